This design comes from an exercise in tuning for small area, a short achievable clock period and few clock cycles on the open sky130 flow, not from production work. RTL that was checked went through simulation tests only; none was proved equivalent to the original. The runs stand in the order in which they began. Some may have run side by side, so a run need not build on the results above it, and the first need not be the original design. Some runs may be left out. An edit can pass the tests and still lose a function that they never use. Only the layout flow was run in run 2; the RTL was not checked for function there. Power and IR drop assume default switching activity.

==> config.mk <==
export PLATFORM = sky130hd
export DESIGN_NAME = eddy_urlenc
export DESIGN_NICKNAME = eddy_urlenc
export VERILOG_FILES = /design/flow/design.v
export SDC_FILE = /design/flow/constraint.sdc
export NUM_CORES = 4
export LEC_CHECK = 0
export CAP_MARGIN = 20
export CORE_MARGIN = 2
export CORE_UTILIZATION = 20
export SLEW_MARGIN = 20
==> constraint.sdc <==
create_clock -name core_clock -period 10.0 [get_ports {clk}]
set_input_delay 2.0000 -clock core_clock [delete_from_list [all_inputs] [get_ports {clk}]]
set_output_delay 2.0000 -clock core_clock [all_outputs]
set_load 0.01 [all_outputs]
==> design.v <==
module eddy_urlenc (
    input  wire          clk,
    input  wire          rst,            
    input  wire          start,
    input  wire [6:0]    in_len,         
    input  wire [1015:0] txt_in,         
    output wire          busy,
    output reg           done,
    output reg           err,
    output reg  [2:0]    err_code,
    output reg  [4:0]    out_len,        
    output reg  [135:0]  out_buf         
);
    localparam [2:0] E_INVALID_ARG = 3'd1,
                     E_LENGTH      = 3'd4,
                     E_SCHEME      = 3'd5;
    localparam [1:0] S_IDLE = 2'd0,
                     S_PFX  = 2'd1,
                     S_SYM  = 2'd2;
    reg [1:0] state;
    reg [6:0] i;           
    reg [4:0] o;           
    assign busy = (state != S_IDLE);
    function [2:0] sfx_len(input [3:0] code);
        case (code)
            4'd4:  sfx_len = 3'd6;
            4'd11: sfx_len = 3'd5;
            default: sfx_len = (code < 4'd7) ? 3'd5 : 3'd4;
        endcase
    endfunction
    function [47:0] sfx_str(input [3:0] code);
        reg [47:0] s;
        begin
            case ((code < 4'd7) ? code : code - 4'd7)
                4'd0: s = {8'h00, "/moc."};
                4'd1: s = {8'h00, "/gro."};
                4'd2: s = {8'h00, "/ude."};
                4'd3: s = {8'h00, "/ten."};
                4'd4: s = "/ofni.";
                4'd5: s = {8'h00, "/zib."};
                default: s = {8'h00, "/vog."};
            endcase
            sfx_str = s;
        end
    endfunction
    wire [95:0] head = txt_in[95:0];
    wire m_https_www = (in_len >= 7'd12) && (head[95:0] == {".www//:sptth"});
    wire m_http_www  = (in_len >= 7'd11) && (head[87:0] == {".www//:ptth"});
    wire m_https     = (in_len >= 7'd8)  && (head[63:0] == {"//:sptth"});
    wire m_http      = (in_len >= 7'd7)  && (head[55:0] == {"//:ptth"});
    wire [1063:0] ext = {48'd0, txt_in};
    wire [47:0]   win = ext[8*i +: 48];
    wire [7:0]    c0  = win[7:0];
    reg        hit;
    reg [3:0]  hit_code;
    reg [2:0]  L;
    reg [47:0] s;
    reg        ok;
    integer    e, q;
    always @(*) begin
        hit = 1'b0;
        hit_code = 4'd0;
        for (e = 13; e >= 0; e = e - 1) begin
            L = sfx_len(e[3:0]);
            s = sfx_str(e[3:0]);
            ok = ({1'b0, i} + {5'd0, L} <= {1'b0, in_len});
            for (q = 0; q < 6; q = q + 1)
                if (q < L && win[8*q +: 8] != s[8*q +: 8]) ok = 1'b0;
            if (ok) begin
                hit = 1'b1;
                hit_code = e[3:0];
            end
        end
    end
    task clear_results;
        begin
            err      <= 1'b0;
            err_code <= 3'd0;
            out_len  <= 5'd0;
            out_buf  <= 136'd0;
        end
    endtask
    task fail(input [2:0] code);
        begin
            clear_results;
            err      <= 1'b1;
            err_code <= code;
            done     <= 1'b1;
            state    <= S_IDLE;
        end
    endtask
    always @(posedge clk) begin
        if (rst) begin
            state <= S_IDLE;
            done  <= 1'b0;
            i     <= 7'd0;
            o     <= 5'd0;
            clear_results;
        end else begin
            done <= 1'b0;
            case (state)
                S_IDLE: begin
                    if (start) begin
                        clear_results;
                        state <= S_PFX;
                    end
                end
                S_PFX: begin
                    o <= 5'd0;
                    if (in_len == 7'd0) fail(E_INVALID_ARG);
                    else if (m_https_www) begin out_buf[7:0] <= 8'd1; i <= 7'd12; state <= S_SYM; end
                    else if (m_http_www)  begin out_buf[7:0] <= 8'd0; i <= 7'd11; state <= S_SYM; end
                    else if (m_https)     begin out_buf[7:0] <= 8'd3; i <= 7'd8;  state <= S_SYM; end
                    else if (m_http)      begin out_buf[7:0] <= 8'd2; i <= 7'd7;  state <= S_SYM; end
                    else fail(E_SCHEME);
                end
                S_SYM: begin
                    if (i >= in_len) begin
                        out_len <= o + 5'd1;
                        done    <= 1'b1;
                        state   <= S_IDLE;
                    end else if (!hit && c0 < 8'd14) begin
                        fail(E_INVALID_ARG);
                    end else if (o == 5'd16) begin
                        fail(E_LENGTH);
                    end else begin
                        out_buf[8*(o + 5'd1) +: 8] <= hit ? {4'd0, hit_code} : c0;
                        o <= o + 5'd1;
                        i <= i + (hit ? {4'd0, sfx_len(hit_code)} : 7'd1);
                    end
                end
                default: state <= S_IDLE;
            endcase
        end
    end
endmodule
==> run.sh <==
#!/bin/bash
# synth_recipe.tcl (not shown) runs the flow's synth.tcl, then flattens the netlist and writes it again
# the make line also repeats each setting of config.mk as NAME=value (left out here)
make -C /OpenROAD-flow-scripts/flow DESIGN_CONFIG=/design/flow/config.mk WORK_HOME=/design/flow/orfs CLKGATE_MAP_FILE= SYNTH_SCRIPT=/design/flow/synth_recipe.tcl finish
==> results of run 1 <==
==> layout make-up <==
type / instances / area [um2] / area share
clock buffers: 17 / 425 / 0.00683
inverters: 63 / 246 / 0.00396
well taps: 3150 / 3940 / 0.0633
clock inverters: 15 / 193 / 0.00310
repair buffers: 1409 / 13800 / 0.222
diodes: 89 / 223 / 0.00358
multi-input cells: 4044 / 40200 / 0.645
flip-flops and latches: 159 / 3200 / 0.0515
==> metal layers <==
metal / vias up / part of all wire / global-route usage
li1: 21885 / - / -
met1: 29995 / 0.36 / 0.413
met2: 6003 / 0.43 / 0.541
met3: 1494 / 0.12 / 0.124
met4: 106 / 0.087 / 0.238
met5: - / 0.0015 / 0.000198
==> cells in the mapped netlist (73+ instances only) <==
cell type and n:
a21oi_1 172, mux2_2 106, a22oi_1 211, o21ai_0 134, nor2b_1 73, nand3_1 161
nand2_1 386, clkbuf_1 122, buf_2 121, mux4_2 668, o22ai_1 84, a22o_1 73
dfxtp_1 159, nor3_1 85, buf_4 94, buf_6 97, nor2_1 285, mux2i_1 502
==> where the power goes <==
part / switching [W] / internal (W) / leakage [nW]
logic: 0.00207 / 0.00142 / 17.8
clock network: 0.000317 / 0.000362 / 0.302
registers: 0.0000228 / 0.000634 / 1.29
==> flip-flops by register name (all words and copies together), names as in the netlist <==
register	flops
err_code	2
out_buf	136
done	1
err	1
i	7
o	5
out_len	5
state	2
==> critical path: cells and delay by family <==
family,cells,cell delay [ns]
AO/OA/AOI/OAI,8,1.93
AND/OR/NAND/NOR,7,1.58
multiplexers,3,1.57
buffers and inverters,1,0.87
adder cells (fa/ha/maj),2,0.70
XOR/XNOR,1,0.16
==> cells in the final DEF, fill, tap and decap left out, types with 28 or more instances in the layout <==
cell type	count
clkdlybuf4s50_1	1170
buf_4	211
mux4_1	66
mux4_2	668
nor2b_1	59
diode_2	89
a31oi_1	49
inv_1	55
o31ai_1	28
nor2_1	276
dfxtp_1	152
o21ai_0	133
a221oi_1	52
ha_1	44
a211oi_1	44
o22ai_1	84
a32oi_1	42
nand2b_1	47
mux2i_1	500
nor4_1	35
nand3b_1	29
nand3_1	161
mux2_2	106
and3_1	35
a22oi_1	211
nand2_1	381
nor3_1	82
o211ai_1	38
a21oi_1	172
a22o_1	73
o221ai_1	37
nand4_1	66
==> kinds of logic after synthesis <==
logic type | Yosys count
flops | 159
other cells | 1
fa+ha+maj | 45
simple gates | 1409
xor+xnor | 20
buf+inv | 582
mux | 1344
compound gates | 1225
==> final timing paths <==
path,startpoint,endpoint,cells past startpoint
worst max-delay path,txt_in[351],i[2],22
worst min-delay path,out_buf[97],out_buf[97],2
worst max register to register,i[0],i[2],23
worst min register to register,out_buf[97],out_buf[97],2
==> stage by stage <==
stage	setup WS, ns	utilization	cell area [um2]	hold slack [ns]
6_report	1.44	0.264	62200	0.449
5_1_grt	1.28	0.264	62100	0.467
4_1_cts	1.77	0.263	62000	0.451
3_5_place_dp	1.32	0.261	61400	0.440
3_3_place_gp	0.957	0.260	61400	0.436
2_1_floorplan	3.68	-	47500	0.470
==> results.toml, run 1 <==
[die]
initial_core_util = 0.201
io_pins = 1173
rows = 178
die-area_mm2 = 0.241
die_w_um = 491
core_area_mm2 = 0.236
dieHeight_um = 491

[timing]
fin_tns_setup_ns = 0
fin_crit_sh = 0.856
final.setup_skew_ns = 0.0115
finalHoldViolations = 0
worst_slew_pin_slew_ns = 1.30
drv_slew = 0
setup_viol = 0
fmax_mhz = 117
maxSlewHeadroom = 0.124
fin_crit_ns = 8.56
rsz0062_at_grt = "false"

[final_layout]
drive_above_1_share = 0.209
fin_cells = 8946
fillers = 25239
nets = 6765
area_growth_pct = 31.2

[critical_path]
worstPathRequired_ns = 10.30
crit_type = "in -> reg"
critPathCaptureType = "flip-flop"
reg2reg_slack_ns = 1.60
cp_common_cell = "nor2_1"
worst-endpoint-arrival_ns = 8.86
path_cells = "clkdlybuf4s50_1 -> mux4_1 -> mux2i_1 -> o32ai_1 -> a311o_1 -> nor4_1 -> o2111ai_1 -> nor3_1 -> and4_1 -> and2_1 -> a22oi_1 -> a21boi_0 -> o21ai_1 -> mux2_2 -> nand3_1 -> ha_1 -> fa_1 -> xor2_1 -> o21ai_0 -> nor2_1 -> a21oi_1 -> nor2_1"
cp_slowest_stage_delay_ns = 1.02
slowest_stage = "mux4_1"
start_kind = "input port"
critPathMaxFanout = 8

[global_route]
antenna_found_initial = 185
track_usage = 0.353
grt_max_degree = 132
grt_pass1_wl_um = 575000
grt_overflow = 0
grt_pass1_vias = 55882

[synth]
synthMuxAreaShare = 0.485
yosysUniqueCellTypes = 136
synthArstFlopShare = 0
netlist.top_cell.by_area = "mux4_2"
synth_comb_area_leader = "multiplexers"
synthCells = 4785
synth_area_leaders = "mux4_2 (32%), mux2i_1 (11%), dfxtp_1 (6.7%), mux4_1 (3.7%), a22oi_1 (3.3%)"
syn_area_mm2 = 0.0475
synth_ff_type = "dfxtp_1"
seq_area_frac_synth = 0.0671
yosys_warnings = 1
synthAdderAreaFrac = 0.0120
syn_area_per_cell_um2 = 9.92
yosys.area_share.simple = 0.152
synth_xor_xnor_area_share = 0.00369
synth_top_area_frac = 0.317
synth_compound_area_frac = 0.189
synth_edf_count = 0
yosys_register_bits = 159

[status]
status = "no timing/DRC/antenna violations"

[clock_network]
cts_buffer_depth = 2
cts-root-buf = "clkbuf_16"
clk_latency_ns = 0.44
cts_resized = 0
path_clk_slew_ns = 0.08
cts-hold-fix-buffers = 0
cts_tree = "done"
htree_num_levels = 4
post_cts_buffers = 0
cts_buffers = 17
cts_sinks = 159

[detailed_routing]
wl_per_cell_um = 50.1
drt.antenna.violating_nets = 0
route.detailed.drc = 0
drt-vias-per-instance = 6.65
drt-total-wl_um = 448000
via_count = 59483
drt-initial-drc-count = 10303
drt-pass1-iter-count = 9

[worst_hold_path]
timing.hold.worst.class = "reg -> reg"

[power_and_ir_drop]
powerDensity_mw_per_mm2 = 77.5
leakage_nw = 19.4
vdd_ir_drop_max_v = 0.000157
power_w = 0.00482

[placement]
portBuffers = 1171
gp_congestion = 1.08
dp.cells = 8825
dp_hpwl_um = 364000

[flow_run]
maxCapViolCount = 0
Testbench counts, summed over its fixed seeds: cycles 18,382.
==> inputs of run 2 (changes only) <==
==> design.v (replaced) <==
module eddy_urlenc (
    input  wire          clk,
    input  wire          rst,            
    input  wire          start,
    input  wire [6:0]    in_len,         
    input  wire [1015:0] txt_in,         
    output reg           busy,
    output reg           done,
    output reg           err,
    output reg  [2:0]    err_code,
    output reg  [4:0]    out_len,        
    output reg  [135:0]  out_buf         
);
    localparam [2:0] E_INVALID_ARG = 3'd1,
                     E_LENGTH      = 3'd4,
                     E_SCHEME      = 3'd5;
    localparam NT = 107;                 
    localparam W  = 21;                  
    reg [6:0] dd;          
    reg [4:0] o;           
    wire [95:0] head = txt_in[95:0];
    wire m_https_www = (in_len >= 7'd12) && (head[95:0] == {".www//:sptth"});
    wire m_http_www  = (in_len >= 7'd11) && (head[87:0] == {".www//:ptth"});
    wire m_https     = (in_len >= 7'd8)  && (head[63:0] == {"//:sptth"});
    wire m_http      = (in_len >= 7'd7)  && (head[55:0] == {"//:ptth"});
    wire       m_any = m_https_www | m_http_www | m_https | m_http;
    wire [1:0] pfx   = m_https_www ? 2'd1 : m_http_www ? 2'd0 : m_https ? 2'd3 : 2'd2;
    wire [2:0] st7   = m_https_www ? 3'd5 : m_http_www ? 3'd4 : m_https ? 3'd1 : 3'd0;
    wire [6:0] cd  = busy ? dd : {4'd0, st7};
    wire [6:0] rem = in_len - 7'd7 - cd;     
    wire [8*(NT+64)-1:0] s7 = {{(8*64){1'b0}}, txt_in[8*7 +: 8*NT]};
    wire [8*(63+W)-1:0]  s6;
    wire [8*(31+W)-1:0]  s5;
    wire [8*(15+W)-1:0]  s4;
    wire [8*(7+W)-1:0]   s3;
    wire [8*(3+W)-1:0]   s2;
    wire [8*(1+W)-1:0]   s1;
    wire [8*W-1:0]       win;
    assign s6  = cd[6] ? s7[8*64 +: 8*(63+W)] : s7[0 +: 8*(63+W)];
    assign s5  = cd[5] ? s6[8*32 +: 8*(31+W)] : s6[0 +: 8*(31+W)];
    assign s4  = cd[4] ? s5[8*16 +: 8*(15+W)] : s5[0 +: 8*(15+W)];
    assign s3  = cd[3] ? s4[8*8  +: 8*(7+W)]  : s4[0 +: 8*(7+W)];
    assign s2  = cd[2] ? s3[8*4  +: 8*(3+W)]  : s3[0 +: 8*(3+W)];
    assign s1  = cd[1] ? s2[8*2  +: 8*(1+W)]  : s2[0 +: 8*(1+W)];
    assign win = cd[0] ? s1[8*1  +: 8*W]      : s1[0 +: 8*W];
    function [7:0] wc(input integer k);
        wc = win[8*k +: 8];
    endfunction
    reg [15:0] hit;
    reg [16:0] inv, vld;
    reg [3:0]  code [0:15];
    reg [2:0]  slen [0:15];
    reg [7:0]  sym  [0:15];
    reg        b3, binfo, sl3, slinfo;
    reg [2:0]  base;
    integer    j;
    always @(*) begin
        for (j = 0; j <= 16; j = j + 1) begin
            inv[j] = (wc(j) < 8'd14);
            vld[j] = (rem > j);
        end
        for (j = 0; j < 16; j = j + 1) begin
            b3 = 1'b1;
            base = 3'd0;
            if      (wc(j+1) == "c" && wc(j+2) == "o" && wc(j+3) == "m") base = 3'd0;
            else if (wc(j+1) == "o" && wc(j+2) == "r" && wc(j+3) == "g") base = 3'd1;
            else if (wc(j+1) == "e" && wc(j+2) == "d" && wc(j+3) == "u") base = 3'd2;
            else if (wc(j+1) == "n" && wc(j+2) == "e" && wc(j+3) == "t") base = 3'd3;
            else if (wc(j+1) == "b" && wc(j+2) == "i" && wc(j+3) == "z") base = 3'd5;
            else if (wc(j+1) == "g" && wc(j+2) == "o" && wc(j+3) == "v") base = 3'd6;
            else b3 = 1'b0;
            b3     = b3 && (rem > j + 3);
            binfo  = (wc(j+1) == "i" && wc(j+2) == "n" && wc(j+3) == "f" && wc(j+4) == "o")
                     && (rem > j + 4);
            sl3    = (wc(j+4) == "/") && (rem > j + 4);
            slinfo = (wc(j+5) == "/") && (rem > j + 5);
            hit[j] = (wc(j) == ".") && (b3 || binfo);
            if (binfo) begin
                code[j] = slinfo ? 4'd4 : 4'd11;
                slen[j] = slinfo ? 3'd6 : 3'd5;
            end else begin
                code[j] = sl3 ? {1'b0, base} : {1'b0, base} + 4'd7;
                slen[j] = sl3 ? 3'd5 : 3'd4;
            end
            sym[j] = hit[j] ? {4'd0, code[j]} : wc(j);
        end
    end
    reg [16:0] geo;          
    reg [15:0] cand;         
    reg [16:0] pre;          
    reg [16:0] lit;          
    reg [15:0] first;        
    reg [15:0] wr;           
    reg        found, e_inv;
    reg [4:0]  p1;           
    reg [2:0]  lp;           
    always @(*) begin
        for (j = 0; j <= 16; j = j + 1)
            geo[j] = (j >= o);
        cand = hit & geo[15:0];
        pre[0] = ~cand[0];
        for (j = 1; j < 16; j = j + 1)
            pre[j] = pre[j-1] & ~cand[j];
        pre[16] = pre[15];
        found = ~pre[15];
        first[0] = cand[0];
        for (j = 1; j < 16; j = j + 1)
            first[j] = cand[j] & pre[j-1];
        lit = geo & pre & vld;
        e_inv = |(lit & inv);
        wr = lit[15:0] | first;
        p1 = 5'd0;
        lp = 3'd0;
        for (j = 0; j < 16; j = j + 1)
            if (first[j]) begin
                p1 = j + 1;
                lp = slen[j];
            end
    end
    wire e_len  = !found && !e_inv && vld[16];
    wire fin    = found ? ({2'd0, p1} + {4'd0, lp} == rem + 7'd1) : !vld[16];
    wire last   = fin || e_inv || e_len;
    wire [4:0] olast = found ? p1 : rem[4:0];
    reg [127:0] body_nxt;
    integer b;
    always @(*) begin
        for (b = 0; b < 16; b = b + 1)
            body_nxt[8*b +: 8] = wr[b] ? sym[b] : (busy ? out_buf[8 + 8*b +: 8] : 8'd0);
    end
    task clear_results;
        begin
            err      <= 1'b0;
            err_code <= 3'd0;
            out_len  <= 5'd0;
            out_buf  <= 136'd0;
        end
    endtask
    task fail(input [2:0] code);
        begin
            clear_results;
            err      <= 1'b1;
            err_code <= code;
            done     <= 1'b1;
            busy     <= 1'b0;
            o        <= 5'd0;
        end
    endtask
    always @(posedge clk) begin
        if (rst) begin
            busy  <= 1'b0;
            done  <= 1'b0;
            dd    <= 7'd0;
            o     <= 5'd0;
            clear_results;
        end else begin
            done <= 1'b0;
            if (busy || start) begin
                if (!busy && in_len == 7'd0) fail(E_INVALID_ARG);
                else if (!busy && !m_any) fail(E_SCHEME);
                else if (e_inv) fail(E_INVALID_ARG);
                else if (e_len) fail(E_LENGTH);
                else begin
                    if (!busy) out_buf[7:0] <= {6'd0, pfx};
                    out_buf[135:8] <= body_nxt;
                    dd <= cd + {4'd0, lp} - {6'd0, |lp};
                    if (fin) begin
                        err      <= 1'b0;
                        err_code <= 3'd0;
                        out_len  <= olast + 5'd1;
                        done     <= 1'b1;
                        busy     <= 1'b0;
                        o        <= 5'd0;
                    end else begin
                        busy     <= 1'b1;
                        o        <= p1;
                    end
                end
            end
        end
    end
endmodule
==> run 2 against run 1 <==
The layout now fails its checks (negative setup slack); maximum frequency shrank 17%; global-route usage rose by 17 points; non-clock buffer count up 3291; final cell count is 61% higher; clock skew rose by 0.022 ns; synthesized cell count rose by 47%; critical path type unchanged; largest cell class unchanged; largest power group unchanged; highest routed layer unchanged.
==> results.toml, run 2 <==
[final_layout]
drive_above_1_share = 0.393
top_regs = "out_buf (130), dd (7)"
nets = 12167
largest_reg_flops = 130
final_cell_mix = "buf_4 (3283), clkdlybuf4s50_1 (978), nand2_1 (541), nor2_1 (483), a21oi_1 (383)"
top_register = "out_buf"
area_growth_pct = 91.3
fin_cells = 14440
final_common_cell = "buf_4"

[global_route]
track_usage = 0.520
antenna_found_initial = 145
grt_max_degree = 98
grt_pass1_wl_um = 867000
grt_overflow = 0
grt_pass1_vias = 85043

[critical_path]
r2r_cells = 42
slowest_stage = "or4_4"
crit_type = "in -> reg"
cp_slowest_stage_delay_ns = 0.50
worstSetupStartpoint = "txt_in[74]"
critPathCaptureType = "flip-flop"
critPathMaxFanout = 8
worstPathRequired_ns = 10.40
cp_top_family = "compound AO/OA/AOI/OAI gates"
path_buf_inv = 15
r2r-end = "out_len[4]"
cp_common_cell = "buf_4"
worst-endpoint-arrival_ns = 10.72
reg2reg_slack_ns = 0.12
start_kind = "input port"
reg2reg_from = "dd[5]"

[detailed_routing]
drt-initial-drc-count = 16154
via_count = 93502
drt-pass1-iter-count = 9
drt-total-wl_um = 688000
route.detailed.drc = 0
drt-vias-per-instance = 6.48
wl_per_cell_um = 47.6
drt.antenna.violating_nets = 0

[synth]
yosysMostFrequentCell = "nand2_1"
yosys_register_bits = 152
seq_area_frac_synth = 0.0616
syn_area_per_cell_um2 = 7.02
synthArstFlopShare = 0
synthCells = 7037
netlist.top_cell.by_area = "dfxtp_1"
synth_area_leaders = "dfxtp_1 (6.2%), mux2i_1 (4.5%), nand2_1 (4.2%), a21oi_1 (4.1%), nor2_1 (3.8%)"
synth_ff_type = "dfxtp_1"
yosys_warnings = 4
synthTopCellsByCount = "nand2_1 (554), nor2_1 (500), a21oi_1 (404), o21ai_0 (367), nand3_1 (239)"
synth_edf_count = 0
syn_area_mm2 = 0.0494
yosysUniqueCellTypes = 138
synth_top_area_frac = 0.0616

[power_and_ir_drop]
internal-power_w = 0.00221
p_seq_frac = 0.147
clockPowerShare = 0.174
p_sw_frac = 0.465
vdd_ir_drop_max_v = 0.0000799
powerDensity_mw_per_mm2 = 43.6
p_comb_frac = 0.679
leakage_nw = 39.4
switching_power_w = 0.00192

[die]
io_pins = 1173
initial_core_util = 0.201
die_w_um = 501
die-area_mm2 = 0.251
core_area_mm2 = 0.246
rows = 182
dieHeight_um = 501

[timing]
worst_slew_pin_slew_ns = 1.36
finalHoldViolations = 0
fmax_mhz = 96.9
drv_slew = 0
setup_ws_ns = -0.323
fin_tns_setup_ns = -3.06
fin_crit_ns = 10.32
fin_crit_sh = 1.03
setup_viol = 17
maxSlewHeadroom = 0.0911
final.setup_skew_ns = 0.0339
rsz0062_at_grt = "true"

[status]
status = "failed layout checks"
check-failures = "negative setup slack"

[worst_hold_path]
hold_path_depth = 2
worstHoldStart = "out_buf[28]"
timing.hold.worst.class = "reg -> reg"
hold_end = "out_buf[28]"

[clock_network]
cts_buffer_depth = 2
htree_num_levels = 4
clk_latency_ns = 0.53
cts-root-buf = "clkbuf_16"
cts_buffers = 17
path_clk_slew_ns = 0.07
cts-hold-fix-buffers = 0
cts_sinks = 152
cts_tree = "done"

[placement]
dp_hpwl_um = 596000
gp_congestion = 1.18
portBuffers = 1061
dp.cells = 14203

[flow_run]
maxCapViolCount = 0
-- run 2: changes by cell type in the layout (fill, tap and decap cells not counted), moves of 161 or more --
| cell | previous run | this run |
|---|---|---|
| nor2_1 | 276 | 483 |
| mux2i_1 | 500 | 223 |
| a21oi_1 | 172 | 383 |
| clkdlybuf4s50_1 | 1170 | 978 |
| buf_12 | 27 | 320 |
| and4b_1 | 7 | 168 |
| o21ai_0 | 133 | 349 |
| buf_4 | 211 | 3283 |
| mux4_2 | 668 | 37 |
-- run 2: per-stage QoR --
stage	cell area, um2	total power (W)	hold WS (ns)	setup slack (ns)	utilization
global placement	91500	0.00321	0.425	-2.39	0.372
CTS	93200	0.00394	0.441	-0.0554	0.379
global route	94400	0.00411	0.475	-0.331	0.384
detailed placement	91500	0.00320	0.431	-2.42	0.372
floorplan	49700	0.00120	0.463	-0.886	-
finish	94600	0.00412	0.437	-0.323	0.384
-- run 2: how the worst max path moves through the flow --
stage | end | cells past startpoint
2_1_floorplan | out_len[2] | 52
3_3_place_gp | dd[6] | 47
3_5_place_dp | dd[6] | 47
4_1_cts | out_len[4] | 45
5_1_grt | dd[6] | 40
6_report | out_len[4] | 50
-- run 2: tightest hold or removal path: cells and delay by family, from the launching register on --
kind,cells,cell delay [ns]
simple gates,2,0.09
flops,1,0.31
-- run 2: layer usage --
layer  GRT usage  up-vias  wire length (um)
met1       0.639    46338            266000
met4       0.398       52             65400
met3       0.227     2048             96400
li1            -    36697                 -
met5           0        -               390
met2       0.703     8367            259000
-- run 2: power by group through the flow --
stage	combinational, W	clock [W]	sequential [W]
2_1_floorplan	0.000580	0	0.000621
3_3_place_gp	0.00259	0	0.000619
3_5_place_dp	0.00258	0	0.000619
4_1_cts	0.00260	0.000730	0.000605
5_1_grt	0.00276	0.000748	0.000605
6_report	0.00280	0.000717	0.000605
-- run 2: final cells by class --
class / instances / area, um2
fill: 26160 / 151000
clock buffer: 17 / 425
multi-input combinational: 6076 / 44100
timing repair buffer: 4700 / 42000
clock inverter: 14 / 168
inverter: 147 / 572
tap: 3220 / 4030
sequential: 152 / 3060
antenna: 114 / 285
-- run 2: what timing repair did --
action,CTS,global route
resized for setup,317,214
pin swaps,97,102
setup endpoints to repair,86,20
setup buffers,53,43
gates cloned,1,1
-- run 2: kinds of logic (layout without fill, tap and decap cells) --
kind of cell / Yosys count / after routing / synth area share
other: 1 / 121 / 0.0000759
multiplexers: 399 / 399 / 0.0937
adder cells (fa/ha/maj): 47 / 47 / 0.0124
buffers and inverters: 815 / 4878 / 0.0852
flip-flops: 152 / 152 / 0.0616
AO/OA/AOI/OAI: 2772 / 2772 / 0.417
XOR/XNOR: 49 / 49 / 0.00868
AND/OR/NAND/NOR: 2802 / 2802 / 0.321
==> inputs of run 3 (changes only) <==
--- a/design.v
+++ b/design.v
@@ -16,8 +16,9 @@
                      E_SCHEME      = 3'd5;
     localparam NT = 107;                 
     localparam W  = 21;                  
-    reg [6:0] dd;          
-    reg [4:0] o;           
+    reg [6:0]  dd;         
+    reg [6:0]  rr;         
+    reg [16:1] go;         
     wire [95:0] head = txt_in[95:0];
     wire m_https_www = (in_len >= 7'd12) && (head[95:0] == {".www//:sptth"});
     wire m_http_www  = (in_len >= 7'd11) && (head[87:0] == {".www//:ptth"});
@@ -27,22 +28,34 @@
     wire [1:0] pfx   = m_https_www ? 2'd1 : m_http_www ? 2'd0 : m_https ? 2'd3 : 2'd2;
     wire [2:0] st7   = m_https_www ? 3'd5 : m_http_www ? 3'd4 : m_https ? 3'd1 : 3'd0;
     wire [6:0] cd  = busy ? dd : {4'd0, st7};
-    wire [6:0] rem = in_len - 7'd7 - cd;     
-    wire [8*(NT+64)-1:0] s7 = {{(8*64){1'b0}}, txt_in[8*7 +: 8*NT]};
-    wire [8*(63+W)-1:0]  s6;
-    wire [8*(31+W)-1:0]  s5;
-    wire [8*(15+W)-1:0]  s4;
-    wire [8*(7+W)-1:0]   s3;
-    wire [8*(3+W)-1:0]   s2;
-    wire [8*(1+W)-1:0]   s1;
-    wire [8*W-1:0]       win;
-    assign s6  = cd[6] ? s7[8*64 +: 8*(63+W)] : s7[0 +: 8*(63+W)];
-    assign s5  = cd[5] ? s6[8*32 +: 8*(31+W)] : s6[0 +: 8*(31+W)];
-    assign s4  = cd[4] ? s5[8*16 +: 8*(15+W)] : s5[0 +: 8*(15+W)];
-    assign s3  = cd[3] ? s4[8*8  +: 8*(7+W)]  : s4[0 +: 8*(7+W)];
-    assign s2  = cd[2] ? s3[8*4  +: 8*(3+W)]  : s3[0 +: 8*(3+W)];
-    assign s1  = cd[1] ? s2[8*2  +: 8*(1+W)]  : s2[0 +: 8*(1+W)];
-    assign win = cd[0] ? s1[8*1  +: 8*W]      : s1[0 +: 8*W];
+    wire [6:0] rem = busy ? rr :
+                     m_https_www ? in_len - 7'd12 : m_http_www ? in_len - 7'd11 :
+                     m_https     ? in_len - 7'd8  : in_len - 7'd7;
+    wire [8*(NT+96+W)-1:0] s7 = {{(8*(96+W)){1'b0}}, txt_in[8*7 +: 8*NT]};
+    reg  [8*(31+W)-1:0] s5;
+    reg  [8*(7+W)-1:0]  s3;
+    reg  [8*(1+W)-1:0]  s1;
+    wire [8*W-1:0]      win = cd[0] ? s1[8 +: 8*W] : s1[0 +: 8*W];
+    always @(*) begin
+        case (cd[6:5])
+            2'd0: s5 = s7[0     +: 8*(31+W)];
+            2'd1: s5 = s7[8*32  +: 8*(31+W)];
+            2'd2: s5 = s7[8*64  +: 8*(31+W)];
+            default: s5 = s7[8*96 +: 8*(31+W)];
+        endcase
+        case (cd[4:3])
+            2'd0: s3 = s5[0     +: 8*(7+W)];
+            2'd1: s3 = s5[8*8   +: 8*(7+W)];
+            2'd2: s3 = s5[8*16  +: 8*(7+W)];
+            default: s3 = s5[8*24 +: 8*(7+W)];
+        endcase
+        case (cd[2:1])
+            2'd0: s1 = s3[0     +: 8*(1+W)];
+            2'd1: s1 = s3[8*2   +: 8*(1+W)];
+            2'd2: s1 = s3[8*4   +: 8*(1+W)];
+            default: s1 = s3[8*6 +: 8*(1+W)];
+        endcase
+    end
     function [7:0] wc(input integer k);
         wc = win[8*k +: 8];
     endfunction
@@ -85,18 +98,17 @@
             sym[j] = hit[j] ? {4'd0, code[j]} : wc(j);
         end
     end
-    reg [16:0] geo;          
-    reg [15:0] cand;         
-    reg [16:0] pre;          
-    reg [16:0] lit;          
-    reg [15:0] first;        
-    reg [15:0] wr;           
-    reg        found, e_inv;
-    reg [4:0]  p1;           
-    reg [2:0]  lp;           
-    always @(*) begin
-        for (j = 0; j <= 16; j = j + 1)
-            geo[j] = (j >= o);
+    wire [16:0] geo = busy ? {go, 1'b0} : 17'h1ffff;
+    reg  [15:0] cand;        
+    reg  [16:0] pre;         
+    reg  [16:0] lit;         
+    reg  [15:0] first;       
+    reg  [15:0] wr;          
+    reg  [16:1] go_nxt;
+    reg  [2:0]  lp;          
+    reg  [4:0]  p2;          
+    reg         found, e_inv, fin_m;
+    always @(*) begin
         cand = hit & geo[15:0];
         pre[0] = ~cand[0];
         for (j = 1; j < 16; j = j + 1)
@@ -109,18 +121,28 @@
         lit = geo & pre & vld;
         e_inv = |(lit & inv);
         wr = lit[15:0] | first;
-        p1 = 5'd0;
+        for (j = 1; j <= 16; j = j + 1)
+            go_nxt[j] = ~pre[j-1];
         lp = 3'd0;
+        p2 = 5'd0;
+        fin_m = 1'b0;
         for (j = 0; j < 16; j = j + 1)
             if (first[j]) begin
-                p1 = j + 1;
                 lp = slen[j];
+                p2 = j + 2;
+                fin_m = (rem == j + slen[j]);
             end
     end
-    wire e_len  = !found && !e_inv && vld[16];
-    wire fin    = found ? ({2'd0, p1} + {4'd0, lp} == rem + 7'd1) : !vld[16];
-    wire last   = fin || e_inv || e_len;
-    wire [4:0] olast = found ? p1 : rem[4:0];
+    wire e_len = !found && !e_inv && vld[16];
+    wire fin   = found ? fin_m : !vld[16];
+    reg [6:0] dd_nxt, rr_nxt;
+    always @(*) begin
+        case (lp)
+            3'd4:    begin dd_nxt = cd + 7'd3; rr_nxt = rem - 7'd3; end
+            3'd5:    begin dd_nxt = cd + 7'd4; rr_nxt = rem - 7'd4; end
+            default: begin dd_nxt = cd + 7'd5; rr_nxt = rem - 7'd5; end
+        endcase
+    end
     reg [127:0] body_nxt;
     integer b;
     always @(*) begin
@@ -142,7 +164,6 @@
             err_code <= code;
             done     <= 1'b1;
             busy     <= 1'b0;
-            o        <= 5'd0;
         end
     endtask
     always @(posedge clk) begin
@@ -150,7 +171,8 @@
             busy  <= 1'b0;
             done  <= 1'b0;
             dd    <= 7'd0;
-            o     <= 5'd0;
+            rr    <= 7'd0;
+            go    <= 16'd0;
             clear_results;
         end else begin
             done <= 1'b0;
@@ -162,17 +184,17 @@
                 else begin
                     if (!busy) out_buf[7:0] <= {6'd0, pfx};
                     out_buf[135:8] <= body_nxt;
-                    dd <= cd + {4'd0, lp} - {6'd0, |lp};
+                    dd <= dd_nxt;
+                    rr <= rr_nxt;
+                    go <= go_nxt;
                     if (fin) begin
                         err      <= 1'b0;
                         err_code <= 3'd0;
-                        out_len  <= olast + 5'd1;
+                        out_len  <= found ? p2 : rem[4:0] + 5'd1;
                         done     <= 1'b1;
                         busy     <= 1'b0;
-                        o        <= 5'd0;
                     end else begin
                         busy     <= 1'b1;
-                        o        <= p1;
                     end
                 end
             end
--- a/config.mk
+++ b/config.mk
@@ -5,6 +5,7 @@
 export SDC_FILE = /design/flow/constraint.sdc
 export NUM_CORES = 4
 export LEC_CHECK = 0
+export ABC_AREA = 1
 export CAP_MARGIN = 20
 export CORE_MARGIN = 2
 export CORE_UTILIZATION = 20
==> run 3 against run 2 <==
The run now finishes clean; critical path type unchanged; clock skew shrank 0.0038 ns; largest power group unchanged; total power shrank 19%; flip-flop and latch count grew 18; largest cell class unchanged; synthesized cell count grew 25%; area after synthesis shrank 13%; first-iteration DRC count shrank 27%; global-route usage shrank 11 points; sequential share of layout area grew 1.6 points.
==> results.toml, run 3 <==
[status]
status = "no timing/DRC/antenna violations"

[timing]
fmax_mhz = 104
maxSlewHeadroom = 0.181
worst_slew_pin_slew_ns = 1.23
setup_ws_ns = 0.403
rsz0062_at_grt = "false"
hold_ws_ns = 0.462
finalHoldViolations = 0
fin_crit_ns = 9.60
drv_slew = 0
final.setup_skew_ns = 0.0301
setup_viol = 0
fin_crit_sh = 0.960

[power_and_ir_drop]
p_comb_frac = 0.577
leakage_nw = 32.7
p_seq_frac = 0.210
vdd_ir_drop_max_v = 0.000129
p_sw_frac = 0.448
internal-power_w = 0.00185
switching_power_w = 0.00150
clockPowerShare = 0.213
powerDensity_mw_per_mm2 = 47.2

[flow_run]
maxCapViolCount = 0

[die]
core_area_mm2 = 0.215
initial_core_util = 0.201
rows = 170
dieHeight_um = 469
die_w_um = 469
io_pins = 1173
die-area_mm2 = 0.220

[placement]
dp_hpwl_um = 406000
portBuffers = 1061
gp_congestion = 1.13
dp_slack_ns = -0.153
place_area_mm2 = 0.0699

[worst_hold_path]
hold_path_depth = 2
timing.hold.worst.class = "reg -> reg"
worstHoldStart = "out_buf[42]"
hold_end = "out_buf[42]"

[clock_network]
cts_buffers = 17
cts-hold-fix-buffers = 0
cts_sinks = 170
htree_num_levels = 4
clk_latency_ns = 0.54
cts_buffer_depth = 2
cts_resized = 0
post_cts_buffers = 0
path_clk_slew_ns = 0.08
cts-root-buf = "clkbuf_16"
cts_tree = "done"

[synth]
seq_area_frac_synth = 0.0788
synthTopCellsByCount = "nand2_1 (3062), nor2_1 (1106), nand3_1 (1017), inv_1 (707), o21ai_0 (483)"
synth_ff_type = "dfxtp_1"
netlist.top_cell.by_area = "nand2_1"
synthArstFlopShare = 0
yosys_register_bits = 170
syn_area_per_cell_um2 = 4.90
synth_top_area_frac = 0.266
yosys_warnings = 4
synthCells = 8812
yosysUniqueCellTypes = 81
synth_area_leaders = "nand2_1 (27%), nand3_1 (12%), nor2_1 (9.6%), dfxtp_1 (7.9%), inv_1 (6.1%)"
synth_edf_count = 0
yosysMostFrequentCell = "nand2_1"
syn_area_mm2 = 0.0432

[final_layout]
area_growth_pct = 64.1
fin_area_mm2 = 0.0709
nets = 12310
top_register = "out_buf"
fillers = 24882
largest_reg_flops = 130
final_cell_mix = "nand2_1 (3059), buf_4 (1744), nor2_1 (1099), clkdlybuf4s50_1 (1060), nand3_1 (1017)"
top_regs = "out_buf (130), go (16)"
final_common_cell = "nand2_1"
drive_above_1_share = 0.185

[detailed_routing]
drt-met1-wl_um = 189000
drt-initial-drc-count = 11825
highest_layer = "met5"
drt-total-wl_um = 466000
drt-vias-per-instance = 5.40
met3_length_um = 60200
wl_per_cell_um = 32.7
via_count = 76976
wl_met2_um = 183000
drt.antenna.violating_nets = 0
route.detailed.drc = 0
drt-pass1-iter-count = 8

[global_route]
grt_overflow = 0
track_usage = 0.405
grt_pass1_vias = 69523
antenna_found_initial = 226
grt_max_degree = 102
grt_pass1_wl_um = 610000

[critical_path]
critPathCaptureType = "flip-flop"
r2r-end = "out_buf[111]"
reg2reg_slack_ns = 0.67
worst-endpoint-arrival_ns = 10.03
reg2reg_from = "dd[6]"
crit_type = "in -> reg"
worstPathRequired_ns = 10.43
slowest_stage = "clkdlybuf4s50_1"
r2r_cells = 42
start_kind = "input port"
critPathMaxFanout = 14
cp_common_cell = "nand2_1"
cp_slowest_stage_delay_ns = 0.51
## run 3: changes by cell type in the layout (fill, tap and decap cells not counted), sizes merged, moves of 169 or more
| cell | previous run | this run |
|---|---|---|
| and2 | 173 | 4 |
| and4b | 169 | 0 |
| buf | 3650 | 1833 |
| inv | 149 | 777 |
| mux2i | 224 | 8 |
| nand2 | 556 | 3082 |
| nand3 | 240 | 1026 |
| nand4 | 128 | 336 |
| nor2 | 507 | 1150 |
| o21ai | 393 | 610 |
## run 3: final cells by class
class | instances | area [um2] | share of cell area
clock inverter | 10 | 103 | 0.00145
multi-input combinational | 7383 | 34600 | 0.488
sequential | 170 | 3410 | 0.0482
clock buffer | 21 | 460 | 0.00650
tap | 2838 | 3550 | 0.0501
antenna | 149 | 373 | 0.00526
inverter | 780 | 2960 | 0.0418
timing repair buffer | 2893 | 25500 | 0.359
## run 3: cells by family after synthesis
group | synth area share
buffers and inverters | 0.125
xor gates and xnor gates | 0.00710
other | 0.0000868
adders and majority gates | 0.0115
and+or+nand+nor | 0.593
muxes | 0.00246
AOI/OAI and AO/OA | 0.182
DFF | 0.0788
## run 3: per-layer routing
metal  GRT usage  up-vias
li1            -    34445
met1       0.519    36259
met2       0.568     5204
met3       0.155      982
met4       0.244       86
met5           0        -
## run 3: worst max path at each step
stage / start / endpoint / slack [ns] / cells after the start
after floorplan: in_len[2] / dd[4] / 1.96 / 44
after global routing: txt_in[9] / dd[4] / 0.005 / 54
after global placement: txt_in[9] / dd[4] / -0.16 / 57
after CTS: txt_in[9] / dd[4] / 0.38 / 54
after detailed placement: txt_in[9] / dd[4] / -0.15 / 54
final: txt_in[9] / dd[4] / 0.40 / 50
## run 3: through the flow
stage          std cells  setup TNS [ns]  power (W)   util
2_1_floorplan       8818               0    0.00125      -
3_3_place_gp       14064          -0.552    0.00256  0.326
3_5_place_dp       14064          -0.709    0.00256  0.326
4_1_cts            14095               0    0.00328  0.328
5_1_grt            14184               0    0.00342  0.330
6_report           14244               0    0.00334  0.330
## run 3: worst max-delay path: cells and delay by family
| kind | cells | cell delay (ns) |
|---|---|---|
| adder cells (fa/ha/maj) | 1 | 0.33 |
| AND/OR/NAND/NOR | 30 | 4.21 |
| AO/OA/AOI/OAI | 6 | 1.13 |
| buffers and inverters | 13 | 2.31 |
## run 3: power by group through the flow
stage / sequential, W / combinational [W] / clock (W)
final: 0.000701 / 0.00193 / 0.000712
after global routing: 0.000703 / 0.00198 / 0.000744
after CTS: 0.000701 / 0.00185 / 0.000729
after detailed placement: 0.000717 / 0.00184 / 0
after floorplan: 0.000725 / 0.000529 / 0
after global placement: 0.000717 / 0.00185 / 0
Testbench counts for the RTL of run 3, summed over its fixed seeds: cycles 2,090.
==> inputs of run 4 (changes only) <==
--- a/design.v
+++ b/design.v
@@ -25,75 +25,84 @@
     wire m_https     = (in_len >= 7'd8)  && (head[63:0] == {"//:sptth"});
     wire m_http      = (in_len >= 7'd7)  && (head[55:0] == {"//:ptth"});
     wire       m_any = m_https_www | m_http_www | m_https | m_http;
-    wire [1:0] pfx   = m_https_www ? 2'd1 : m_http_www ? 2'd0 : m_https ? 2'd3 : 2'd2;
-    wire [2:0] st7   = m_https_www ? 3'd5 : m_http_www ? 3'd4 : m_https ? 3'd1 : 3'd0;
+    wire       s_f   = (head[39:32] == "s");
+    wire       w_f   = s_f ? (in_len >= 7'd12) && (head[95:64] == {".www"})
+                           : (in_len >= 7'd11) && (head[87:56] == {".www"});
+    wire [1:0] pfx   = {~w_f, s_f};
+    wire [2:0] st7   = {w_f, 1'b0, s_f};
     wire [6:0] cd  = busy ? dd : {4'd0, st7};
     wire [6:0] rem = busy ? rr :
-                     m_https_www ? in_len - 7'd12 : m_http_www ? in_len - 7'd11 :
-                     m_https     ? in_len - 7'd8  : in_len - 7'd7;
+                     in_len - 7'd7 - {4'd0, st7};
     wire [8*(NT+96+W)-1:0] s7 = {{(8*(96+W)){1'b0}}, txt_in[8*7 +: 8*NT]};
-    reg  [8*(31+W)-1:0] s5;
-    reg  [8*(7+W)-1:0]  s3;
-    reg  [8*(1+W)-1:0]  s1;
-    wire [8*W-1:0]      win = cd[0] ? s1[8 +: 8*W] : s1[0 +: 8*W];
+    reg  [8*(W+31)-1:0] s5;
+    reg  [8*(W+7)-1:0]  s3;
+    wire [8*(W+5)-1:0]  s1 = cd[1] ? s3[8*2 +: 8*(W+5)] : s3[0 +: 8*(W+5)];
+    reg  [8*W-1:0]      win;
     always @(*) begin
         case (cd[6:5])
-            2'd0: s5 = s7[0     +: 8*(31+W)];
-            2'd1: s5 = s7[8*32  +: 8*(31+W)];
-            2'd2: s5 = s7[8*64  +: 8*(31+W)];
-            default: s5 = s7[8*96 +: 8*(31+W)];
+            2'd0: s5 = s7[0     +: 8*(W+31)];
+            2'd1: s5 = s7[8*32  +: 8*(W+31)];
+            2'd2: s5 = s7[8*64  +: 8*(W+31)];
+            default: s5 = s7[8*96 +: 8*(W+31)];
         endcase
         case (cd[4:3])
-            2'd0: s3 = s5[0     +: 8*(7+W)];
-            2'd1: s3 = s5[8*8   +: 8*(7+W)];
-            2'd2: s3 = s5[8*16  +: 8*(7+W)];
-            default: s3 = s5[8*24 +: 8*(7+W)];
+            2'd0: s3 = s5[0     +: 8*(W+7)];
+            2'd1: s3 = s5[8*8   +: 8*(W+7)];
+            2'd2: s3 = s5[8*16  +: 8*(W+7)];
+            default: s3 = s5[8*24 +: 8*(W+7)];
         endcase
-        case (cd[2:1])
-            2'd0: s1 = s3[0     +: 8*(1+W)];
-            2'd1: s1 = s3[8*2   +: 8*(1+W)];
-            2'd2: s1 = s3[8*4   +: 8*(1+W)];
-            default: s1 = s3[8*6 +: 8*(1+W)];
+        case ({cd[2], cd[0]})
+            2'd0: win = s1[0     +: 8*W];
+            2'd1: win = s1[8     +: 8*W];
+            2'd2: win = s1[8*4   +: 8*W];
+            default: win = s1[8*5 +: 8*W];
         endcase
     end
     function [7:0] wc(input integer k);
         wc = win[8*k +: 8];
     endfunction
+    reg [21:0] vld;
+    reg [16:0] inv;
     reg [15:0] hit;
-    reg [16:0] inv, vld;
+    reg [15:0] endm;         
     reg [3:0]  code [0:15];
     reg [2:0]  slen [0:15];
     reg [7:0]  sym  [0:15];
+    reg [7:0]  mw   [0:W-1];
     reg        b3, binfo, sl3, slinfo;
     reg [2:0]  base;
     integer    j;
     always @(*) begin
-        for (j = 0; j <= 16; j = j + 1) begin
+        for (j = 0; j < 22; j = j + 1)
+            vld[j] = busy ? (rr > j) :
+                     w_f ? (s_f ? (in_len > j + 12) : (in_len > j + 11))
+                         : (s_f ? (in_len > j + 8)  : (in_len > j + 7));
+        for (j = 0; j < W; j = j + 1)
+            mw[j] = vld[j] ? wc(j) : 8'd0;
+        for (j = 0; j <= 16; j = j + 1)
             inv[j] = (wc(j) < 8'd14);
-            vld[j] = (rem > j);
-        end
         for (j = 0; j < 16; j = j + 1) begin
             b3 = 1'b1;
             base = 3'd0;
-            if      (wc(j+1) == "c" && wc(j+2) == "o" && wc(j+3) == "m") base = 3'd0;
-            else if (wc(j+1) == "o" && wc(j+2) == "r" && wc(j+3) == "g") base = 3'd1;
-            else if (wc(j+1) == "e" && wc(j+2) == "d" && wc(j+3) == "u") base = 3'd2;
-            else if (wc(j+1) == "n" && wc(j+2) == "e" && wc(j+3) == "t") base = 3'd3;
-            else if (wc(j+1) == "b" && wc(j+2) == "i" && wc(j+3) == "z") base = 3'd5;
-            else if (wc(j+1) == "g" && wc(j+2) == "o" && wc(j+3) == "v") base = 3'd6;
+            if      (mw[j+1] == "c" && mw[j+2] == "o" && mw[j+3] == "m") base = 3'd0;
+            else if (mw[j+1] == "o" && mw[j+2] == "r" && mw[j+3] == "g") base = 3'd1;
+            else if (mw[j+1] == "e" && mw[j+2] == "d" && mw[j+3] == "u") base = 3'd2;
+            else if (mw[j+1] == "n" && mw[j+2] == "e" && mw[j+3] == "t") base = 3'd3;
+            else if (mw[j+1] == "b" && mw[j+2] == "i" && mw[j+3] == "z") base = 3'd5;
+            else if (mw[j+1] == "g" && mw[j+2] == "o" && mw[j+3] == "v") base = 3'd6;
             else b3 = 1'b0;
-            b3     = b3 && (rem > j + 3);
-            binfo  = (wc(j+1) == "i" && wc(j+2) == "n" && wc(j+3) == "f" && wc(j+4) == "o")
-                     && (rem > j + 4);
-            sl3    = (wc(j+4) == "/") && (rem > j + 4);
-            slinfo = (wc(j+5) == "/") && (rem > j + 5);
+            binfo  = (mw[j+1] == "i" && mw[j+2] == "n" && mw[j+3] == "f" && mw[j+4] == "o");
+            sl3    = (mw[j+4] == "/");
+            slinfo = (mw[j+5] == "/");
             hit[j] = (wc(j) == ".") && (b3 || binfo);
             if (binfo) begin
                 code[j] = slinfo ? 4'd4 : 4'd11;
                 slen[j] = slinfo ? 3'd6 : 3'd5;
+                endm[j] = slinfo ? !vld[j+6] : !vld[j+5];
             end else begin
                 code[j] = sl3 ? {1'b0, base} : {1'b0, base} + 4'd7;
                 slen[j] = sl3 ? 3'd5 : 3'd4;
+                endm[j] = sl3 ? !vld[j+5] : !vld[j+4];
             end
             sym[j] = hit[j] ? {4'd0, code[j]} : wc(j);
         end
@@ -110,9 +119,8 @@
     reg         found, e_inv, fin_m;
     always @(*) begin
         cand = hit & geo[15:0];
-        pre[0] = ~cand[0];
-        for (j = 1; j < 16; j = j + 1)
-            pre[j] = pre[j-1] & ~cand[j];
+        for (j = 0; j < 16; j = j + 1)
+            pre[j] = ~|(cand & ~(16'hfffe << j));
         pre[16] = pre[15];
         found = ~pre[15];
         first[0] = cand[0];
@@ -130,18 +138,17 @@
             if (first[j]) begin
                 lp = slen[j];
                 p2 = j + 2;
-                fin_m = (rem == j + slen[j]);
+                fin_m = endm[j];
             end
     end
     wire e_len = !found && !e_inv && vld[16];
     wire fin   = found ? fin_m : !vld[16];
-    reg [6:0] dd_nxt, rr_nxt;
-    always @(*) begin
-        case (lp)
-            3'd4:    begin dd_nxt = cd + 7'd3; rr_nxt = rem - 7'd3; end
-            3'd5:    begin dd_nxt = cd + 7'd4; rr_nxt = rem - 7'd4; end
-            default: begin dd_nxt = cd + 7'd5; rr_nxt = rem - 7'd5; end
-        endcase
+    wire [6:0] dd3 = cd + 7'd3, dd4 = cd + 7'd4, dd5 = cd + 7'd5;
+    wire [6:0] rr3 = rem - 7'd3, rr4 = rem - 7'd4, rr5 = rem - 7'd5;
+    reg  [6:0] dd_nxt, rr_nxt;
+    always @(*) begin
+        dd_nxt = ({7{lp == 3'd4}} & dd3) | ({7{lp == 3'd5}} & dd4) | ({7{lp == 3'd6}} & dd5);
+        rr_nxt = ({7{lp == 3'd4}} & rr3) | ({7{lp == 3'd5}} & rr4) | ({7{lp == 3'd6}} & rr5);
     end
     reg [127:0] body_nxt;
     integer b;
--- a/config.mk
+++ b/config.mk
@@ -8,5 +8,8 @@
 export ABC_AREA = 1
 export CAP_MARGIN = 20
 export CORE_MARGIN = 2
-export CORE_UTILIZATION = 20
+export CORE_UTILIZATION = 35
+export GPL_ROUTABILITY_DRIVEN = 0
+export GPL_TIMING_DRIVEN = 0
+export SETUP_SLACK_MARGIN = 2.5
 export SLEW_MARGIN = 20
==> run 4 against run 3 <==
The run now fails in global routing; area after synthesis up 0.95%; synthesized cell count up 1.1%.
==> results.toml, run 4 <==
[synth]
synth_area_leaders = "nand2_1 (27%), nand3_1 (14%), nor2_1 (9.3%), dfxtp_1 (7.8%), inv_1 (5.4%)"
synth_edf_count = 0
seq_area_frac_synth = 0.0780
synthTopCellsByCount = "nand2_1 (3125), nand3_1 (1252), nor2_1 (1085), inv_1 (629), nand4_1 (366)"
synth_ff_type = "dfxtp_1"
syn_area_per_cell_um2 = 4.90
synthArstFlopShare = 0
yosysMostFrequentCell = "nand2_1"
yosysUniqueCellTypes = 75
yosys_warnings = 5
syn_area_mm2 = 0.0436
synthCells = 8905
synth_top_area_frac = 0.269
netlist.top_cell.by_area = "nand2_1"
yosys_register_bits = 170

[placement]
portBuffers = 1059
place_area_mm2 = 0.0563
dp.cells = 11608
dp_hpwl_um = 386000

[die]
io_pins = 1173
die_w_um = 357
dieHeight_um = 357
initial_core_util = 0.353
rows = 129

[global_route]
grt_max_degree = 17
track_usage = 0.804
grt_pass1_vias = 84831
grt_pass1_wl_um = 728000
grt_overflow = 1350

[clock_network]
cts_buffer_depth = 2
cts-root-buf = "clkbuf_16"
cts-hold-fix-buffers = 0
htree_num_levels = 4
cts_buffers = 17
cts_sinks = 170

[status]
status = "aborted with a tool error"
error = "[ERROR GRT-0116] Global routing finished with congestion. Check the congestion regions in the DRC Viewer."
haltStage = "global routing"
==> run 4: cell count changes after synthesis, sizes merged, moves of 23 or more <==
cell and change:
a31oi -28, nand4 +31, nand3 +239, a21oi +59, buf +34, a22oi +23, a221oi -30, nand2 +65
nor3 -38, a22o +48, o21ai -140, clkbuf -25, inv -33, nand3b -26
==> run 4: kinds of logic after synthesis <==
family,share of synthesized area
and+or+nand+nor,0.618
buffers and inverters,0.125
AOI/OAI and AO/OA,0.163
DFF,0.0780
adders and majority gates,0.00889
xor gates and xnor gates,0.00602
muxes,0.00138
other,0.0000860
==> run 4: worst min-delay path by stage <==
stage | startpoint | end | slack (ns) | cells past startpoint
global placement | go[16] | go[16] | 0.45 | 2
detailed placement | go[16] | go[16] | 0.45 | 2
CTS | go[16] | go[16] | 0.46 | 2
floorplan | go[16] | go[16] | 0.44 | 2
==> run 4: power groups by stage <==
stage	sequential [W]	combinational, W	clock [W]
2_1_floorplan	0.000728	0.000567	0
3_3_place_gp	0.000721	0.00160	0
3_5_place_dp	0.000721	0.00161	0
4_1_cts	0.000706	0.00170	0.000711
==> run 4: stage by stage <==
step                      worst slack [ns]  TNS [ns]  power (W)
after floorplan                       3.50         0    0.00130
after global placement              -0.847    -76.71    0.00233
after detailed placement            -0.784    -69.55    0.00233
after CTS                             2.43         0    0.00312
==> run 4: layer usage <==
layer  GRT usage  GRT overflow
met1       0.802           170
met2       0.916           534
met3       0.721           281
met4       0.768           326
met5       0.527            39
==> run 4: repair_timing <==
action / CTS
pin swaps: 163
resized for setup: 846
endpoints found under the setup margin: 170
setup buffers: 192
gates cloned: 7
Testbench counts for the RTL of run 4, summed over its fixed seeds: cycles 2,090.
==> inputs of run 5 (changes only) <==
==> flow/run.sh (new file) <==
#!/bin/bash
# The standard layout, except that the ports are buffered with buf_1 rather
# than the resizer's default choice (a slow, larger delay cell); repair then
# sizes the port buffers as timing needs. The layout's full output goes to
# standard_flow.log here, ORFS's own logs to orfs/logs.
set -euo pipefail
here=$(pwd)
export BUFFER_PORTS_ARGS="-buffer_cell sky130_fd_sc_hd__buf_1"
bash "$here/standard.sh" > "$here/standard_flow.log" 2>&1
==> standard.sh (new file) <==
#!/bin/bash
# synth_recipe.tcl (not shown) runs the flow's synth.tcl, then flattens the netlist and writes it again
# the make line also repeats each setting of config.mk as NAME=value (left out here)
make -C /OpenROAD-flow-scripts/flow DESIGN_CONFIG=/design/flow/config.mk WORK_HOME=/design/flow/orfs CLKGATE_MAP_FILE= SYNTH_SCRIPT=/design/flow/synth_recipe.tcl "${@:-finish}"
removed: run.sh
==> run 5 against run 4 <==
The run again fails in global routing; area after synthesis unchanged; synthesized cell count unchanged.
==> results.toml, run 5 <==
[status]
status = "aborted with a tool error"
haltStage = "global routing"
error = "[ERROR GRT-0116] Global routing finished with congestion. Check the congestion regions in the DRC Viewer."

[placement]
portBuffers = 1059
place_area_mm2 = 0.0497
dp_hpwl_um = 377000
dp.cells = 11609

[synth]
yosys_register_bits = 170
synthTopCellsByCount = "nand2_1 (3125), nand3_1 (1252), nor2_1 (1085), inv_1 (629), nand4_1 (366)"
syn_area_per_cell_um2 = 4.90
synthCells = 8905
synthArstFlopShare = 0
yosysMostFrequentCell = "nand2_1"
synth_edf_count = 0
synth_ff_type = "dfxtp_1"
yosys_warnings = 5
syn_area_mm2 = 0.0436
seq_area_frac_synth = 0.0780
yosysUniqueCellTypes = 75
synth_top_area_frac = 0.269
netlist.top_cell.by_area = "nand2_1"
synth_area_leaders = "nand2_1 (27%), nand3_1 (14%), nor2_1 (9.3%), dfxtp_1 (7.8%), inv_1 (5.4%)"

[clock_network]
cts_buffer_depth = 2
cts_buffers = 17
cts-root-buf = "clkbuf_16"
htree_num_levels = 4
cts-hold-fix-buffers = 0
cts_sinks = 170

[global_route]
grt_pass1_vias = 84117
grt_max_degree = 17
track_usage = 0.809
grt_pass1_wl_um = 730000
grt_overflow = 1802

[die]
initial_core_util = 0.353
die_w_um = 357
io_pins = 1173
dieHeight_um = 357
rows = 129
run 5: cell counts after synthesis:
No cell type changed its count.
run 5: repair_timing:
| action | 4_1_cts |
|---|---|
| pin swaps | 70 |
| gates resized for setup | 488 |
| cloned | 2 |
| setup endpoints to repair | 170 |
| setup buffers | 100 |
run 5: per-layer routing:
| metal | overflow | global-route usage |
|---|---|---|
| met1 | 319 | 0.805 |
| met2 | 733 | 0.922 |
| met3 | 315 | 0.731 |
| met4 | 405 | 0.765 |
| met5 | 30 | 0.534 |
run 5: stage by stage:
step / hold WS, ns / setup slack (ns)
CTS: 0.466 / 2.49
detailed placement: 0.455 / -0.339
global placement: 0.453 / -0.352
floorplan: 0.440 / 3.50
run 5: power by group through the flow:
stage	combinational (W)	clock, W	sequential, W
after CTS	0.00138	0.000714	0.000705
after floorplan	0.000567	0	0.000728
after global placement	0.00130	0	0.000720
after detailed placement	0.00131	0	0.000721
run 5: how the worst max path moves through the flow:
| stage | startpoint | end | slack (ns) | cells after the start |
|---|---|---|---|---|
| detailed placement | txt_in[85] | out_buf[133] | -0.34 | 39 |
| global placement | txt_in[85] | out_buf[133] | -0.35 | 39 |
| CTS | in_len[6] | out_buf[133] | 2.49 | 39 |
| floorplan | txt_in[39] | out_buf[60] | 3.50 | 37 |
run 5: cells by family after synthesis:
family                   Yosys count  share of synthesized area
buffers and inverters           1238                      0.125
AO/OA/AOI/OAI                   1190                      0.163
multiplexers                       6                    0.00138
AND/OR/NAND/NOR                 6239                      0.618
flip-flops                       170                     0.0780
XOR/XNOR                          30                    0.00602
other                              1                  0.0000860
adder cells (fa/ha/maj)           31                    0.00889
==> inputs of run 6 (changes only) <==
--- a/design.v
+++ b/design.v
@@ -8,14 +8,19 @@
     output reg           done,
     output reg           err,
     output reg  [2:0]    err_code,
-    output reg  [4:0]    out_len,        
-    output reg  [135:0]  out_buf         
+    output wire [4:0]    out_len,        
+    output wire [135:0]  out_buf         
 );
     localparam [2:0] E_INVALID_ARG = 3'd1,
                      E_LENGTH      = 3'd4,
                      E_SCHEME      = 3'd5;
     localparam NT = 107;                 
     localparam W  = 21;                  
+    reg        ok;
+    reg [4:0]  len_r;
+    reg [135:0] buf_r;
+    assign out_len = len_r & {5{ok}};
+    assign out_buf = buf_r & {136{ok}};
     reg [6:0]  dd;         
     reg [6:0]  rr;         
     reg [16:1] go;         
@@ -31,6 +36,7 @@
     wire [1:0] pfx   = {~w_f, s_f};
     wire [2:0] st7   = {w_f, 1'b0, s_f};
     wire [6:0] cd  = busy ? dd : {4'd0, st7};
+    wire [16:0] geo = busy ? {go, 1'b0} : 17'h1ffff;
     wire [6:0] rem = busy ? rr :
                      in_len - 7'd7 - {4'd0, st7};
     wire [8*(NT+96+W)-1:0] s7 = {{(8*(96+W)){1'b0}}, txt_in[8*7 +: 8*NT]};
@@ -64,37 +70,61 @@
     reg [21:0] vld;
     reg [16:0] inv;
     reg [15:0] hit;
+    reg [15:0] cov, hg;
     reg [15:0] endm;         
     reg [3:0]  code [0:15];
     reg [2:0]  slen [0:15];
     reg [7:0]  sym  [0:15];
-    reg [7:0]  mw   [0:W-1];
-    reg        b3, binfo, sl3, slinfo;
-    reg [2:0]  base;
-    integer    j;
+    reg [W-1:0] h2, h6, h7;
+    reg [15:0]  lo [0:W-1];
+    reg [W-1:0] c_dot, c_sl, c_b, c_c, c_d, c_e, c_f, c_g, c_i, c_m, c_n, c_o,
+                c_r, c_t, c_u, c_v, c_z;
+    reg         m_com, m_org, m_edu, m_net, m_biz, m_gov, b3, binfo, sl3, slinfo;
+    reg [2:0]   base;
+    integer     j;
     always @(*) begin
         for (j = 0; j < 22; j = j + 1)
             vld[j] = busy ? (rr > j) :
                      w_f ? (s_f ? (in_len > j + 12) : (in_len > j + 11))
                          : (s_f ? (in_len > j + 8)  : (in_len > j + 7));
-        for (j = 0; j < W; j = j + 1)
-            mw[j] = vld[j] ? wc(j) : 8'd0;
+        for (j = 0; j < W; j = j + 1) begin
+            h2[j] = vld[j] && win[8*j+4 +: 4] == 4'h2;
+            h6[j] = vld[j] && win[8*j+4 +: 4] == 4'h6;
+            h7[j] = vld[j] && win[8*j+4 +: 4] == 4'h7;
+            lo[j] = 16'd1 << win[8*j +: 4];
+            c_dot[j] = h2[j] & lo[j][14];
+            c_sl[j]  = h2[j] & lo[j][15];
+            c_b[j]   = h6[j] & lo[j][2];
+            c_c[j]   = h6[j] & lo[j][3];
+            c_d[j]   = h6[j] & lo[j][4];
+            c_e[j]   = h6[j] & lo[j][5];
+            c_f[j]   = h6[j] & lo[j][6];
+            c_g[j]   = h6[j] & lo[j][7];
+            c_i[j]   = h6[j] & lo[j][9];
+            c_m[j]   = h6[j] & lo[j][13];
+            c_n[j]   = h6[j] & lo[j][14];
+            c_o[j]   = h6[j] & lo[j][15];
+            c_r[j]   = h7[j] & lo[j][2];
+            c_t[j]   = h7[j] & lo[j][4];
+            c_u[j]   = h7[j] & lo[j][5];
+            c_v[j]   = h7[j] & lo[j][6];
+            c_z[j]   = h7[j] & lo[j][10];
+        end
         for (j = 0; j <= 16; j = j + 1)
             inv[j] = (wc(j) < 8'd14);
         for (j = 0; j < 16; j = j + 1) begin
-            b3 = 1'b1;
-            base = 3'd0;
-            if      (mw[j+1] == "c" && mw[j+2] == "o" && mw[j+3] == "m") base = 3'd0;
-            else if (mw[j+1] == "o" && mw[j+2] == "r" && mw[j+3] == "g") base = 3'd1;
-            else if (mw[j+1] == "e" && mw[j+2] == "d" && mw[j+3] == "u") base = 3'd2;
-            else if (mw[j+1] == "n" && mw[j+2] == "e" && mw[j+3] == "t") base = 3'd3;
-            else if (mw[j+1] == "b" && mw[j+2] == "i" && mw[j+3] == "z") base = 3'd5;
-            else if (mw[j+1] == "g" && mw[j+2] == "o" && mw[j+3] == "v") base = 3'd6;
-            else b3 = 1'b0;
-            binfo  = (mw[j+1] == "i" && mw[j+2] == "n" && mw[j+3] == "f" && mw[j+4] == "o");
-            sl3    = (mw[j+4] == "/");
-            slinfo = (mw[j+5] == "/");
-            hit[j] = (wc(j) == ".") && (b3 || binfo);
+            m_com  = c_c[j+1] & c_o[j+2] & c_m[j+3];
+            m_org  = c_o[j+1] & c_r[j+2] & c_g[j+3];
+            m_edu  = c_e[j+1] & c_d[j+2] & c_u[j+3];
+            m_net  = c_n[j+1] & c_e[j+2] & c_t[j+3];
+            m_biz  = c_b[j+1] & c_i[j+2] & c_z[j+3];
+            m_gov  = c_g[j+1] & c_o[j+2] & c_v[j+3];
+            binfo  = c_i[j+1] & c_n[j+2] & c_f[j+3] & c_o[j+4];
+            b3     = m_com | m_org | m_edu | m_net | m_biz | m_gov;
+            base   = {m_biz | m_gov, m_edu | m_net | m_gov, m_org | m_net | m_biz};
+            sl3    = c_sl[j+4];
+            slinfo = c_sl[j+5];
+            hit[j] = c_dot[j] & (b3 | binfo);
             if (binfo) begin
                 code[j] = slinfo ? 4'd4 : 4'd11;
                 slen[j] = slinfo ? 3'd6 : 3'd5;
@@ -104,15 +134,19 @@
                 slen[j] = sl3 ? 3'd5 : 3'd4;
                 endm[j] = sl3 ? !vld[j+5] : !vld[j+4];
             end
-            sym[j] = hit[j] ? {4'd0, code[j]} : wc(j);
-        end
-    end
-    wire [16:0] geo = busy ? {go, 1'b0} : 17'h1ffff;
+        end
+        hg = hit & geo[15:0];
+        for (j = 0; j < 16; j = j + 1) begin
+            cov[j] = (j >= 1 && hg[j-1]) || (j >= 2 && hg[j-2]) || (j >= 3 && hg[j-3]) ||
+                     (j >= 4 && hg[j-4] && slen[j-4] >= 3'd5) ||
+                     (j >= 5 && hg[j-5] && slen[j-5] == 3'd6);
+            sym[j] = hit[j] ? {4'd0, code[j]} : (vld[j] && !cov[j]) ? wc(j) : 8'd0;
+        end
+    end
     reg  [15:0] cand;        
     reg  [16:0] pre;         
     reg  [16:0] lit;         
     reg  [15:0] first;       
-    reg  [15:0] wr;          
     reg  [16:1] go_nxt;
     reg  [2:0]  lp;          
     reg  [4:0]  p2;          
@@ -128,7 +162,6 @@
             first[j] = cand[j] & pre[j-1];
         lit = geo & pre & vld;
         e_inv = |(lit & inv);
-        wr = lit[15:0] | first;
         for (j = 1; j <= 16; j = j + 1)
             go_nxt[j] = ~pre[j-1];
         lp = 3'd0;
@@ -154,19 +187,11 @@
     integer b;
     always @(*) begin
         for (b = 0; b < 16; b = b + 1)
-            body_nxt[8*b +: 8] = wr[b] ? sym[b] : (busy ? out_buf[8 + 8*b +: 8] : 8'd0);
-    end
-    task clear_results;
-        begin
-            err      <= 1'b0;
-            err_code <= 3'd0;
-            out_len  <= 5'd0;
-            out_buf  <= 136'd0;
-        end
-    endtask
+            body_nxt[8*b +: 8] = geo[b] ? sym[b] : buf_r[8 + 8*b +: 8];
+    end
     task fail(input [2:0] code);
         begin
-            clear_results;
+            ok       <= 1'b0;
             err      <= 1'b1;
             err_code <= code;
             done     <= 1'b1;
@@ -175,29 +200,32 @@
     endtask
     always @(posedge clk) begin
         if (rst) begin
-            busy  <= 1'b0;
-            done  <= 1'b0;
-            dd    <= 7'd0;
-            rr    <= 7'd0;
-            go    <= 16'd0;
-            clear_results;
+            busy     <= 1'b0;
+            done     <= 1'b0;
+            ok       <= 1'b0;
+            err      <= 1'b0;
+            err_code <= 3'd0;
+            dd       <= 7'd0;
+            rr       <= 7'd0;
+            go       <= 16'd0;
         end else begin
             done <= 1'b0;
             if (busy || start) begin
+                if (!busy) buf_r[7:0] <= {6'd0, pfx};
+                buf_r[135:8] <= body_nxt;
+                len_r <= found ? p2 : rem[4:0] + 5'd1;
                 if (!busy && in_len == 7'd0) fail(E_INVALID_ARG);
                 else if (!busy && !m_any) fail(E_SCHEME);
                 else if (e_inv) fail(E_INVALID_ARG);
                 else if (e_len) fail(E_LENGTH);
                 else begin
-                    if (!busy) out_buf[7:0] <= {6'd0, pfx};
-                    out_buf[135:8] <= body_nxt;
                     dd <= dd_nxt;
                     rr <= rr_nxt;
                     go <= go_nxt;
                     if (fin) begin
+                        ok       <= 1'b1;
                         err      <= 1'b0;
                         err_code <= 3'd0;
-                        out_len  <= found ? p2 : rem[4:0] + 5'd1;
                         done     <= 1'b1;
                         busy     <= 1'b0;
                     end else begin
==> config.mk (replaced) <==
export PLATFORM = sky130hd
export DESIGN_NAME = eddy_urlenc
export DESIGN_NICKNAME = eddy_urlenc
export VERILOG_FILES = /design/flow/design.v
export SDC_FILE = /design/flow/constraint.sdc
export NUM_CORES = 4
export LEC_CHECK = 0
export ABC_AREA = 1
export CAP_MARGIN = 30
export CORE_MARGIN = 2
export CORE_UTILIZATION = 20
export GPL_TIMING_DRIVEN = 0
export SETUP_SLACK_MARGIN = 2.0
export SLEW_MARGIN = 30
==> run 6 against run 5 <==
The run now finishes clean; area after synthesis shrank 0.25%; synthesized cell count down 4.6%.
==> results.toml, run 6 <==
[synth]
yosysUniqueCellTypes = 84
synthTopCellsByCount = "nand2_1 (3080), nand3_1 (1162), nor2_1 (912), inv_1 (729), nand4_1 (401)"
netlist.top_cell.by_area = "nand2_1"
yosys_warnings = 20
seq_area_frac_synth = 0.110
synth_edf_count = 135
yosys_register_bits = 171
yosysMostFrequentCell = "nand2_1"
synth_ff_type = "edfxtp_1"
syn_area_per_cell_um2 = 5.12
synth_area_leaders = "nand2_1 (27%), nand3_1 (13%), edfxtp_1 (9.3%), nor2_1 (7.9%), inv_1 (6.3%)"
synth_top_area_frac = 0.266
synthArstFlopShare = 0
synthCells = 8491
syn_area_mm2 = 0.0435

[critical_path]
critPathMaxFanout = 11
reg2reg_slack_ns = 1.49
r2r_cells = 27
crit_type = "reg -> reg"
worst-endpoint-arrival_ns = 8.97
worstPathRequired_ns = 10.46
cp_top_family = "buffers and inverters"
slowest_stage = "buf_2"
critPathCaptureType = "flip-flop"
start_kind = "flip-flop"
path_buf_inv = 9
cp_slowest_stage_delay_ns = 0.66
r2r-end = "rr[3]"
reg2reg_from = "dd[5]"

[timing]
maxSlewHeadroom = 0.237
final.setup_skew_ns = 0.0468
finalHoldViolations = 0
drv_slew = 0
worst_slew_pin_slew_ns = 1.14
hold_ws_ns = 0.466
fmax_mhz = 118
setup_viol = 0
fin_crit_ns = 8.51
rsz0062_at_grt = "true"
fin_crit_sh = 0.851

[detailed_routing]
route.detailed.drc = 0
drt-pass1-iter-count = 7
drt-initial-drc-count = 14778
via_count = 80379
drt-vias-per-instance = 6.29
drt.antenna.violating_nets = 0
drt-total-wl_um = 647000
wl_per_cell_um = 50.7

[placement]
portBuffers = 1060
place_area_mm2 = 0.0521
gp_congestion = 1.16
dp_hpwl_um = 553000
dp.cells = 12457

[global_route]
grt_pass1_wl_um = 794000
grt_pass1_vias = 70309
grt_overflow = 0
track_usage = 0.556
antenna_found_initial = 191
grt_max_degree = 20

[die]
die_w_um = 470
initial_core_util = 0.201
rows = 171
die-area_mm2 = 0.221
core_area_mm2 = 0.217
io_pins = 1173
dieHeight_um = 470

[final_layout]
nets = 10833
largest_reg_flops = 130
area_growth_pct = 31.3
top_regs = "buf_r (130), go (16)"
drive_above_1_share = 0.139
fin_cells = 12772
utilization = 0.263
top_register = "buf_r"
final_common_cell = "nand2_1"
final_cell_mix = "nand2_1 (3023), nand3_1 (1091), buf_1 (1042), nor2_1 (795), inv_1 (714)"
fin_area_mm2 = 0.0571
fillers = 26114

[power_and_ir_drop]
clockPowerShare = 0.224
p_sw_frac = 0.545
internal-power_w = 0.00150
switching_power_w = 0.00179
leakage_nw = 25.4
power_w = 0.00329
vdd_ir_drop_max_v = 0.000139
p_seq_frac = 0.245
powerDensity_mw_per_mm2 = 57.6
p_comb_frac = 0.531

[worst_hold_path]
hold_end = "err"
hold_path_depth = 2
worstHoldStart = "err"
timing.hold.worst.class = "reg -> reg"

[clock_network]
cts_tree = "done"
htree_num_levels = 4
cts_buffers = 17
path_clk_slew_ns = 0.10
cts_buffer_depth = 2
cts_sinks = 171
cts-hold-fix-buffers = 0
cts-root-buf = "clkbuf_16"
clk_latency_ns = 0.55

[status]
status = "no timing/DRC/antenna violations"

[flow_run]
maxCapViolCount = 0
-- run 6: cell types whose count changed after synthesis, moves of 64 or more --
cell / before / now
nor2_1: 1085 / 912
edfxtp_1: 0 / 135
dfxtp_1: 170 / 36
inv_1: 629 / 729
nand3_1: 1252 / 1162
a21oi_1: 303 / 239
-- run 6: how the worst max path moves through the flow --
stage	start	end	slack (ns)	depth (start not counted)
after CTS	txt_in[71]	rr[2]	2.00	45
after global routing	txt_in[86]	rr[1]	1.93	43
final	dd[5]	rr[3]	1.49	27
after detailed placement	txt_in[68]	rr[4]	-1.03	41
after floorplan	txt_in[35]	dd[2]	3.69	37
after global placement	busy	err_code[2]	-1.89	29
-- run 6: routing by layer --
| metal | vias to the layer above | wire length [um] | GRT usage |
|---|---|---|---|
| met2 | 7720 | 238000 | 0.727 |
| li1 | 31032 | - | - |
| met5 | - | 1060 | 0.00952 |
| met3 | 1941 | 98000 | 0.288 |
| met4 | 62 | 61700 | 0.428 |
| met1 | 39624 | 248000 | 0.675 |
-- run 6: cell families (layout without fill, tap and decap cells) --
logic type / count (synthesis) / in the layout / share of synthesized area
other cells: 1 / 135 / 0.0000862
compound gates: 988 / 988 / 0.142
buf+inv: 1301 / 2594 / 0.130
mux: 1 / 1 / 0.000230
flops: 171 / 171 / 0.110
simple gates: 5963 / 5963 / 0.602
xor+xnor: 36 / 36 / 0.00725
fa+ha+maj: 30 / 30 / 0.00863
-- run 6: what timing repair did --
action,CTS,global route
endpoints found under the setup margin,168,69
resized for setup,360,379
pin swaps,55,75
setup buffers,78,74
-- run 6: power by group through the flow --
stage	Sequential, W	Combinational, W	Clock, W
global route	0.000805	0.00169	0.000759
detailed placement	0.000820	0.00150	0
floorplan	0.000815	0.000520	0
global placement	0.000820	0.00150	0
CTS	0.000804	0.00154	0.000737
finish	0.000805	0.00175	0.000739
-- run 6: tightest hold or removal path: cells and delay by family, from the launching register on --
| family | cells | cell delay (ns) |
|---|---|---|
| flops | 1 | 0.32 |
| compound gates | 1 | 0.05 |
| simple gates | 1 | 0.06 |
-- run 6: through the flow --
| stage | setup TNS (ns) | worst slack (ns) |
|---|---|---|
| after floorplan | 0 | 3.69 |
| after global placement | -46.93 | -1.89 |
| after detailed placement | -21.56 | -1.03 |
| after CTS | 0 | 2.00 |
| after global routing | 0 | 1.93 |
| final | 0 | 1.49 |
-- run 6: final cells by class --
class,instances,area [um2],share of cell area
Timing Repair Buffer,1261,6300,0.110
Clock inverter,14,173,0.00302
Buffer,460,3080,0.0540
Sequential cell,171,4780,0.0837
Clock buffer,18,439,0.00769
Tap cell,2854,3570,0.0625
Inverter,841,3200,0.0560
Antenna cell,128,320,0.00561
Multi-Input combinational cell,7025,35200,0.617
Testbench counts for the RTL of run 6, summed over its fixed seeds: cycles 2,090.
==> inputs of run 7 (changes only) <==
==> run.sh (new file) <==
#!/bin/bash
# synth_recipe.tcl (not shown) runs the flow's synth.tcl, then flattens the netlist and writes it again
# the make line also repeats each setting of config.mk as NAME=value (left out here)
make -C /OpenROAD-flow-scripts/flow DESIGN_CONFIG=/design/flow/config.mk WORK_HOME=/design/flow/orfs CLKGATE_MAP_FILE= SYNTH_SCRIPT=/design/flow/synth_recipe.tcl finish
removed: flow/run.sh
removed: standard.sh
==> run 7 against run 6 <==
Core utilization grew 3.6 points; die area is the same; setup slack better by 0.014 ns; wire length is 2.8% lower; area after synthesis unchanged; sequential power about the same; worst hold slack improved by 0.023 ns; total power rose by 9.9%; via count is 1.1% lower; flip-flop and latch count unchanged; largest power group unchanged.
==> results.toml, run 7 <==
[status]
status = "no timing/DRC/antenna violations"

[clock_network]
clk_latency_ns = 0.57
cts_tree = "done"
cts_sinks = 171
path_clk_slew_ns = 0.11
cts-root-buf = "clkbuf_16"
cts_buffers = 17
htree_num_levels = 4
cts_buffer_depth = 2

[die]
rows = 171
die_w_um = 470
dieHeight_um = 470
initial_core_util = 0.201
die-area_mm2 = 0.221
core_area_mm2 = 0.217
io_pins = 1173

[global_route]
grt_max_degree = 19
antenna_found_initial = 128
grt_pass1_wl_um = 777000
grt_pass1_vias = 70144
track_usage = 0.542
grt_overflow = 0

[power_and_ir_drop]
leakage_nw = 29.0
internal-power_w = 0.00178
powerDensity_mw_per_mm2 = 55.8
vdd_ir_drop_max_v = 0.0000880
p_seq_frac = 0.222
clockPowerShare = 0.209
switching_power_w = 0.00184
p_sw_frac = 0.507
p_comb_frac = 0.569

[synth]
yosys_warnings = 20
seq_area_frac_synth = 0.110
synth_edf_count = 135
syn_area_per_cell_um2 = 5.12
synthTopCellsByCount = "nand2_1 (3080), nand3_1 (1162), nor2_1 (912), inv_1 (729), nand4_1 (401)"
synth_ff_type = "edfxtp_1"
syn_area_mm2 = 0.0435
synth_top_area_frac = 0.266
synthCells = 8491
netlist.top_cell.by_area = "nand2_1"
yosysUniqueCellTypes = 84
yosysMostFrequentCell = "nand2_1"
synthArstFlopShare = 0
yosys_register_bits = 171
synth_area_leaders = "nand2_1 (27%), nand3_1 (13%), edfxtp_1 (9.3%), nor2_1 (7.9%), inv_1 (6.3%)"

[critical_path]
slowest_stage = "buf_2"
cp_slowest_stage_delay_ns = 0.51
start_kind = "flip-flop"
crit_type = "reg -> reg"
worst-endpoint-arrival_ns = 8.96
critPathMaxFanout = 10
cp_common_cell = "buf_4"
critPathCaptureType = "flip-flop"
worstPathRequired_ns = 10.47

[final_layout]
final_cell_mix = "nand2_1 (3001), nand3_1 (1076), clkdlybuf4s50_1 (991), nor2_1 (764), inv_1 (709)"
top_register = "buf_r"
area_growth_pct = 49.0
fin_area_mm2 = 0.0648
nets = 10894
final_common_cell = "nand2_1"
utilization = 0.299
drive_above_1_share = 0.150
fin_cells = 12775
top_regs = "buf_r (130), go (16)"
largest_reg_flops = 130

[timing]
rsz0062_at_grt = "true"
worst_slew_pin_slew_ns = 1.21
fin_tns_setup_ns = 0
fin_crit_ns = 8.49
maxSlewHeadroom = 0.193
final.setup_skew_ns = 0.0448
setup_viol = 0
fin_crit_sh = 0.849
finalHoldViolations = 0
setup_ws_ns = 1.51
drv_slew = 0
fmax_mhz = 118

[detailed_routing]
via_count = 79466
drt-total-wl_um = 629000
drt-vias-per-instance = 6.22
drt-initial-drc-count = 14466
wl_per_cell_um = 49.3
drt.antenna.violating_nets = 0
route.detailed.drc = 0
drt-pass1-iter-count = 9

[flow_run]
maxCapViolCount = 0

[placement]
dp_hpwl_um = 536000
portBuffers = 1060
dp_slack_ns = -0.991
place_area_mm2 = 0.0586
dp.cells = 12452
gp_congestion = 1.14

[worst_hold_path]
timing.hold.worst.class = "reg -> reg"
-- run 7: through the flow --
step / total power, W / hold WS [ns]
detailed placement: 0.00259 / 0.465
CTS: 0.00339 / 0.483
global placement: 0.00259 / 0.461
global route: 0.00359 / 0.493
finish: 0.00362 / 0.489
floorplan: 0.00134 / 0.445
-- run 7: what timing repair did --
item / 4_1_cts / 5_1_grt
cloned: 0 / 1
hold buffers: 0 / 0
setup buffers: 82 / 135
resized for setup: 463 / 483
pin swaps: 60 / 108
hold endpoints to repair: 0 / 0
setup endpoints to repair: 168 / 93
-- run 7: worst paths after layout --
kind	from	to	slack (ns)	depth (start not counted)
worst max register to register	busy	rr[2]	1.51	28
worst min register to register	dd[0]	dd[0]	0.49	2
worst max-delay path	busy	rr[2]	1.51	28
worst min-delay path	dd[0]	dd[0]	0.49	2
-- run 7: cells by family (layout without fill, tap and decap cells) --
group,Yosys count,after routing,share of synthesized area
AO/OA/AOI/OAI,988,988,0.142
XOR/XNOR,36,36,0.00725
adder cells (fa/ha/maj),30,30,0.00863
buffers and inverters,1301,2654,0.130
flip-flops,171,171,0.110
multiplexers,1,1,0.000230
other,1,77,0.0000862
AND/OR/NAND/NOR,5963,5964,0.602
-- run 7: critical path, delay by kind of cell, from the launching register on --
kind,cells,cell delay [ns]
and+or+nand+nor,14,3.06
buffers and inverters,10,3.37
DFF,1,0.46
AOI/OAI and AO/OA,4,1.32
-- run 7: power groups by stage --
stage | logic, W | clock network (W) | registers [W]
4_1_cts | 0.00182 | 0.000764 | 0.000802
5_1_grt | 0.00200 | 0.000784 | 0.000804
2_1_floorplan | 0.000520 | 0 | 0.000815
3_3_place_gp | 0.00177 | 0 | 0.000819
6_report | 0.00206 | 0.000757 | 0.000802
3_5_place_dp | 0.00177 | 0 | 0.000819
-- run 7: layout make-up --
type | instances | area [um2]
diodes | 70 | 175
well taps | 2854 | 3570
multi-input cells | 7026 | 36000
plain buffers | 460 | 3060
clock inverters | 15 | 175
repair buffers | 1321 | 13400
inverters | 841 | 3230
fillers | 25239 | 152000
clock buffers | 17 | 425
flip-flops and latches | 171 | 4780
-- run 7: metal layers --
metal / global-route usage / wire length, um / up-vias
li1: - / - / 31063
met1: 0.664 / 240000 / 38794
met2: 0.705 / 230000 / 7703
met3: 0.276 / 97300 / 1840
met4: 0.412 / 60600 / 66
met5: 0.0251 / 1410 / -
==> inputs of run 8 (changes only) <==
==> flow/run.sh (new file) <==
#!/bin/bash
# The standard layout, except that the ports are buffered with buf_1 rather
# than the resizer's default choice (a slow, larger delay cell); repair then
# sizes the port buffers as timing needs. The layout's full output goes to
# standard_flow.log here, ORFS's own logs to orfs/logs.
set -euo pipefail
here=$(pwd)
export BUFFER_PORTS_ARGS="-buffer_cell sky130_fd_sc_hd__buf_1"
bash "$here/standard.sh" > "$here/standard_flow.log" 2>&1
==> standard.sh (new file) <==
#!/bin/bash
# synth_recipe.tcl (not shown) runs the flow's synth.tcl, then flattens the netlist and writes it again
# the make line also repeats each setting of config.mk as NAME=value (left out here)
make -C /OpenROAD-flow-scripts/flow DESIGN_CONFIG=/design/flow/config.mk WORK_HOME=/design/flow/orfs CLKGATE_MAP_FILE= SYNTH_SCRIPT=/design/flow/synth_recipe.tcl "${@:-finish}"
--- a/config.mk
+++ b/config.mk
@@ -10,5 +10,5 @@
 export CORE_MARGIN = 2
 export CORE_UTILIZATION = 20
 export GPL_TIMING_DRIVEN = 0
-export SETUP_SLACK_MARGIN = 2.0
+export SETUP_SLACK_MARGIN = 3.0
 export SLEW_MARGIN = 30
removed: run.sh
==> run 8 against run 7 <==
Still clean; total power decreased by 4.2%; sequential share of layout area about the same; area after synthesis unchanged; worst hold slack got worse by 0.019 ns; design area up 0.15%; via count increased by 4.3%; global-route usage increased by 1.7 points; final cell count is 3.3% higher; critical path type unchanged; largest cell class unchanged.
==> results.toml, run 8 <==
[detailed_routing]
drt-vias-per-instance = 6.28
drt-total-wl_um = 657000
via_count = 82858
route.detailed.drc = 0
drt-pass1-iter-count = 10
drt-initial-drc-count = 15110
drt.antenna.violating_nets = 0
wl_per_cell_um = 49.8

[synth]
synth_area_leaders = "nand2_1 (27%), nand3_1 (13%), edfxtp_1 (9.3%), nor2_1 (7.9%), inv_1 (6.3%)"
synthArstFlopShare = 0
seq_area_frac_synth = 0.110
netlist.top_cell.by_area = "nand2_1"
synthCells = 8491
synth_top_area_frac = 0.266
syn_area_per_cell_um2 = 5.12
yosys_warnings = 20
yosysUniqueCellTypes = 84
syn_area_mm2 = 0.0435
yosysMostFrequentCell = "nand2_1"
synth_edf_count = 135
synth_ff_type = "edfxtp_1"
synthTopCellsByCount = "nand2_1 (3080), nand3_1 (1162), nor2_1 (912), inv_1 (729), nand4_1 (401)"
yosys_register_bits = 171

[final_layout]
nets = 11273
largest_reg_flops = 130
drive_above_1_share = 0.223
area_growth_pct = 49.3
final_common_cell = "nand2_1"
utilization = 0.300
fin_area_mm2 = 0.0649
final_cell_mix = "nand2_1 (2895), buf_1 (1019), nand3_1 (1000), nor2_1 (695), inv_1 (691)"
top_register = "buf_r"
fillers = 25395
top_regs = "buf_r (130), go (16)"
fin_cells = 13194

[die]
die-area_mm2 = 0.221
die_w_um = 470
initial_core_util = 0.201
rows = 171
core_area_mm2 = 0.217
io_pins = 1173
dieHeight_um = 470

[placement]
dp_slack_ns = -1.03
portBuffers = 1060
gp_congestion = 1.16
dp.cells = 12457
dp_hpwl_um = 553000
place_area_mm2 = 0.0521

[global_route]
grt_overflow = 0
antenna_found_initial = 187
grt_pass1_wl_um = 800000
track_usage = 0.559
grt_max_degree = 20
grt_pass1_vias = 71338

[critical_path]
critPathMaxFanout = 10
worstPathRequired_ns = 10.46
reg2reg_from = "dd[5]"
slowest_stage = "a22o_1"
start_kind = "flip-flop"
worst-endpoint-arrival_ns = 8.50
r2r_cells = 28
critPathCaptureType = "flip-flop"
r2r-end = "rr[3]"
worstSetupStartpoint = "dd[5]"
endpoint = "rr[3]"
crit_type = "reg -> reg"
cp_slowest_stage_delay_ns = 0.66
reg2reg_slack_ns = 1.97

[clock_network]
cts-hold-fix-buffers = 0
cts_buffer_depth = 2
htree_num_levels = 4
cts-root-buf = "clkbuf_16"
cts_sinks = 171
path_clk_slew_ns = 0.10
clk_latency_ns = 0.55
cts_tree = "done"
cts_buffers = 17

[timing]
worst_slew_pin_slew_ns = 1.18
rsz0062_at_grt = "true"
fin_crit_sh = 0.803
final.setup_skew_ns = 0.0463
maxSlewHeadroom = 0.215
fin_crit_ns = 8.03
setup_ws_ns = 1.97
hold_ws_ns = 0.470
setup_viol = 0
finalHoldViolations = 0
drv_slew = 0
fmax_mhz = 125

[power_and_ir_drop]
vdd_ir_drop_max_v = 0.000139
p_seq_frac = 0.232
clockPowerShare = 0.214
p_comb_frac = 0.554
powerDensity_mw_per_mm2 = 53.3
p_sw_frac = 0.540
leakage_nw = 29.0
internal-power_w = 0.00159
switching_power_w = 0.00187

[flow_run]
maxCapViolCount = 0

[status]
status = "no timing/DRC/antenna violations"

[worst_hold_path]
timing.hold.worst.class = "reg -> reg"
## run 8: stage by stage
step,power (W),setup TNS [ns]
floorplan,0.00134,0
global placement,0.00232,-46.93
detailed placement,0.00232,-21.56
CTS,0.00315,0
global route,0.00343,0
finish,0.00346,0
## run 8: worst max-delay path, delay by kind of cell (launching register included)
kind / cells / cell delay (ns)
AO/OA/AOI/OAI: 4 / 1.13
buffers and inverters: 10 / 3.53
flip-flops: 1 / 0.60
AND/OR/NAND/NOR: 14 / 2.57
## run 8: routing by layer
metal,vias to the layer above,routed length [um],global-route usage,part of all wire
li1,31946,-,-,-
met1,40537,248000,0.678,0.38
met2,8156,239000,0.733,0.36
met3,2126,101000,0.287,0.15
met4,93,66600,0.431,0.10
met5,-,1620,0.0130,0.0025
## run 8: logic make-up after synthesis
family | Yosys count | share of synthesized area
and+or+nand+nor | 5963 | 0.602
DFF | 171 | 0.110
AOI/OAI and AO/OA | 988 | 0.142
xor gates and xnor gates | 36 | 0.00725
buffers and inverters | 1301 | 0.130
muxes | 1 | 0.000230
other | 1 | 0.0000862
adders and majority gates | 30 | 0.00863
## run 8: area by class of cell
cell class	count	area, um2	area share
Timing Repair inverter	2	16.3	0.000250
Multi-Input combinational cell	7025	38300	0.589
Timing Repair Buffer	1699	10400	0.160
Sequential cell	171	4780	0.0736
Buffer	460	3710	0.0572
Antenna cell	110	275	0.00424
Tap cell	2854	3570	0.0550
Clock inverter	14	173	0.00266
Inverter	841	3290	0.0507
Clock buffer	18	439	0.00676
## run 8: worst min-delay path by stage
stage	start	to	slack [ns]	depth (start not counted)
2_1_floorplan	dd[0]	dd[0]	0.44	2
3_3_place_gp	err	err	0.45	2
3_5_place_dp	err	err	0.46	2
4_1_cts	err	err	0.47	2
5_1_grt	err	err	0.50	2
6_report	err_code[0]	err_code[0]	0.47	2
## run 8: what timing repair did
action                     in CTS  in global routing
setup endpoints to repair     169                117
cloned                          1                 14
resized for setup             799                949
pin swaps                     141                240
setup buffers                 212                367
## run 8: power groups by stage
stage,logic [W],registers (W),clock network (W)
final,0.00192,0.000805,0.000740
after global routing,0.00186,0.000805,0.000758
after CTS,0.00161,0.000804,0.000737
after detailed placement,0.00150,0.000820,0
after global placement,0.00150,0.000820,0
after floorplan,0.000520,0.000815,0
==> inputs of run 9 (changes only) <==
--- a/config.mk
+++ b/config.mk
@@ -10,5 +10,5 @@
 export CORE_MARGIN = 2
 export CORE_UTILIZATION = 20
 export GPL_TIMING_DRIVEN = 0
-export SETUP_SLACK_MARGIN = 3.0
+export SETUP_SLACK_MARGIN = 1.0
 export SLEW_MARGIN = 30
==> run 9 against run 8 <==
Clock-buffer cell count stayed put; flip-flop and latch count stayed put; die area did not move; final cell count is 4.2% lower; still clean on timing, DRC and antenna; synthesized cell count unchanged; largest cell class unchanged; worst hold slack worse by 0.0041 ns; design area is 17% lower; wire length down 2.1%; non-clock buffer count decreased by 554; clock skew decreased by 0.0034 ns.
==> results.toml, run 9 <==
[detailed_routing]
drt.antenna.violating_nets = 0
route.detailed.drc = 0
via_count = 79509
wl_per_cell_um = 50.9
drt-total-wl_um = 643000
drt-vias-per-instance = 6.29
drt-initial-drc-count = 15161
drt-pass1-iter-count = 9

[critical_path]
cp_top_family = "simple AND/OR/NAND/NOR gates"
cp_slowest_stage_delay_ns = 0.57
crit_type = "reg -> reg"
path_buf_inv = 7
slowest_stage = "nand2_1"
start_kind = "flip-flop"
worst-endpoint-arrival_ns = 9.79
cp_common_cell = "nand2_1"
critPathMaxFanout = 10
worstPathRequired_ns = 10.43
critPathCaptureType = "flip-flop"

[clock_network]
path_clk_slew_ns = 0.09
cts_buffers = 17
cts-hold-fix-buffers = 0
htree_num_levels = 4
cts_buffer_depth = 2
clk_latency_ns = 0.55
cts_sinks = 171
cts-root-buf = "clkbuf_16"
cts_tree = "done"

[placement]
gp_congestion = 1.16
dp.cells = 12457
place_area_mm2 = 0.0521
dp_hpwl_um = 553000
portBuffers = 1060

[worst_hold_path]
timing.hold.worst.class = "reg -> reg"

[timing]
maxSlewHeadroom = 0.161
setup_viol = 0
fin_tns_setup_ns = 0
fmax_mhz = 107
rsz0062_at_grt = "true"
fin_crit_sh = 0.936
finalHoldViolations = 0
fin_crit_ns = 9.36
worst_slew_pin_slew_ns = 1.25
hold_ws_ns = 0.466
final.setup_skew_ns = 0.0429
drv_slew = 0

[power_and_ir_drop]
power_w = 0.00322
leakage_nw = 24.2
vdd_ir_drop_max_v = 0.000142
powerDensity_mw_per_mm2 = 59.5

[synth]
synth_comb_area_leader = "simple AND/OR/NAND/NOR gates"
yosysMostFrequentCell = "nand2_1"
synth_edf_count = 135
yosys_register_bits = 171
syn_area_per_cell_um2 = 5.12
synth_ff_type = "edfxtp_1"
synthAdderAreaFrac = 0.00863
synth_area_leaders = "nand2_1 (27%), nand3_1 (13%), edfxtp_1 (9.3%), nor2_1 (7.9%), inv_1 (6.3%)"
synth_xor_xnor_area_share = 0.00725
yosysUniqueCellTypes = 84
seq_area_frac_synth = 0.110
synthCells = 8491
yosys_warnings = 20
yosys.area_share.simple = 0.602
synthTopCellsByCount = "nand2_1 (3080), nand3_1 (1162), nor2_1 (912), inv_1 (729), nand4_1 (401)"
netlist.top_cell.by_area = "nand2_1"
synth_compound_area_frac = 0.142
synthArstFlopShare = 0
syn_area_mm2 = 0.0435
synthMuxAreaShare = 0.000230
synth_top_area_frac = 0.266

[final_layout]
multi_input_area_mm2 = 0.0338
largest_reg_flops = 130
area_growth_pct = 24.3
top_register = "buf_r"
register_area_mm2 = 0.00478
fillers = 26308
fin_cells = 12640
top_regs = "buf_r (130), go (16)"
fin_area_mm2 = 0.0541
drive_above_1_share = 0.0983
final_cell_mix = "nand2_1 (3069), nand3_1 (1144), buf_1 (1071), nor2_1 (880), inv_1 (722)"
final_common_cell = "nand2_1"
nets = 10717

[die]
die_w_um = 470
die-area_mm2 = 0.221
core_area_mm2 = 0.217
io_pins = 1173
dieHeight_um = 470
rows = 171
initial_core_util = 0.201

[global_route]
antenna_found_initial = 192
grt_overflow = 0
track_usage = 0.555
grt_pass1_wl_um = 791000
grt_max_degree = 20
grt_pass1_vias = 69909

[status]
status = "no timing/DRC/antenna violations"

[flow_run]
maxCapViolCount = 0
## run 9: worst paths after layout
| path | from | endpoint | slack [ns] | depth (start not counted) |
|---|---|---|---|---|
| worst max-delay path | dd[5] | rr[1] | 0.64 | 38 |
| worst min-delay path | err | err | 0.47 | 2 |
| worst max register to register | dd[5] | rr[1] | 0.64 | 38 |
| worst min register to register | err | err | 0.47 | 2 |
## run 9: tightest hold or removal path, stage by stage (launching register included)
cell and delay [ns]:
dfxtp_1 0.32, nand2_1 0.06, a21oi_1 0.05
## run 9: layer usage
metal | track usage | share of wire | vias up
li1 | - | - | 30771
met1 | 0.671 | 0.39 | 39123
met2 | 0.724 | 0.37 | 7644
met3 | 0.288 | 0.15 | 1889
met4 | 0.429 | 0.097 | 82
met5 | 0.0288 | 0.0026 | -
## run 9: power by group
| group | internal (W) | switching, W |
|---|---|---|
| clock | 0.000344 | 0.000395 |
| combinational | 0.000319 | 0.00136 |
| sequential | 0.000795 | 0.00000980 |
## run 9: timing repair
item	4_1_cts	5_1_grt
pin swaps	6	18
setup buffers	9	26
endpoints found under the setup margin	84	36
gates resized for setup	77	113
## run 9: layout make-up
class,instances,share of cell area
diodes,112,0.00518
plain buffers,460,0.0505
clock buffers,18,0.00812
clock inverters,14,0.00319
inverters,841,0.0587
multi-input cells,7025,0.624
flip-flops and latches,171,0.0883
well taps,2854,0.0660
repair buffers,1145,0.0959
## run 9: cell families (layout without fill, tap and decap cells)
family,Yosys count,count (layout)
xor gates and xnor gates,36,36
DFF,171,171
adders and majority gates,30,30
other,1,119
muxes,1,1
AOI/OAI and AO/OA,988,988
and+or+nand+nor,5963,5963
buffers and inverters,1301,2478
## run 9: through the flow
stage	util	worst slack (ns)
after global routing	0.249	0.985
after detailed placement	0.240	-1.03
after floorplan	-	3.69
after CTS	0.245	0.975
final	0.250	0.637
after global placement	0.236	-1.89

static timing again, ports no longer ideal:
No port has a modelled driver above. Below, the same layouts with a new extraction and two added sets of constraints.
Step 1 sets driving cells, clkbuf_16 on the clock port and buf_2 on the other inputs (assumed; they add their load-dependent delay and slew).
Step 2 moves the port delays by t, midway between the first and last clock arrival at a register: inputs arrive t later, outputs are due t later. That takes back most of the time a late clock gives input paths.
a / b / c = ideal ports / drivers / drivers and shift; a / b = the first two.
| run | shift t [ns] | setup slack, ns | worst data-port slew with drivers (ns) |
|---|---|---|---|
| run 1 | 0.474 | 1.441 / 1.459 / 0.985 | 0.28 |
| run 2 | 0.584 | -0.323 / -0.347 / -0.931 | 0.41 |
| run 3 | 0.583 | 0.403 / 0.420 / -0.163 | 0.46 |
| run 6 | 0.601 | 1.493 / 1.493 / 0.962 | 0.41 |
| run 7 | 0.611 | 1.507 / 1.507 / 1.097 | 0.36 |
| run 8 | 0.606 | 1.969 / 1.969 / 1.540 | 0.38 |
| run 9 | 0.603 | 0.637 / 0.637 / 0.112 | 0.38 |
Met with ideal ports but missed after step 2: setup timing in run 3. The setup slack of run 2, which loses most, moves by -0.024 ns with the drivers and by -0.608 ns with both steps.
